This is an optimization exercise on Yosys and OpenROAD, whose aim is small area, a short achievable clock period and few clock cycles, not a production implementation.
Only simulation tests tie the RTL to the original design; equivalence was not proved.
Runs are listed by start time; runs that overlapped did not see each other's results, and the first one shown may already differ from the original design.
Not every run is shown, and edits may drop behaviour that the tests do not exercise.
Power figures rest on the tool's default switching activity, not on a simulated workload.

===== design/flow/design.v =====
module lzss_compress (
    input  wire        clk,
    input  wire        rst,
    input  wire        wr_en,
    input  wire [7:0]  wr_addr,
    input  wire [7:0]  wr_data,
    input  wire        start,
    input  wire [8:0]  src_len,
    output wire        busy,
    output wire        tok_valid,
    input  wire        tok_ready,
    output wire        tok_match,
    output wire [15:0] tok_data
);
    localparam MAX_MATCH = 5'd18;
    localparam MIN_MATCH = 5'd3;
    localparam S_IDLE = 2'd0;
    localparam S_SCAN = 2'd1;
    localparam S_EMIT = 2'd2;
    localparam S_DONE = 2'd3;
    reg [1:0] state;
    reg [7:0] mem [0:255];
    reg [8:0] n;          
    reg [8:0] p;          
    reg [8:0] i;          
    reg [4:0] k;          
    reg [4:0] best_len;
    reg [8:0] best_off;
    wire [8:0] ik = i + {4'd0, k};
    wire [8:0] pk = p + {4'd0, k};
    wire extend = (k < MAX_MATCH) && (pk < n) && (mem[ik[7:0]] == mem[pk[7:0]]);
    wire       is_match = (best_len >= MIN_MATCH);
    wire [4:0] len_m3   = best_len - MIN_MATCH;
    wire [8:0] p_next   = is_match ? (p + {4'd0, best_len}) : (p + 9'd1);
    always @(posedge clk) begin
        if (wr_en && state == S_IDLE)
            mem[wr_addr] <= wr_data;
    end
    always @(posedge clk) begin
        if (rst) begin
            state <= S_IDLE;
        end else begin
            case (state)
                S_IDLE: begin
                    if (start) begin
                        n        <= src_len;
                        p        <= 9'd0;
                        i        <= 9'd0;
                        k        <= 5'd0;
                        best_len <= 5'd0;
                        best_off <= 9'd0;
                        state    <= (src_len == 9'd0) ? S_DONE : S_SCAN;
                    end
                end
                S_SCAN: begin
                    if (i == p) begin
                        state <= S_EMIT;
                    end else if (extend) begin
                        k <= k + 5'd1;
                    end else begin
                        if (k > best_len) begin
                            best_len <= k;
                            best_off <= p - i;
                        end
                        k <= 5'd0;
                        i <= i + 9'd1;
                    end
                end
                S_EMIT: begin
                    if (tok_ready) begin
                        p        <= p_next;
                        i        <= 9'd0;
                        k        <= 5'd0;
                        best_len <= 5'd0;
                        best_off <= 9'd0;
                        state    <= (p_next >= n) ? S_DONE : S_SCAN;
                    end
                end
                S_DONE: begin
                    state <= S_IDLE;
                end
            endcase
        end
    end
    assign busy      = (state != S_IDLE);
    assign tok_valid = (state == S_EMIT);
    assign tok_match = is_match;
    assign tok_data  = is_match ? {3'd0, best_off, len_m3[3:0]}
                                : {8'd0, mem[p[7:0]]};
endmodule

===== design/flow/run.sh =====
#!/bin/bash
# synth_recipe.tcl (not shown) runs the flow's synth.tcl, then flattens the netlist and writes it again
# the make line also repeats each setting of config.mk as NAME=value (left out here)
make -C /OpenROAD-flow-scripts/flow DESIGN_CONFIG=/design/flow/config.mk WORK_HOME=/design/flow/orfs CLKGATE_MAP_FILE= SYNTH_SCRIPT=/design/flow/synth_recipe.tcl finish

===== design/flow/config.mk =====
export PLATFORM = sky130hd
export DESIGN_NAME = lzss_compress
export DESIGN_NICKNAME = lzss_compress
export VERILOG_FILES = /design/flow/design.v
export SDC_FILE = /design/flow/constraint.sdc
export NUM_CORES = 4
export LEC_CHECK = 0
export CAP_MARGIN = 20
export CORE_MARGIN = 2
export CORE_UTILIZATION = 40
export SLEW_MARGIN = 20

===== design/flow/constraint.sdc =====
create_clock -name core_clock -period 10.0 [get_ports {clk}]
set_input_delay 2.0000 -clock core_clock [delete_from_list [all_inputs] [get_ports {clk}]]
set_output_delay 2.0000 -clock core_clock [all_outputs]
set_load 0.01 [all_outputs]

==> results of run 1 <==
logic make-up (layout without fill, tap and decap cells):
family / Yosys count / after routing / share of synthesized area [%]
compound gates: 323 / 323 / 2.017
xor+xnor: 41 / 41 / 0.3209
fa+ha+maj: 52 / 52 / 0.5838
buf+inv: 600 / 824 / 2.418
flops: 2104 / 2104 / 54.11
mux: 1990 / 1990 / 37.40
other cells: 1 / 38 / 0.003216
simple gates: 796 / 796 / 3.151
how the worst max path moves through the flow:
stage,cells past startpoint,endpoint,slack [ns],startpoint
after floorplan,10,tok_data[0],4.14,flop
final,14,i[6]$_SDFFCE_PN0P_,1.91,k[0]$_SDFFCE_PN0P_
after global placement,14,i[4]$_SDFFCE_PN0P_,2.50,k[0]$_SDFFCE_PN0P_
after detailed placement,14,i[5]$_SDFFCE_PN0P_,2.40,k[0]$_SDFFCE_PN0P_
after CTS,9,tok_data[3],1.85,flop
after global routing,8,tok_data[6],1.82,flop
stage by stage:
step                      cells  hold slack, ns  setup slack, ns  instance area (um^2)
after floorplan            5909          0.5058            4.139                116600
after global placement     9621          0.6173            2.496                122700
after detailed placement   9624          0.6360            2.404                122800
after CTS                 10030          0.6499            1.850                130400
after global routing      10040          0.6645            1.821                130400
final                     10070          0.6528            1.910                130500
layer usage:
layer  global-route usage, %  share of wire (%)
met1                   38.73                 35
met2                   42.82                 44
met3                   12.17                 15
met4                   15.22                6.0
met5                       0              0.043
flip-flops by register name (all words and copies together), names as in the netlist, named ones only:
register  flops
n             9
k             5
p             9
mem        2048
best_off      9
state         2
best_len      5
i             9
report_power, final:
group / internal, mW / switching [mW]
Combinational: 1.75 / 2.71
Clock: 5.14 / 3.71
Sequential: 9.72 / 0.0416
critical path, cell delays in order, from the launching register on:
cell and delay, ns:
edfxtp_1 0.54, ha_4 0.25, fa_4 1.24, buf_12 0.53
buf_4 0.50, mux4_2 0.39, nand3_1 0.10, a31oi_1 0.16
a22oi_1 0.25, o211ai_1 0.40, a221oi_1 1.10, nand3_1 0.38
xor2_1 0.28, nor3b_1 0.84, a21boi_1 0.52
cells in the final DEF (no fill, tap or decap), types with 12 or more instances in the layout:
cell type,count
and2_1,28
o211ai_1,15
a2111oi_0,28
inv_1,42
a211oi_1,23
clkbuf_1,34
mux4_2,1890
a221oi_1,12
clkdlybuf4s50_1,37
nor3_1,16
clkinvlp_4,12
a21oi_1,35
clkinv_1,42
diode_2,35
xor2_1,13
ha_1,46
a31oi_1,23
bufinv_16,38
mux2i_1,69
nand3_1,114
o21ai_0,48
clkinv_2,42
nand2b_1,15
buf_12,43
a21o_1,18
clkbuf_16,227
xnor2_1,21
edfxtp_1,2094
nor2_1,234
buf_4,277
a22oi_1,17
nor2_2,96
nand4_1,15
and3_1,23
mux2_2,30
nand2_1,156
nor2b_1,26
final cells by class:
class	count	share of cell area [%]
Tap cell	3900	3.740
Timing Repair Buffer	368	2.633
Clock buffer	261	4.451
Multi-Input combinational cell	3205	39.24
Inverter	48	0.1381
Clock inverter	147	1.372
Antenna cell	35	0.06712
Sequential cell	2104	48.36
==> summary.txt, run 1 <==
leakage=around 40 nW; P per Cell Area=approximately 180 nW/um^2; Avg WL per Cell=43.92 um; DRT Wirelength=442,200 um; GRT Total Usage=between 20% and 30%; die area=295,800 um^2; fill cell count=about 24,000; Post-Syn Area=116,600 um^2; Post-synth ARST share=0%; vias in the first global route=about 71,000; Setup Fix Bufs, Post-CTS=0; CTS Sinks=between 2,000 and 2,500; worst min-delay path startpoint=i[8]$_SDFFCE_PN0P_; Setup Viol. Count Final=0; Nets=slightly above 6,000; relative slew slack=between 10% and 20%; I/O Buffers=45; largest net degree at the start of global routing=111; most common cell in the netlist=edfxtp_1; CTS Root Cell=clkbuf_16; WP data arrival=8.63 ns; H-tree depth=4; crit start category=flop; final slew viol count=0; std cell rows=198; layout overhead on the synthesized area=11.92%; Synth Register Bits=about 2,100; Crit. End Element=flop; clock buffer count from CTS=227; RD Place Congestion=around 0.95; WS Path Type=flop to flop; share of cells above drive strength 1=roughly 45%; clock buffer depth=4; Setup Total Neg Slack=0 ns; EDFF count, synth=2,094; worst-path maximum fanout=between 80 and 90; unrepaired setup endpoints after global routing=false; detailed-route vias per instance=just over 7; reg2reg end=i[6]$_SDFFCE_PN0P_; Initial Utilization=approximately 40%; Tcrit/Tclk final=80.90%; Peak VDD IR=approximately 160 uV; Hold Vio Cnt, Final=0; first-pass GRT wire length=604,000 um; syn avg cell area=~20 um^2; Hold Path Sink=i[8]$_SDFFCE_PN0P_; fin crit period=8.090 ns; Worst-path clk slew=0.06 ns; Syn Inst Count=5,907; hold buffers post-CTS=0; top post-synthesis cells by area=edfxtp_1 (54%), mux4_2 (37%), nor2_1 (1.1%); Post-CTS Resized=0; Hold Path Depth=2; DRC=0; Synth area leader=edfxtp_1; die width=543.9 um; # IOs=49; post-route total power=between 20 and 25 mW; yosys warns=1; Worst EP required=10.54 ns; number of antenna violations at the first check in global routing=31; Post-DRT Antenna Nets=0; reg-to-reg setup timing slack=1.91 ns; Main synth FF type=edfxtp_1; Yosys cell types=92; skew final=0.05947 ns; top post-synthesis cells by count=edfxtp_1 (2,094), mux4_2 (1,890), nor2_1 (332), clkbuf_1 (236), nand2_1 (158); Die Y=543.9 um; Worst-Margin Slew=1.240 ns; part of the Yosys area used for sequential elements=54.11%; total gr overflow=0; top-area cell type share of the netlist area=53.93%; FF/Latch Area=63,100 um^2; status=finished clean; r2r startpoint=k[0]$_SDFFCE_PN0P_; Detail Placement HPWL=283,200 um; fin util=44.90%; Core ar.=290,600 um^2; R2R depth=14; vias=73,230; Max Cap Viol=0; Worst Hold Class=flop to flop; Iter 0 DRT Violations=13,050; drt first pass iters=6; CTS tree=built; multi-input logic area=51,200 um^2; FMAX=between 100 and 150 MHz; clock latency on the worst-skew pair=0.96 ns
Testbench counts, summed over its fixed seeds: cycles 1,119,467.
==> run 2: changes to the inputs <==
==> design/flow/design.v (replaced) <==
module lzss_compress (
    input  wire        clk,
    input  wire        rst,
    input  wire        wr_en,
    input  wire [7:0]  wr_addr,
    input  wire [7:0]  wr_data,
    input  wire        start,
    input  wire [8:0]  src_len,
    output wire        busy,
    output wire        tok_valid,
    input  wire        tok_ready,
    output wire        tok_match,
    output wire [15:0] tok_data
);
    reg        wen_r;
    reg  [7:0] waddr_r;
    reg  [7:0] wdata_r;
    reg        busy_r;
    always @(posedge clk) begin
        if (rst) wen_r <= 1'b0;
        else     wen_r <= wr_en & ~busy_r;
        waddr_r <= wr_addr;
        wdata_r <= wr_data;
    end
    wire [2047:0] mem;
    genvar g;
    generate
        for (g = 0; g < 256; g = g + 1) begin : row
            reg [7:0] b;
            always @(posedge clk)
                if (wen_r && waddr_r == g) b <= wdata_r;
            assign mem[g*8 +: 8] = b;
        end
    endgenerate
    reg         run;
    reg  [8:0]  n;
    reg  [8:0]  ptr;       
    reg  [8:0]  ptr1;      
    reg  [4:0]  k;         
    reg         fresh;     
    reg  [7:0]  c;         
    reg  [7:0]  c_prev;    
    reg  [7:0]  lit;       
    reg  [255:1] V;
    reg         o_valid, k_valid;
    reg  [16:0] o_tok, k_tok;
    wire stall = k_valid;
    wire [255:0] mask;
    generate
        for (g = 0; g < 256; g = g + 1) begin : msk
            assign mask[g] = (ptr > g);
        end
    endgenerate
    wire [255:0] E;
    wire [255:1] S;
    generate
        for (g = 0; g < 256; g = g + 1) begin : cmp
            assign E[g] = (mem[g*8 +: 8] == c);
        end
        for (g = 1; g < 256; g = g + 1) begin : srv
            if (g == 1)
                assign S[g] = E[0] & mask[0] & fresh;
            else
                assign S[g] = E[g-1] & (fresh ? mask[g-1] : V[g-1]);
        end
    endgenerate
    wire [255:1] S2 = E[254:0] & mask[254:0];
    wire lt_n    = (ptr < n);
    wire can_cmp = (k != 5'd18) && lt_n;
    wire anyS    = |S;
    wire cont    = can_cmp & anyS;
    wire anyV    = |V;
    wire k_is2   = (k == 5'd2);
    wire merge   = ~fresh & ~k_is2;
    function [7:0] first_set;
        input [255:0] v;
        reg   [7:0]   idx;
        reg   [255:0] t;
        integer       lvl, w;
        begin
            t = v;
            idx = 8'd0;
            for (lvl = 7; lvl >= 0; lvl = lvl - 1) begin
                w = 1 << lvl;
                if (~|(t & ((256'd1 << w) - 256'd1))) begin
                    idx[lvl] = 1'b1;
                    t = t >> w;
                end
            end
            first_set = idx;
        end
    endfunction
    wire [7:0] jmin    = first_set({V, 1'b0});
    wire [8:0] off     = ptr - {1'b0, jmin};
    wire       is_m    = ~fresh & anyV & (k > 5'd2);
    wire [4:0] len_m3  = k - 5'd3;
    wire [16:0] tok    = is_m ? {1'b1, 4'd0, off[7:0], len_m3[3:0]}
                              : {1'b0, 8'd0, (fresh ? c : lit)};
    wire [7:0] rd_next = mem[ptr1[7:0]*8 +: 8];
    wire go   = run & ~stall;
    wire emit = go & ~cont;
    wire done = merge ? ~lt_n : (fresh & (ptr1 >= n));
    wire [7:0] c0 = (wen_r && waddr_r == 8'd0) ? wdata_r : mem[7:0];
    always @(posedge clk) begin
        if (rst) begin
            run <= 1'b0;
        end else if (!busy_r) begin
            if (start) run <= (src_len != 9'd0);
        end else if (go && !cont && done) begin
            run <= 1'b0;
        end
    end
    always @(posedge clk) begin
        if (!busy_r) begin
            n      <= src_len;
            ptr    <= 9'd0;
            ptr1   <= 9'd1;
            k      <= 5'd0;
            fresh  <= 1'b1;
            c      <= c0;
        end else if (go) begin
            if (cont) begin
                ptr    <= ptr1;
                ptr1   <= ptr1 + 9'd1;
                k      <= k + 5'd1;
                fresh  <= 1'b0;
                c      <= rd_next;
                c_prev <= c;
                V      <= S;
                if (fresh) lit <= c;
            end else if (merge) begin
                ptr    <= ptr1;
                ptr1   <= ptr1 + 9'd1;
                k      <= 5'd1;
                c      <= rd_next;
                c_prev <= c;
                V      <= S2;
                lit    <= c;
            end else if (fresh) begin
                ptr    <= ptr1;
                ptr1   <= ptr1 + 9'd1;
                c      <= rd_next;
                c_prev <= c;
            end else begin
                ptr    <= ptr - 9'd1;
                ptr1   <= ptr;
                k      <= 5'd0;
                fresh  <= 1'b1;
                c      <= c_prev;
            end
        end
    end
    wire take = o_valid & tok_ready;
    always @(posedge clk) begin
        if (rst) begin
            o_valid <= 1'b0;
            k_valid <= 1'b0;
        end else if (k_valid) begin
            if (take) begin
                o_tok   <= k_tok;
                k_valid <= 1'b0;
            end
        end else if (emit) begin
            if (!o_valid || tok_ready) begin
                o_tok   <= tok;
                o_valid <= 1'b1;
            end else begin
                k_tok   <= tok;
                k_valid <= 1'b1;
            end
        end else if (take) begin
            o_valid <= 1'b0;
        end
    end
    wire run_nx   = rst ? 1'b0 :
                    !busy_r ? (start & (src_len != 9'd0)) :
                    (run & ~(go & ~cont & done));
    wire o_nx     = rst ? 1'b0 :
                    k_valid ? 1'b1 :
                    emit ? 1'b1 : (o_valid & ~tok_ready);
    wire kv_nx    = rst ? 1'b0 :
                    k_valid ? ~take :
                    (emit & o_valid & ~tok_ready);
    always @(posedge clk) begin
        if (rst)         busy_r <= 1'b0;
        else if (!busy_r) busy_r <= start;
        else             busy_r <= run_nx | o_nx | kv_nx;
    end
    assign busy      = busy_r;
    assign tok_valid = o_valid;
    assign tok_match = o_tok[16];
    assign tok_data  = o_tok[15:0];
endmodule
==> summary.txt, run 2 <==
number of antenna violations at the first check in global routing=96 (was 31); Post-Syn Area=129,300 um^2 (was 116,600 um^2); xor/xnor share of the synthesized area=13.90% (was 0.3209%); Design Area, Final=146,200 um^2 (was 130,500 um^2); largest net degree at the start of global routing=126 (was 111); Post-CTS Resized=0 (unchanged); Setup Viol. Count Final=0 (unchanged); yosys warns=1 (unchanged); skew final=0.06028 ns (was 0.05947 ns); post-route total power=25.49 mW (was 23.06 mW); H-tree depth=5 (was 4); Peak VDD IR=146.7 uV (was 157.0 uV); GRT Total Usage=36.67% (was 29.74%); Largest stage delay, worst path=0.89 ns (was 1.24 ns); Biggest register=row.b (was mem); share of cells above drive strength 1=17.96% (was 44.87%); FMAX=119.3 MHz (was 123.6 MHz); EDFF count, synth=2,354 (was 2,094); Initial Utilization=40.22% (was 40.12%); top post-synthesis cells by count=edfxtp_1 (2,354), xor2_1 (1,509), nor2_1 (708), mux4_2 (677), xnor2_1 (542) (was edfxtp_1 (2,094), mux4_2 (1,890), nor2_1 (332), clkbuf_1 (236), nand2_1 (158)); most common cell in the netlist=edfxtp_1 (unchanged); WP data arrival=9.05 ns (was 8.63 ns); Main synth FF type=edfxtp_1 (unchanged); Post-synth ARST share=0% (unchanged); die width=572.5 um (was 543.9 um); dpl ws=2.096 ns (was 2.404 ns); Core ar.=321,400 um^2 (was 290,600 um^2); die area=327,700 um^2 (was 295,800 um^2); simple-gate area share of the yosys netlist=8.113% (was 3.151%); clock buffer depth=4 (unchanged); DP Area=136,400 um^2 (was 122,800 um^2); P per Cell Area=174.4 nW/um^2 (was 176.7 nW/um^2); syn avg cell area=13.83 um^2 (was 19.74 um^2); clock buffer count from CTS=284 (was 227); DRT Wirelength=611,300 um (was 442,200 um); Post-DRT Antenna Nets=0 (unchanged); slowest CP cell=a2111oi_1 (was fa_4); Iter 0 DRT Violations=13,980 (was 13,050); Max Cap Viol=0 (unchanged); Worst-Margin Slew=1.387 ns (was 1.240 ns); Layout Cells excl Fill=14,020 (was 10,070); Tcrit/Tclk final=83.80% (was 80.90%); Compound-Gate Fraction of Synth Area=5.778% (was 2.017%); Worst-path clk slew=0.06 ns (about the same); max reg flops=2,048 (unchanged); combinational family with the most area after synthesis=XOR/XNOR gates (was multiplexers); status=finished clean (unchanged); worst-path maximum fanout=34 (was 85); placed cells=13,430 (was 9,624); std cell rows=208 (was 198); clock latency on the worst-skew pair=0.96 ns (about the same); Synth area leader=edfxtp_1 (unchanged); Setup WS post-layout=1.620 ns (was 1.910 ns); leakage=49.09 nW (was 39.63 nW); mux share of post-synthesis cell area=13.77% (was 37.40%); Synth Register Bits=2,407 (was 2,104); CTS Sinks=2,407 (was 2,104); Worst EP required=10.67 ns (was 10.54 ns); Hold Vio Cnt, Final=0 (unchanged); Setup Fix Bufs, Post-CTS=0 (unchanged); Setup Total Neg Slack=0 ns (unchanged); CTS tree=built (unchanged); Detail Placement HPWL=452,400 um (was 283,200 um); I/O Buffers=44 (was 45); fill cell count=28,310 (was 24,350); # IOs=49 (unchanged); WS Path Type=flop to flop (unchanged); RD Place Congestion=1.131 (was 0.9522); DRC=0 (unchanged); Adder-Cell Fraction of Synth Area=0.3252% (was 0.5838%); fin crit period=8.380 ns (was 8.090 ns); reg-to-reg setup timing slack=1.62 ns (was 1.91 ns); total gr overflow=0 (unchanged); Crit path top cell by count=buf_4 (was nand3_1); final slew viol count=0 (unchanged); CTS Root Cell=clkbuf_16 (unchanged); hold buffers post-CTS=0 (unchanged); top-area cell type share of the netlist area=54.69% (was 53.93%); crit start category=flop (unchanged); Syn Inst Count=9,345 (was 5,907); detailed-route vias per instance=6.583 (was 7.273); first-pass GRT wire length=809,300 um (was 604,000 um); relative slew slack=7.505% (was 16.26%); most frequent cells in the layout=edfxtp_1 (2,354), xor2_1 (1,509), nor2_1 (703) (was edfxtp_1 (2,094), mux4_2 (1,890), buf_4 (277)); top post-synthesis cells by area=edfxtp_1 (55%), mux4_2 (12%), xor2_1 (10%) (was edfxtp_1 (54%), mux4_2 (37%), nor2_1 (1.1%)); Hold Path Depth=2 (unchanged); vias=92,290 (was 73,230); Worst Hold Class=flop to flop (unchanged); unrepaired setup endpoints after global routing=false (unchanged); vias in the first global route=88,100 (was 70,690); part of the Yosys area used for sequential elements=55.51% (was 54.11%); drt first pass iters=8 (was 6); Die Y=572.5 um (was 543.9 um); multi-input logic area=54,750 um^2 (was 51,200 um^2); Largest regs=row.b (2048), V (255); FF/Latch Area=71,820 um^2 (was 63,100 um^2); layout overhead on the synthesized area=13.08% (was 11.92%); Yosys cell types=103 (was 92); Avg WL per Cell=43.61 um (was 43.92 um); Nets=9,482 (was 6,036); Crit. End Element=flop (unchanged); commonest non-fill, non-tap cell in the layout=edfxtp_1 (unchanged); R2R depth=28 (was 14)
run 2: path summary, 6_finish.rpt:
| path | start | to |
|---|---|---|
| worst min-delay path | k_tok[16]$_DFFE_PP_ | o_tok[16]$_DFFE_PP_ |
| worst min register to register | k_tok[16]$_DFFE_PP_ | o_tok[16]$_DFFE_PP_ |
| worst max register to register | V[88]$_DFFE_PP_ | o_tok[11]$_DFFE_PP_ |
| worst max-delay path | V[88]$_DFFE_PP_ | o_tok[11]$_DFFE_PP_ |
run 2: worst max-delay path, delay by kind of cell (launching register included):
family                     cells  cell delay (ns)
AOI/OAI and AO/OA             16             4.08
xor gates and xnor gates       1             0.20
adders and majority gates      1             0.15
buffers and inverters          6             1.07
DFF                            1             0.47
and+or+nand+nor                4             2.13
run 2: metrics by stage:
step | util, % | hold slack [ns]
global placement | 42.41 | 0.5203
global route | 45.44 | 0.5554
finish | 45.48 | 0.5314
detailed placement | 42.45 | 0.5213
CTS | 45.40 | 0.5365
floorplan | - | 0.4244
run 2: power by group:
part | total, mW | internal [mW] | switching, mW
combinational | 3.32 | 1.11 | 2.21
sequential | 11.4 | 11.2 | 0.224
clock | 10.8 | 6.20 | 4.58
total | 25.5 | 18.5 | 7.02
run 2: per-layer routing:
layer	global-route usage (%)	share of wire, %	routed length, um
met2	54.20	43	265500
met5	0	0.053	327
met4	18.71	5.9	36060
met3	9.789	11	65880
met1	49.61	40	243600
run 2: logic make-up after synthesis:
family | Yosys count
other | 1
xor gates and xnor gates | 2051
adders and majority gates | 33
buffers and inverters | 758
muxes | 926
DFF | 2407
and+or+nand+nor | 2096
AOI/OAI and AO/OA | 1073
run 2: final cells by class:
class	instances	area share [%]
diodes	74	0.1267
clock buffers	350	5.088
clock inverters	158	1.396
inverters	78	0.2020
multi-input cells	6183	37.46
flip-flops and latches	2407	49.14
well taps	4305	3.685
repair buffers	465	2.911
Testbench counts for the RTL of run 2, summed over its fixed seeds: cycles 39,578.
==> run 3: changes to the inputs <==
==> design/flow/design.v (replaced) <==
module lzss_compress (
    input  wire        clk,
    input  wire        rst,
    input  wire        wr_en,
    input  wire [7:0]  wr_addr,
    input  wire [7:0]  wr_data,
    input  wire        start,
    input  wire [8:0]  src_len,
    output wire        busy,
    output wire        tok_valid,
    input  wire        tok_ready,
    output wire        tok_match,
    output wire [15:0] tok_data
);
    genvar g;
    reg        wen_r;
    reg  [7:0] waddr_r;
    reg  [7:0] wdata_r;
    reg        busy_r;
    always @(posedge clk) begin
        if (rst) wen_r <= 1'b0;
        else     wen_r <= wr_en & ~busy_r;
        waddr_r <= wr_addr;
        wdata_r <= wr_data;
    end
    wire [2047:0] mem;
    generate
        for (g = 0; g < 256; g = g + 1) begin : row
            reg [7:0] b;
            always @(posedge clk)
                if (wen_r && waddr_r == g) b <= wdata_r;
            assign mem[g*8 +: 8] = b;
        end
    endgenerate
    reg         run;
    reg  [8:0]  n;
    reg  [8:0]  ptr;       
    reg  [8:0]  ptr1;      
    reg  [4:0]  k;         
    reg         fresh;     
    reg  [7:0]  c;         
    reg  [7:0]  c_prev;    
    reg  [7:0]  lit;       
    reg  [255:1] V;
    reg         pend;
    reg         p_m;
    reg  [7:0]  p_a;       
    reg  [7:0]  p_j;       
    reg  [3:0]  p_l;       
    reg         o_valid;
    reg  [16:0] o_tok;
    wire o_free = ~o_valid | tok_ready;
    wire p_free = ~pend | o_free;
    wire go     = run & p_free;
    wire [255:0] mask;
    generate
        for (g = 0; g < 256; g = g + 1) begin : msk
            assign mask[g] = (ptr > g);
        end
    endgenerate
    wire [255:0] E;
    generate
        for (g = 0; g < 256; g = g + 1) begin : cmp
            assign E[g] = (mem[g*8 +: 8] == c);
        end
    endgenerate
    wire [255:1] Vs = fresh ? mask[254:0] : {V[254:1], 1'b0};
    wire [255:1] S  = E[254:0] & Vs;
    wire lt_n    = (ptr < n);
    wire can_cmp = (k != 5'd18) && lt_n;
    wire anyS    = |S;
    wire cont    = can_cmp & anyS;
    wire anyV    = |V;
    wire k_is2   = (k == 5'd2);
    wire merge   = ~fresh & ~k_is2;
    function [3:0] first16;
        input [15:0] v;
        integer q;
        begin
            first16 = 4'd15;
            for (q = 14; q >= 0; q = q - 1)
                if (v[q]) first16 = q;
        end
    endfunction
    wire [255:0] Vf = {V, 1'b0};
    wire [15:0]  grp_any;
    wire [63:0]  grp_idx;
    generate
        for (g = 0; g < 16; g = g + 1) begin : enc
            assign grp_any[g]         = |Vf[g*16 +: 16];
            assign grp_idx[g*4 +: 4]  = first16(Vf[g*16 +: 16]);
        end
    endgenerate
    wire [3:0] jmin_hi = first16(grp_any);
    wire [3:0] jmin_lo = grp_idx[jmin_hi*4 +: 4];
    wire [7:0] jmin    = {jmin_hi, jmin_lo};
    wire       is_m    = ~fresh & anyV & (k > 5'd2);
    wire [4:0] len_m3  = k - 5'd3;
    wire [7:0] rd_next = mem[ptr1[7:0]*8 +: 8];
    wire emit = go & ~cont;
    wire done = merge ? ~lt_n : (fresh & (ptr1 >= n));
    wire [7:0] c0 = (wen_r && waddr_r == 8'd0) ? wdata_r : mem[7:0];
    wire       backup   = ~cont & ~merge & ~fresh;
    wire       sel_v    = ~fresh & cont;
    wire       new_tok  = cont ? fresh : merge;    
    wire [255:1] V_nx   = E[254:0] & (sel_v ? {V[254:1], 1'b0} : mask[254:0]);
    always @(posedge clk) begin
        if (rst) begin
            run <= 1'b0;
        end else if (!busy_r) begin
            run <= start & (src_len != 9'd0);
        end else if (emit && done) begin
            run <= 1'b0;
        end
    end
    always @(posedge clk) begin
        if (!busy_r) begin
            n      <= src_len;
            ptr    <= 9'd0;
            ptr1   <= 9'd1;
            k      <= 5'd0;
            fresh  <= 1'b1;
            c      <= c0;
        end else if (go) begin
            ptr    <= backup ? ptr - 9'd1 : ptr1;
            ptr1   <= backup ? ptr : ptr1 + 9'd1;
            k      <= cont ? k + 5'd1 : {4'd0, merge};
            fresh  <= ~cont & ~merge;
            c      <= backup ? c_prev : rd_next;
            c_prev <= c;
            V      <= V_nx;
            if (new_tok) lit <= c;
        end
    end
    wire [8:0] p_off = {1'b0, p_a} - {1'b0, p_j};
    always @(posedge clk) begin
        if (rst) begin
            pend    <= 1'b0;
            o_valid <= 1'b0;
        end else begin
            if (p_free) pend <= emit;
            if (o_free) o_valid <= pend;
        end
        if (emit) begin
            p_m <= is_m;
            p_a <= is_m ? ptr[7:0] : (fresh ? c : lit);
            p_j <= jmin;
            p_l <= len_m3[3:0];
        end
        if (o_free && pend)
            o_tok <= p_m ? {1'b1, 4'd0, p_off[7:0], p_l} : {1'b0, 8'd0, p_a};
    end
    wire run_nx  = run & ~(emit & done);
    wire pend_nx = p_free ? emit : pend;
    wire o_nx    = o_free ? pend : o_valid;
    always @(posedge clk) begin
        if (rst)          busy_r <= 1'b0;
        else if (!busy_r) busy_r <= start;
        else              busy_r <= run_nx | pend_nx | o_nx;
    end
    assign busy      = busy_r;
    assign tok_valid = o_valid;
    assign tok_match = o_tok[16];
    assign tok_data  = o_tok[15:0];
endmodule
--- a/design/flow/config.mk
+++ b/design/flow/config.mk
@@ -8,4 +8,5 @@
 export CAP_MARGIN = 20
 export CORE_MARGIN = 2
 export CORE_UTILIZATION = 40
+export SETUP_SLACK_MARGIN = 5
 export SLEW_MARGIN = 20
==> summary.txt, run 3 <==
Core ar.=321,400 um^2 (unchanged); Worst-Margin Slew=1.434 ns (was 1.387 ns); number of antenna violations at the first check in global routing=90 (was 96); Main synth FF type=edfxtp_1 (unchanged); WS Path Type=flop to flop (unchanged); CTS Root Cell=clkbuf_16 (unchanged); Syn Inst Count=9,310 (was 9,345); Worst-path clk slew=0.07 ns (was 0.06 ns); placed cells=13,370 (was 13,430); std cell rows=208 (unchanged); final slew viol count=0 (unchanged); Clock power frac=39.6% (was 42.3%); Max Cap Viol=0 (unchanged); syn avg cell area=13.90 um^2 (was 13.83 um^2); Crit. End Element=flop (unchanged); Hold Vio Cnt, Final=0 (unchanged); crit-path leading delay family=compound AO/OA/AOI/OAI gates (unchanged); Synth area leader=edfxtp_1 (unchanged); Reg power frac=41.7% (was 44.7%); leakage=52.34 nW (was 49.09 nW); most common cell in the netlist=edfxtp_1 (unchanged); detailed-route vias per instance=6.788 (was 6.583); EDFF count, synth=2,362 (was 2,354); unrepaired setup endpoints after global routing=true (was false); P per Cell Area=170.8 nW/um^2 (was 174.4 nW/um^2); CP cell instances=buf_16 > nor3_1 > buf_4 > nand2_1 > a21oi_1 > a21oi_1 > a22o_1 > a211o_1 > a2111oi_2 > nand4_1 > nor3_4 > buf_6 > nor4_4 > buf_6 > buf_12 > buf_16 > buf_16 > a31o_4; most frequent cells in the layout=edfxtp_1 (2,362), xor2_1 (1,552), mux4_2 (678) (was edfxtp_1 (2,354), xor2_1 (1,509), nor2_1 (703)); switching power=7.928 mW (was 7.021 mW); Setup Viol. Count Final=0 (unchanged); die area=328,100 um^2 (was 327,700 um^2); Detail Placement HPWL=448,400 um (was 452,400 um); clock latency on the worst-skew pair=0.97 ns (was 0.96 ns); Synth Register Bits=2,415 (was 2,407); DRC=0 (unchanged); CTS Sinks=2,415 (was 2,407); share of cells above drive strength 1=26.96% (was 17.96%); slowest CP cell=a21oi_1 (was a2111oi_1); I/O Buffers=44 (unchanged); fin crit period=5.427 ns (was 8.380 ns); Largest stage delay, worst path=0.72 ns (was 0.89 ns); total gr overflow=0 (unchanged); FMAX=184.3 MHz (was 119.3 MHz); reg-to-reg setup timing slack=4.57 ns (was 1.62 ns); Die Y=572.8 um (was 572.5 um); layout overhead on the synthesized area=22.23% (was 13.08%); worst-path maximum fanout=44 (was 34); largest net degree at the start of global routing=135 (was 126); Worst EP required=10.71 ns (was 10.67 ns); yosys warns=1 (unchanged); Setup Total Neg Slack=0 ns (unchanged); Post-DRT Antenna Nets=0 (unchanged); Post-synth ARST share=0% (unchanged); relative slew slack=4.058% (was 7.505%); top post-synthesis cells by count=edfxtp_1 (2,362), xor2_1 (1,564), mux4_2 (678), nor2_1 (550), xnor2_1 (485) (was edfxtp_1 (2,354), xor2_1 (1,509), nor2_1 (708), mux4_2 (677), xnor2_1 (542)); clock buffer depth=4 (unchanged); DRT Wirelength=679,000 um (was 611,300 um); Crit path top cell by count=buf_16 (was buf_4); # IOs=49 (unchanged); Comb power frac=18.7% (was 13.0%); Tcrit/Tclk final=54.27% (was 83.80%); Post-Syn Area=129,400 um^2 (was 129,300 um^2); max reg flops=2,048 (unchanged); Layout Cells excl Fill=14,390 (was 14,020); top post-synthesis cells by area=edfxtp_1 (55%), mux4_2 (12%), xor2_1 (11%) (was edfxtp_1 (55%), mux4_2 (12%), xor2_1 (10%)); Biggest register=row.b (unchanged); part of the Yosys area used for sequential elements=55.63% (was 55.51%); H-tree depth=5 (unchanged); RD Place Congestion=1.110 (was 1.131); die width=572.8 um (was 572.5 um); Pint=19.08 mW (was 18.47 mW); commonest non-fill, non-tap cell in the layout=edfxtp_1 (unchanged); drt first pass iters=7 (was 8); first-pass GRT wire length=884,800 um (was 809,300 um); vias=97,660 (was 92,290); Initial Utilization=40.26% (was 40.22%); status=finished clean (unchanged); Largest regs=row.b (2048), V (255), o_tok (13) (was row.b (2048), V (255)); worst path bufs/invs=7 (was 6); skew final=0.06567 ns (was 0.06028 ns); Worst Hold Class=flop to flop (unchanged); Peak VDD IR=149.7 uV (was 146.7 uV); Yosys cell types=105 (was 103); crit start category=flop (unchanged); GRT Total Usage=40.10% (was 36.67%); top-area cell type share of the netlist area=54.81% (was 54.69%); Nets=9,853 (was 9,482); Iter 0 DRT Violations=15,860 (was 13,980); Switching Share=29.35% (was 27.54%); WP data arrival=6.13 ns (was 9.05 ns); vias in the first global route=92,100 (was 88,100); CTS tree=built (unchanged); Avg WL per Cell=47.19 um (was 43.61 um); clock buffer count from CTS=286 (was 284)
run 3: changes by cell type in the layout (fill, tap and decap cells not counted), moves of 60 or more:
cell,before,now
nor2_1,703,501
nor4_1,426,254
a21oi_1,281,147
a211oi_1,122,17
nor4_2,21,123
nor4_4,2,97
nand3_1,75,156
buf_16,0,76
buf_4,361,424
bufbuf_16,0,60
xnor2_1,542,482
run 3: worst paths after layout:
check,from,endpoint,cells past startpoint
hold / removal,run$_SDFFE_PP0P_,run$_SDFFE_PP0P_,2
setup / recovery,ptr[3]$_SDFFE_PN0P_,V[184]$_DFFE_PP_,18
hold reg to reg,run$_SDFFE_PP0P_,run$_SDFFE_PP0P_,2
setup reg to reg,ptr[3]$_SDFFE_PN0P_,V[184]$_DFFE_PP_,18
run 3: cell type report:
class / count / area (um^2)
diodes: 60 / 150.1
clock buffers: 351 / 7485
clock inverters: 169 / 1858
fillers: 27340 / 163200
inverters: 139 / 538.0
multi-input cells: 6156 / 59680
flip-flops and latches: 2415 / 72080
well taps: 4305 / 5386
repair buffers: 792 / 10980
run 3: repair_timing:
| item | 4_1_cts | 5_1_grt |
|---|---|---|
| endpoints found under the setup margin | 322 | 322 |
| gates cloned | 94 | 31 |
| hold buffers | 0 | 0 |
| resized for setup | 889 | 310 |
| pin swaps | 103 | 116 |
| setup buffers | 268 | 46 |
run 3: power groups by stage:
| stage | Combinational (mW) | Sequential [mW] | Clock, mW |
|---|---|---|---|
| floorplan | 2.18 | 11.5 | 0 |
| CTS | 4.68 | 11.3 | 10.7 |
| detailed placement | 3.40 | 11.5 | 0 |
| global route | 5.12 | 11.3 | 11.1 |
| global placement | 3.37 | 11.5 | 0 |
| finish | 5.06 | 11.3 | 10.7 |
run 3: cells by family (layout without fill, tap and decap cells):
logic type / Yosys count / in the layout / synth area share, %
flip-flops: 2415 / 2415 / 55.63
AND/OR/NAND/NOR: 2277 / 2278 / 9.115
XOR/XNOR: 2049 / 2049 / 13.87
AO/OA/AOI/OAI: 902 / 908 / 4.870
multiplexers: 884 / 884 / 13.43
buffers and inverters: 749 / 1451 / 2.756
adder cells (fa/ha/maj): 33 / 33 / 0.3249
other: 1 / 64 / 0.002898
run 3: worst reg2reg max path, delay by kind of cell (launching register included):
kind            cells  cell delay [ns]
compound gates      6             2.13
buf+inv             7             1.40
simple gates        5             1.24
flops               1             0.42
run 3: metrics by stage:
| step | worst slack, ns | hold WS [ns] | total power, mW | area, um^2 | utilization [%] |
|---|---|---|---|---|---|
| 4_1_cts | 4.887 | 0.5164 | 26.65 | 155500 | 48.39 |
| 3_5_place_dp | 2.563 | 0.5104 | 14.89 | 135900 | 42.29 |
| 5_1_grt | 4.676 | 0.5489 | 27.45 | 158100 | 49.18 |
| 6_report | 4.573 | 0.5122 | 27.01 | 158200 | 49.21 |
| 2_1_floorplan | 3.103 | 0.4393 | 13.69 | 129500 | - |
| 3_3_place_gp | 2.203 | 0.4891 | 14.86 | 135700 | 42.23 |
run 3: metal layers:
layer,up-vias,global-route usage (%),part of all wire [%]
li1,36900,-,-
met1,51220,53.67,38
met2,7786,56.85,42
met3,1704,11.91,13
met4,52,25.16,7.8
met5,-,0.1742,0.064
Testbench counts for the RTL of run 3, summed over its fixed seeds: cycles 39,674.
==> run 4: changes to the inputs <==
--- a/design/flow/design.v
+++ b/design/flow/design.v
@@ -38,14 +38,17 @@
     reg  [8:0]  ptr1;      
     reg  [4:0]  k;         
     reg         fresh;     
+    reg         mrg;       
     reg  [7:0]  c;         
     reg  [7:0]  c_prev;    
-    reg  [7:0]  lit;       
-    reg  [255:1] V;
+    reg  [7:0]  c_prev2;   
+    reg  [255:1] V;        
+    reg  [255:1] U;        
     reg         pend;
     reg         p_m;
     reg  [7:0]  p_a;       
-    reg  [7:0]  p_j;       
+    reg  [3:0]  p_any;     
+    reg  [23:0] p_idx;     
     reg  [3:0]  p_l;       
     reg         o_valid;
     reg  [16:0] o_tok;
@@ -64,46 +67,49 @@
             assign E[g] = (mem[g*8 +: 8] == c);
         end
     endgenerate
-    wire [255:1] Vs = fresh ? mask[254:0] : {V[254:1], 1'b0};
+    wire [255:1] Vs = fresh ? mask[254:0] : mrg ? {U[254:1], 1'b0} : {V[254:1], 1'b0};
     wire [255:1] S  = E[254:0] & Vs;
+    wire [255:1] S2 = E[254:0] & mask[254:0];
     wire lt_n    = (ptr < n);
     wire can_cmp = (k != 5'd18) && lt_n;
     wire anyS    = |S;
     wire cont    = can_cmp & anyS;
-    wire anyV    = |V;
     wire k_is2   = (k == 5'd2);
     wire merge   = ~fresh & ~k_is2;
-    function [3:0] first16;
-        input [15:0] v;
+    function [5:0] first64;
+        input [63:0] v;
         integer q;
         begin
-            first16 = 4'd15;
-            for (q = 14; q >= 0; q = q - 1)
-                if (v[q]) first16 = q;
+            first64 = 6'd63;
+            for (q = 62; q >= 0; q = q - 1)
+                if (v[q]) first64 = q;
         end
     endfunction
     wire [255:0] Vf = {V, 1'b0};
-    wire [15:0]  grp_any;
-    wire [63:0]  grp_idx;
+    wire [3:0]   q_any;
+    wire [23:0]  q_idx;
     generate
-        for (g = 0; g < 16; g = g + 1) begin : enc
-            assign grp_any[g]         = |Vf[g*16 +: 16];
-            assign grp_idx[g*4 +: 4]  = first16(Vf[g*16 +: 16]);
+        for (g = 0; g < 4; g = g + 1) begin : enc
+            assign q_any[g]        = |Vf[g*64 +: 64];
+            assign q_idx[g*6 +: 6] = first64(Vf[g*64 +: 64]);
         end
     endgenerate
-    wire [3:0] jmin_hi = first16(grp_any);
-    wire [3:0] jmin_lo = grp_idx[jmin_hi*4 +: 4];
-    wire [7:0] jmin    = {jmin_hi, jmin_lo};
-    wire       is_m    = ~fresh & anyV & (k > 5'd2);
+    wire       is_m    = ~fresh & ~mrg & (k > 5'd2);
+    wire [7:0] lit     = fresh ? c : (k[1] ? c_prev2 : c_prev);
     wire [4:0] len_m3  = k - 5'd3;
-    wire [7:0] rd_next = mem[ptr1[7:0]*8 +: 8];
+    wire [15:0] rs_hi = 16'd1 << ptr1[7:4];
+    wire [15:0] rs_lo = 16'd1 << ptr1[3:0];
+    reg  [7:0]  rd_next;
+    integer ri;
+    always @(*) begin
+        rd_next = 8'd0;
+        for (ri = 0; ri < 256; ri = ri + 1)
+            rd_next = rd_next | ({8{rs_hi[ri >> 4] & rs_lo[ri & 15]}} & mem[ri*8 +: 8]);
+    end
     wire emit = go & ~cont;
     wire done = merge ? ~lt_n : (fresh & (ptr1 >= n));
     wire [7:0] c0 = (wen_r && waddr_r == 8'd0) ? wdata_r : mem[7:0];
     wire       backup   = ~cont & ~merge & ~fresh;
-    wire       sel_v    = ~fresh & cont;
-    wire       new_tok  = cont ? fresh : merge;    
-    wire [255:1] V_nx   = E[254:0] & (sel_v ? {V[254:1], 1'b0} : mask[254:0]);
     always @(posedge clk) begin
         if (rst) begin
             run <= 1'b0;
@@ -120,19 +126,24 @@
             ptr1   <= 9'd1;
             k      <= 5'd0;
             fresh  <= 1'b1;
+            mrg    <= 1'b0;
             c      <= c0;
         end else if (go) begin
             ptr    <= backup ? ptr - 9'd1 : ptr1;
             ptr1   <= backup ? ptr : ptr1 + 9'd1;
             k      <= cont ? k + 5'd1 : {4'd0, merge};
             fresh  <= ~cont & ~merge;
+            mrg    <= ~cont & merge;
             c      <= backup ? c_prev : rd_next;
-            c_prev <= c;
-            V      <= V_nx;
-            if (new_tok) lit <= c;
+            c_prev  <= c;
+            c_prev2 <= c_prev;
+            V      <= S;
+            U      <= S2;
         end
     end
-    wire [8:0] p_off = {1'b0, p_a} - {1'b0, p_j};
+    wire [1:0] jq    = p_any[0] ? 2'd0 : p_any[1] ? 2'd1 : p_any[2] ? 2'd2 : 2'd3;
+    wire [5:0] jlo   = p_idx[jq*6 +: 6];
+    wire [8:0] p_off = {1'b0, p_a} - {1'b0, jq, jlo};
     always @(posedge clk) begin
         if (rst) begin
             pend    <= 1'b0;
@@ -141,10 +152,11 @@
             if (p_free) pend <= emit;
             if (o_free) o_valid <= pend;
         end
-        if (emit) begin
+        if (go) begin
             p_m <= is_m;
-            p_a <= is_m ? ptr[7:0] : (fresh ? c : lit);
-            p_j <= jmin;
+            p_a <= is_m ? ptr[7:0] : lit;
+            p_any <= q_any;
+            p_idx <= q_idx;
             p_l <= len_m3[3:0];
         end
         if (o_free && pend)
--- a/design/flow/config.mk
+++ b/design/flow/config.mk
@@ -7,6 +7,7 @@
 export LEC_CHECK = 0
 export CAP_MARGIN = 20
 export CORE_MARGIN = 2
-export CORE_UTILIZATION = 40
+export CORE_UTILIZATION = 60
+export CTS_CLUSTER_SIZE = 30
 export SETUP_SLACK_MARGIN = 5
 export SLEW_MARGIN = 20
==> summary.txt, run 4 <==
CTS Root Cell=clkbuf_16 (unchanged); hold buffers post-CTS=0 (unchanged); dpl ws=2.349 ns (was 2.563 ns); Die Y=477.3 um (was 572.8 um); total gr overflow=12,840; top post-synthesis cells by count=edfxtp_1 (2,634), xor2_1 (1,812), nor2_1 (1,020), nor4_1 (583), nand2_1 (511) (was edfxtp_1 (2,362), xor2_1 (1,564), mux4_2 (678), nor2_1 (550), xnor2_1 (485)); most common cell in the netlist=edfxtp_1 (unchanged); status=did not finish (was finished clean); combinational family with the most area after synthesis=XOR/XNOR gates (unchanged); first-pass GRT wire length=1,512,000 um; clock buffer count from CTS=303 (was 286); xor/xnor share of the synthesized area=13.35% (was 13.87%); std cell rows=173 (was 208); I/O Buffers=44 (unchanged); # IOs=49 (unchanged); top post-synthesis cells by area=edfxtp_1 (59%), xor2_1 (12%), nor2_1 (2.8%) (was edfxtp_1 (55%), mux4_2 (12%), xor2_1 (11%)); vias in the first global route=141,400; Main synth FF type=edfxtp_1 (unchanged); Yosys cell types=99 (was 105); largest net degree at the start of global routing=157; Initial Utilization=60.39% (was 40.26%); Synth area leader=edfxtp_1 (unchanged); clock buffer depth=4 (unchanged); Compound-Gate Fraction of Synth Area=11.87% (was 4.870%); yosys warns=1 (unchanged); die width=477.3 um (was 572.8 um); simple-gate area share of the yosys netlist=11.41% (was 9.115%); error msg=[ERROR GRT-0116] Global routing finished with congestion. Check the congestion regions in the DRC Viewer.; placed cells=13,790 (was 13,370); GRT Total Usage=96.65%; Detail Placement HPWL=709,700 um (was 448,400 um); Post-Syn Area=134,400 um^2 (was 129,400 um^2); RD Place Congestion=1.767 (was 1.110); Syn Inst Count=10,730 (was 9,310); H-tree depth=5 (unchanged); mux share of post-synthesis cell area=1.065% (was 13.43%); top-area cell type share of the netlist area=58.86% (was 54.81%); Adder-Cell Fraction of Synth Area=0.3501% (was 0.3249%); CTS Sinks=2,688 (was 2,415); part of the Yosys area used for sequential elements=59.66% (was 55.63%); Synth Register Bits=2,688 (was 2,415); syn avg cell area=12.52 um^2 (was 13.90 um^2); EDFF count, synth=2,634 (was 2,362); Post-synth ARST share=0% (unchanged); last stage reached=global routing
-- run 4: cell types whose count changed after synthesis, sizes merged, moves of 72 or more --
cell	delta
edfxtp	+272
xor2	+248
nand3	-84
xnor2	-248
a22o	+258
nor2b	+104
a221oi	+254
nor2	+472
nor4	+112
mux4	-678
a211oi	+241
a22oi	+470
nand2	+103
mux2i	-72
-- run 4: per-layer routing --
metal  GRT usage, %  GRT overflow
met5          72.16           146
met3          86.74          1172
met1          93.83          1380
met4          95.23          2645
met2          110.4          7501
-- run 4: cells by family after synthesis --
family          after synthesis
compound gates             2111
xor+xnor                   2049
fa+ha+maj                    37
buf+inv                     648
flops                      2688
mux                         138
other cells                   1
simple gates               3061
-- run 4: worst max-delay path by stage --
stage | start | endpoint | slack [ns] | cells past startpoint
floorplan | tok_ready | U[0]$_DFFE_PP_ | -0.67 | 6
global placement | ptr[1]$_SDFFE_PN0P_ | ptr1[5]$_SDFFE_PN0P_ | 2.38 | 14
detailed placement | ptr[1]$_SDFFE_PN0P_ | ptr1[5]$_SDFFE_PN0P_ | 2.35 | 14
CTS | ptr1[2]$_SDFFE_PN0P_ | c[1]$_DFFE_PP_ | 4.92 | 12
-- run 4: power groups by stage --
stage | combinational (mW) | sequential [mW] | clock (mW)
4_1_cts | 3.19 | 12.5 | 10.7
3_5_place_dp | 2.81 | 12.8 | 0
3_3_place_gp | 2.75 | 12.8 | 0
2_1_floorplan | 1.69 | 12.8 | 0
-- run 4: through the flow --
stage / instance area, um^2 / utilization, % / power, mW
floorplan: 134400 / - / 14.50
global placement: 141300 / 63.52 / 15.53
detailed placement: 141500 / 63.60 / 15.59
CTS: 153800 / 69.14 / 26.38
-- run 4: timing repair --
item | CTS
setup buffers | 68
cloned | 28
endpoints found under the setup margin | 35
pin swaps | 25
resized for setup | 339
Testbench counts for the RTL of run 4, summed over its fixed seeds: cycles 39,674.
==> run 5: changes to the inputs <==
--- a/design/flow/design.v
+++ b/design/flow/design.v
@@ -38,17 +38,14 @@
     reg  [8:0]  ptr1;      
     reg  [4:0]  k;         
     reg         fresh;     
-    reg         mrg;       
     reg  [7:0]  c;         
     reg  [7:0]  c_prev;    
     reg  [7:0]  c_prev2;   
-    reg  [255:1] V;        
-    reg  [255:1] U;        
+    reg  [255:1] V;
     reg         pend;
     reg         p_m;
     reg  [7:0]  p_a;       
-    reg  [3:0]  p_any;     
-    reg  [23:0] p_idx;     
+    reg  [7:0]  p_j;       
     reg  [3:0]  p_l;       
     reg         o_valid;
     reg  [16:0] o_tok;
@@ -67,34 +64,37 @@
             assign E[g] = (mem[g*8 +: 8] == c);
         end
     endgenerate
-    wire [255:1] Vs = fresh ? mask[254:0] : mrg ? {U[254:1], 1'b0} : {V[254:1], 1'b0};
+    wire [255:1] Vs = fresh ? mask[254:0] : {V[254:1], 1'b0};
     wire [255:1] S  = E[254:0] & Vs;
-    wire [255:1] S2 = E[254:0] & mask[254:0];
     wire lt_n    = (ptr < n);
     wire can_cmp = (k != 5'd18) && lt_n;
     wire anyS    = |S;
     wire cont    = can_cmp & anyS;
+    wire anyV    = |V;
     wire k_is2   = (k == 5'd2);
     wire merge   = ~fresh & ~k_is2;
-    function [5:0] first64;
-        input [63:0] v;
+    function [3:0] first16;
+        input [15:0] v;
         integer q;
         begin
-            first64 = 6'd63;
-            for (q = 62; q >= 0; q = q - 1)
-                if (v[q]) first64 = q;
+            first16 = 4'd15;
+            for (q = 14; q >= 0; q = q - 1)
+                if (v[q]) first16 = q;
         end
     endfunction
     wire [255:0] Vf = {V, 1'b0};
-    wire [3:0]   q_any;
-    wire [23:0]  q_idx;
+    wire [15:0]  grp_any;
+    wire [63:0]  grp_idx;
     generate
-        for (g = 0; g < 4; g = g + 1) begin : enc
-            assign q_any[g]        = |Vf[g*64 +: 64];
-            assign q_idx[g*6 +: 6] = first64(Vf[g*64 +: 64]);
+        for (g = 0; g < 16; g = g + 1) begin : enc
+            assign grp_any[g]         = |Vf[g*16 +: 16];
+            assign grp_idx[g*4 +: 4]  = first16(Vf[g*16 +: 16]);
         end
     endgenerate
-    wire       is_m    = ~fresh & ~mrg & (k > 5'd2);
+    wire [3:0] jmin_hi = first16(grp_any);
+    wire [3:0] jmin_lo = grp_idx[jmin_hi*4 +: 4];
+    wire [7:0] jmin    = {jmin_hi, jmin_lo};
+    wire       is_m    = ~fresh & anyV & (k > 5'd2);
     wire [7:0] lit     = fresh ? c : (k[1] ? c_prev2 : c_prev);
     wire [4:0] len_m3  = k - 5'd3;
     wire [15:0] rs_hi = 16'd1 << ptr1[7:4];
@@ -110,6 +110,8 @@
     wire done = merge ? ~lt_n : (fresh & (ptr1 >= n));
     wire [7:0] c0 = (wen_r && waddr_r == 8'd0) ? wdata_r : mem[7:0];
     wire       backup   = ~cont & ~merge & ~fresh;
+    wire       sel_v    = ~fresh & cont;
+    wire [255:1] V_nx   = E[254:0] & (sel_v ? {V[254:1], 1'b0} : mask[254:0]);
     always @(posedge clk) begin
         if (rst) begin
             run <= 1'b0;
@@ -126,24 +128,19 @@
             ptr1   <= 9'd1;
             k      <= 5'd0;
             fresh  <= 1'b1;
-            mrg    <= 1'b0;
             c      <= c0;
         end else if (go) begin
             ptr    <= backup ? ptr - 9'd1 : ptr1;
             ptr1   <= backup ? ptr : ptr1 + 9'd1;
             k      <= cont ? k + 5'd1 : {4'd0, merge};
             fresh  <= ~cont & ~merge;
-            mrg    <= ~cont & merge;
             c      <= backup ? c_prev : rd_next;
             c_prev  <= c;
             c_prev2 <= c_prev;
-            V      <= S;
-            U      <= S2;
+            V      <= V_nx;
         end
     end
-    wire [1:0] jq    = p_any[0] ? 2'd0 : p_any[1] ? 2'd1 : p_any[2] ? 2'd2 : 2'd3;
-    wire [5:0] jlo   = p_idx[jq*6 +: 6];
-    wire [8:0] p_off = {1'b0, p_a} - {1'b0, jq, jlo};
+    wire [8:0] p_off = {1'b0, p_a} - {1'b0, p_j};
     always @(posedge clk) begin
         if (rst) begin
             pend    <= 1'b0;
@@ -155,8 +152,7 @@
         if (go) begin
             p_m <= is_m;
             p_a <= is_m ? ptr[7:0] : lit;
-            p_any <= q_any;
-            p_idx <= q_idx;
+            p_j <= jmin;
             p_l <= len_m3[3:0];
         end
         if (o_free && pend)
==> summary.txt, run 5 <==
status=did not finish (unchanged); last stage reached=global routing (unchanged); error msg=[ERROR GRT-0116] Global routing finished with congestion. Check the congestion regions in the DRC Viewer. (unchanged); hold buffers post-CTS=0 (unchanged); part of the Yosys area used for sequential elements=57.87% (was 59.66%); die width=459.3 um (was 477.3 um); Adder-Cell Fraction of Synth Area=0.3782% (was 0.3501%); Yosys cell types=101 (was 99); total gr overflow=about 21,000; syn avg cell area=12.36 um^2 (was 12.52 um^2); GRT Total Usage=104.5%; RD Place Congestion=1.775 (was 1.767); Compound-Gate Fraction of Synth Area=11.79% (was 11.87%); xor/xnor share of the synthesized area=14.43% (was 13.35%); # IOs=49 (unchanged); first-pass GRT wire length=1,491,000 um; Initial Utilization=60.20% (was 60.39%); Main synth FF type=edfxtp_1 (unchanged); largest net degree at the start of global routing=around 140; Post-Syn Area=124,400 um^2 (was 134,400 um^2); clock buffer depth=3 (was 4); Die Y=459.3 um (was 477.3 um); std cell rows=167 (was 173); top post-synthesis cells by count=edfxtp_1 (2,362), xor2_1 (1,604), nor2_1 (876), nor4_1 (502), xnor2_1 (446) (was edfxtp_1 (2,634), xor2_1 (1,812), nor2_1 (1,020), nor4_1 (583), nand2_1 (511)); Syn Inst Count=10,070 (was 10,730); simple-gate area share of the yosys netlist=11.30% (was 11.41%); CTS Root Cell=clkbuf_16 (unchanged); EDFF count, synth=2,362 (was 2,634); clock buffer count from CTS=240 (was 303); I/O Buffers=44 (unchanged); yosys warns=1 (unchanged); most common cell in the netlist=edfxtp_1 (unchanged); CTS Sinks=2,415 (was 2,688); Synth Register Bits=2,415 (was 2,688); placed cells=12,980 (was 13,790); combinational family with the most area after synthesis=XOR/XNOR gates (unchanged); vias in the first global route=139,800; H-tree depth=4 (was 5); Detail Placement HPWL=732,000 um (was 709,700 um); Post-synth ARST share=0% (unchanged); mux share of post-synthesis cell area=1.716% (was 1.065%); top-area cell type share of the netlist area=57.02% (was 58.86%); Synth area leader=edfxtp_1 (unchanged); top post-synthesis cells by area=edfxtp_1 (57%), xor2_1 (11%), xnor2_1 (3.1%) (was edfxtp_1 (59%), xor2_1 (12%), nor2_1 (2.8%))
-- run 5: cell types whose count changed after synthesis, sizes merged, moves of 95 or more --
cell / change
edfxtp: -272
a211oi: -236
xnor2: +209
xor2: -208
nor2: -144
nand3: +122
nor2b: -110
a22oi: -95
nand2: -95
-- run 5: worst max path at each step --
stage / slack (ns) / depth (start not counted) / from / endpoint
after CTS: 4.84 / 13 / ptr1[3]$_SDFFE_PN0P_ / c[0]$_DFFE_PP_
after detailed placement: 2.61 / 16 / c[5]$_DFFE_PP_ / V[136]$_DFFE_PP_
after global placement: 2.35 / 15 / c[4]$_DFFE_PP_ / V[40]$_DFFE_PP_
after floorplan: 3.14 / 6 / tok_ready / V[100]$_DFFE_PP_
-- run 5: what timing repair did --
action	CTS
gates cloned	43
pin swaps	79
setup buffers	131
setup endpoints to repair	293
gates resized for setup	666
-- run 5: cells by family after synthesis --
group,after synthesis
other cells,1
fa+ha+maj,37
buf+inv,635
simple gates,2793
flops,2415
compound gates,1928
xor+xnor,2050
mux,208
-- run 5: per-layer routing --
layer,GRT overflow,global-route usage [%]
met1,2489,97.33
met2,12950,126.1
met3,1739,90.67
met4,3153,103.7
met5,208,78.12
-- run 5: stage by stage --
step	instance area (um^2)	power [mW]	util, %	setup WS [ns]	hold WS [ns]
3_5_place_dp	132500	14.52	64.13	2.610	0.4934
2_1_floorplan	124400	13.25	-	3.138	0.4206
4_1_cts	147000	24.47	71.14	4.835	0.5112
3_3_place_gp	131900	14.44	63.85	2.353	0.4726
-- run 5: power groups by stage --
| stage | Sequential (mW) | Combinational (mW) | Clock [mW] |
|---|---|---|---|
| 2_1_floorplan | 11.5 | 1.75 | 0 |
| 3_3_place_gp | 11.5 | 2.94 | 0 |
| 3_5_place_dp | 11.5 | 3.02 | 0 |
| 4_1_cts | 11.3 | 3.72 | 9.49 |
Testbench counts for the RTL of run 5, summed over its fixed seeds: cycles 39,674.
==> run 6: changes to the inputs <==
--- a/design/flow/design.v
+++ b/design/flow/design.v
@@ -38,14 +38,18 @@
     reg  [8:0]  ptr1;      
     reg  [4:0]  k;         
     reg         fresh;     
+    reg         mrg;       
+    reg         rl;        
     reg  [7:0]  c;         
     reg  [7:0]  c_prev;    
     reg  [7:0]  c_prev2;   
-    reg  [255:1] V;
+    reg  [255:1] V;        
+    reg  [255:1] U;        
     reg         pend;
     reg         p_m;
     reg  [7:0]  p_a;       
-    reg  [7:0]  p_j;       
+    reg  [3:0]  p_any;     
+    reg  [23:0] p_idx;     
     reg  [3:0]  p_l;       
     reg         o_valid;
     reg  [16:0] o_tok;
@@ -64,37 +68,34 @@
             assign E[g] = (mem[g*8 +: 8] == c);
         end
     endgenerate
-    wire [255:1] Vs = fresh ? mask[254:0] : {V[254:1], 1'b0};
+    wire [255:1] Vs = fresh ? mask[254:0] : mrg ? {U[254:1], 1'b0} : {V[254:1], 1'b0};
     wire [255:1] S  = E[254:0] & Vs;
+    wire [255:1] S2 = E[254:0] & mask[254:0];
     wire lt_n    = (ptr < n);
     wire can_cmp = (k != 5'd18) && lt_n;
     wire anyS    = |S;
     wire cont    = can_cmp & anyS;
-    wire anyV    = |V;
     wire k_is2   = (k == 5'd2);
     wire merge   = ~fresh & ~k_is2;
-    function [3:0] first16;
-        input [15:0] v;
+    function [5:0] first64;
+        input [63:0] v;
         integer q;
         begin
-            first16 = 4'd15;
-            for (q = 14; q >= 0; q = q - 1)
-                if (v[q]) first16 = q;
+            first64 = 6'd63;
+            for (q = 62; q >= 0; q = q - 1)
+                if (v[q]) first64 = q;
         end
     endfunction
     wire [255:0] Vf = {V, 1'b0};
-    wire [15:0]  grp_any;
-    wire [63:0]  grp_idx;
+    wire [3:0]   q_any;
+    wire [23:0]  q_idx;
     generate
-        for (g = 0; g < 16; g = g + 1) begin : enc
-            assign grp_any[g]         = |Vf[g*16 +: 16];
-            assign grp_idx[g*4 +: 4]  = first16(Vf[g*16 +: 16]);
+        for (g = 0; g < 4; g = g + 1) begin : enc
+            assign q_any[g]        = |Vf[g*64 +: 64];
+            assign q_idx[g*6 +: 6] = first64(Vf[g*64 +: 64]);
         end
     endgenerate
-    wire [3:0] jmin_hi = first16(grp_any);
-    wire [3:0] jmin_lo = grp_idx[jmin_hi*4 +: 4];
-    wire [7:0] jmin    = {jmin_hi, jmin_lo};
-    wire       is_m    = ~fresh & anyV & (k > 5'd2);
+    wire       is_m    = ~fresh & ~mrg & (k > 5'd2);
     wire [7:0] lit     = fresh ? c : (k[1] ? c_prev2 : c_prev);
     wire [4:0] len_m3  = k - 5'd3;
     wire [15:0] rs_hi = 16'd1 << ptr1[7:4];
@@ -106,12 +107,11 @@
         for (ri = 0; ri < 256; ri = ri + 1)
             rd_next = rd_next | ({8{rs_hi[ri >> 4] & rs_lo[ri & 15]}} & mem[ri*8 +: 8]);
     end
-    wire emit = go & ~cont;
+    wire emit = go & ~rl & ~cont;
+    wire [8:0] p_cur = ptr - {4'd0, k};    
     wire done = merge ? ~lt_n : (fresh & (ptr1 >= n));
     wire [7:0] c0 = (wen_r && waddr_r == 8'd0) ? wdata_r : mem[7:0];
     wire       backup   = ~cont & ~merge & ~fresh;
-    wire       sel_v    = ~fresh & cont;
-    wire [255:1] V_nx   = E[254:0] & (sel_v ? {V[254:1], 1'b0} : mask[254:0]);
     always @(posedge clk) begin
         if (rst) begin
             run <= 1'b0;
@@ -128,19 +128,39 @@
             ptr1   <= 9'd1;
             k      <= 5'd0;
             fresh  <= 1'b1;
+            mrg    <= 1'b0;
             c      <= c0;
-        end else if (go) begin
+            rl     <= 1'b0;
+        end else if (!go) begin
+            ptr    <= p_cur;
+            ptr1   <= p_cur;
+            k      <= 5'd0;
+            fresh  <= 1'b1;
+            mrg    <= 1'b0;
+            rl     <= 1'b1;
+        end else if (rl) begin
+            ptr    <= ptr1;
+            ptr1   <= ptr1 + 9'd1;
+            c      <= rd_next;
+            rl     <= 1'b0;
+        end else begin
             ptr    <= backup ? ptr - 9'd1 : ptr1;
             ptr1   <= backup ? ptr : ptr1 + 9'd1;
             k      <= cont ? k + 5'd1 : {4'd0, merge};
             fresh  <= ~cont & ~merge;
+            mrg    <= ~cont & merge;
             c      <= backup ? c_prev : rd_next;
-            c_prev  <= c;
-            c_prev2 <= c_prev;
-            V      <= V_nx;
         end
     end
-    wire [8:0] p_off = {1'b0, p_a} - {1'b0, p_j};
+    always @(posedge clk) begin
+        c_prev  <= c;
+        c_prev2 <= c_prev;
+        V       <= S;
+        U       <= S2;
+    end
+    wire [1:0] jq    = p_any[0] ? 2'd0 : p_any[1] ? 2'd1 : p_any[2] ? 2'd2 : 2'd3;
+    wire [5:0] jlo   = p_idx[jq*6 +: 6];
+    wire [8:0] p_off = {1'b0, p_a} - {1'b0, jq, jlo};
     always @(posedge clk) begin
         if (rst) begin
             pend    <= 1'b0;
@@ -152,7 +172,8 @@
         if (go) begin
             p_m <= is_m;
             p_a <= is_m ? ptr[7:0] : lit;
-            p_j <= jmin;
+            p_any <= q_any;
+            p_idx <= q_idx;
             p_l <= len_m3[3:0];
         end
         if (o_free && pend)
--- a/design/flow/config.mk
+++ b/design/flow/config.mk
@@ -7,7 +7,6 @@
 export LEC_CHECK = 0
 export CAP_MARGIN = 20
 export CORE_MARGIN = 2
-export CORE_UTILIZATION = 60
-export CTS_CLUSTER_SIZE = 30
+export CORE_UTILIZATION = 40
 export SETUP_SLACK_MARGIN = 5
 export SLEW_MARGIN = 20
==> summary.txt, run 6 <==
status=did not finish (unchanged); last stage reached=global routing (unchanged); error msg=[ERROR GRT-0116] Global routing finished with congestion. Check the congestion regions in the DRC Viewer. (unchanged); Main synth FF type=edfxtp_1 (unchanged); Initial Utilization=40.24% (was 60.20%); part of the Yosys area used for sequential elements=58.00% (was 57.87%); Die Y=572.4 um (was 459.3 um); RD Place Congestion=1.698 (was 1.775); Adder-Cell Fraction of Synth Area=0.4280% (was 0.3782%); GRT Total Usage=82.06%; first-pass GRT wire length=1,826,000 um; CTS Root Cell=clkbuf_16 (unchanged); EDFF count, synth=2,110 (was 2,362); # IOs=49 (unchanged); mux share of post-synthesis cell area=1.214% (was 1.716%); top-area cell type share of the netlist area=49.03% (was 57.02%); CTS Sinks=2,689 (was 2,415); clock buffer depth=4 (was 3); Yosys cell types=104 (was 101); Detail Placement HPWL=845,900 um (was 732,000 um); Synth area leader=edfxtp_1 (unchanged); clock buffer count from CTS=309 (was 240); Post-Syn Area=129,200 um^2 (was 124,400 um^2); Post-synth ARST share=0% (unchanged); most common cell in the netlist=edfxtp_1 (unchanged); largest net degree at the start of global routing=118; top post-synthesis cells by count=edfxtp_1 (2,110), xor2_1 (1,632), nor2_1 (1,044), dfxtp_1 (579), nor4_1 (539) (was edfxtp_1 (2,362), xor2_1 (1,604), nor2_1 (876), nor4_1 (502), xnor2_1 (446)); dpl ws=2.516 ns (was 2.610 ns); top post-synthesis cells by area=edfxtp_1 (49%), xor2_1 (11%), dfxtp_1 (9.0%) (was edfxtp_1 (57%), xor2_1 (11%), xnor2_1 (3.1%)); I/O Buffers=44 (unchanged); vias in the first global route=147,600; std cell rows=208 (was 167); die width=572.4 um (was 459.3 um); total gr overflow=5,939; Compound-Gate Fraction of Synth Area=12.49% (was 11.79%); xor/xnor share of the synthesized area=14.00% (was 14.43%); DP Area=138,800 um^2 (was 132,500 um^2); yosys warns=1 (unchanged); Synth Register Bits=2,689 (was 2,415); syn avg cell area=12.06 um^2 (was 12.36 um^2); simple-gate area share of the yosys netlist=11.55% (was 11.30%); Syn Inst Count=10,710 (was 10,070); H-tree depth=5 (was 4); combinational family with the most area after synthesis=XOR/XNOR gates (unchanged)
==> run 6: cell count changes after synthesis, sizes merged, moves of 39 or more <==
| cell | previous run | this run |
|---|---|---|
| inv | 143 | 92 |
| buf | 327 | 366 |
| nand3 | 257 | 117 |
| nor2b | 43 | 149 |
| o211ai | 68 | 18 |
| nor2 | 878 | 1045 |
| edfxtp | 2362 | 2110 |
| dfxtp | 53 | 579 |
| mux2i | 175 | 114 |
| a211oi | 55 | 293 |
| o2111ai | 49 | 6 |
| nand2 | 417 | 459 |
==> run 6: cells by family after synthesis <==
kind of cell | Yosys count
AOI/OAI and AO/OA | 2125
xor gates and xnor gates | 2065
adders and majority gates | 43
buffers and inverters | 648
DFF | 2689
muxes | 152
other | 1
and+or+nand+nor | 2991
==> run 6: power by group through the flow <==
stage / Combinational [mW] / Sequential [mW] / Clock, mW
CTS: 4.05 / 12.2 / 11.6
detailed placement: 3.34 / 12.5 / 0
global placement: 3.32 / 12.5 / 0
floorplan: 1.85 / 12.4 / 0
==> run 6: how the worst min path moves through the flow <==
stage / startpoint / end / slack (ns)
2_1_floorplan: c[0]$_DFFE_PP_ / c_prev[0]$_DFF_P_ / 0.34
3_3_place_gp: run$_SDFFE_PP0P_ / pend$_SDFF_PP0_ / 0.48
3_5_place_dp: run$_SDFFE_PP0P_ / pend$_SDFF_PP0_ / 0.49
4_1_cts: run$_SDFFE_PP0P_ / pend$_SDFF_PP0_ / 0.50
==> run 6: what timing repair did <==
item                                    CTS
hold buffers                              0
resized for setup                       589
endpoints found under the setup margin   35
pin swaps                                84
setup buffers                           184
gates cloned                             52
==> run 6: metrics by stage <==
stage	total power [mW]	std cells	util (%)
2_1_floorplan	14.28	10720	-
3_3_place_gp	15.78	15110	43.07
3_5_place_dp	15.79	15140	43.23
4_1_cts	27.79	15940	48.33
==> run 6: layer usage <==
metal / track usage [%] / overflow
met1: 82.99 / 348
met2: 93.21 / 3426
met3: 73.04 / 434
met4: 76.38 / 1669
met5: 54.82 / 62
Testbench counts for the RTL of run 6, summed over its fixed seeds: cycles 39,674.
==> run 7: changes to the inputs <==
--- a/design/flow/config.mk
+++ b/design/flow/config.mk
@@ -7,6 +7,7 @@
 export LEC_CHECK = 0
 export CAP_MARGIN = 20
 export CORE_MARGIN = 2
-export CORE_UTILIZATION = 40
+export CORE_UTILIZATION = 50
+export CTS_CLUSTER_SIZE = 30
 export SETUP_SLACK_MARGIN = 5
 export SLEW_MARGIN = 20
==> summary.txt, run 7 <==
Initial Utilization=50.29% (was 40.24%); total gr overflow=a little under 8,000; last stage reached=global routing (unchanged); Detail Placement HPWL=757,200 um (was 845,900 um); Synth area leader=edfxtp_1 (unchanged); vias in the first global route=140,000; part of the Yosys area used for sequential elements=58.00% (unchanged); Die Y=512.4 um (was 572.4 um); top post-synthesis cells by area=edfxtp_1 (49%), xor2_1 (11%), dfxtp_1 (9.0%) (unchanged); clock buffer count from CTS=311 (was 309); top post-synthesis cells by count=edfxtp_1 (2,110), xor2_1 (1,632), nor2_1 (1,044), dfxtp_1 (579), nor4_1 (539) (unchanged); yosys warns=1 (unchanged); DP Area=137,100 um^2 (was 138,800 um^2); status=did not finish (unchanged); largest net degree at the start of global routing=150; CTS Sinks=2,689 (unchanged); GRT Total Usage=88.83%; Synth Register Bits=2,689 (unchanged); Main synth FF type=edfxtp_1 (unchanged); hold buffers post-CTS=0 (unchanged); CTS Root Cell=clkbuf_16 (unchanged); RD Place Congestion=1.645 (was 1.698); Yosys cell types=104 (unchanged); Post-Syn Area=129,200 um^2 (unchanged); H-tree depth=5 (unchanged); syn avg cell area=12.06 um^2 (unchanged); Post-synth ARST share=0% (unchanged); EDFF count, synth=2,110 (unchanged); std cell rows=186 (was 208); I/O Buffers=44 (unchanged); clock buffer depth=4 (unchanged); top-area cell type share of the netlist area=49.03% (unchanged); die width=512.4 um (was 572.4 um); # IOs=49 (unchanged); Syn Inst Count=10,710 (unchanged); placed cells=14,170 (was 15,140); first-pass GRT wire length=about 1,600,000 um; error msg=[ERROR GRT-0116] Global routing finished with congestion. Check the congestion regions in the DRC Viewer. (unchanged); most common cell in the netlist=edfxtp_1 (unchanged)
## run 7: cell families after synthesis
kind of cell | count (synthesis) | share of synthesized area (%)
compound gates | 2125 | 12.49
fa+ha+maj | 43 | 0.4280
buf+inv | 648 | 2.308
other cells | 1 | 0.002902
flops | 2689 | 58.00
mux | 152 | 1.214
simple gates | 2991 | 11.55
xor+xnor | 2065 | 14.00
## run 7: how the worst min path moves through the flow
stage / startpoint / end / slack [ns]
CTS: c_prev[0]$_DFF_P_ / c_prev2[0]$_DFF_P_ / 0.39
detailed placement: c_prev[2]$_DFF_P_ / c_prev2[2]$_DFF_P_ / 0.38
global placement: c_prev[2]$_DFF_P_ / c_prev2[2]$_DFF_P_ / 0.38
floorplan: c[0]$_DFFE_PP_ / c_prev[0]$_DFF_P_ / 0.34
## run 7: per-layer routing
metal / global-route usage, % / overflow
met2: 100.2 / 4665
met4: 84.29 / 1877
met3: 80.07 / 584
met1: 88.71 / 636
met5: 63.91 / 80
## run 7: timing repair
| action | in CTS |
|---|---|
| setup buffers | 79 |
| gates cloned | 18 |
| setup endpoints to repair | 35 |
| resized for setup | 341 |
| pin swaps | 34 |
## run 7: through the flow
| stage | total power [mW] | hold slack [ns] | util [%] | worst slack, ns |
|---|---|---|---|---|
| after floorplan | 14.28 | 0.3427 | - | 5.306 |
| after global placement | 15.64 | 0.3765 | 53.25 | 3.059 |
| after detailed placement | 15.67 | 0.3835 | 53.37 | 3.254 |
| after CTS | 27.31 | 0.3923 | 58.47 | 4.665 |
## run 7: power by group through the flow
| stage | clock, mW | combinational [mW] | sequential (mW) |
|---|---|---|---|
| 4_1_cts | 11.6 | 3.60 | 12.2 |
| 2_1_floorplan | 0 | 1.85 | 12.4 |
| 3_3_place_gp | 0 | 3.21 | 12.4 |
| 3_5_place_dp | 0 | 3.24 | 12.4 |
==> run 8: changes to the inputs <==
--- a/design/flow/design.v
+++ b/design/flow/design.v
@@ -98,15 +98,7 @@
     wire       is_m    = ~fresh & ~mrg & (k > 5'd2);
     wire [7:0] lit     = fresh ? c : (k[1] ? c_prev2 : c_prev);
     wire [4:0] len_m3  = k - 5'd3;
-    wire [15:0] rs_hi = 16'd1 << ptr1[7:4];
-    wire [15:0] rs_lo = 16'd1 << ptr1[3:0];
-    reg  [7:0]  rd_next;
-    integer ri;
-    always @(*) begin
-        rd_next = 8'd0;
-        for (ri = 0; ri < 256; ri = ri + 1)
-            rd_next = rd_next | ({8{rs_hi[ri >> 4] & rs_lo[ri & 15]}} & mem[ri*8 +: 8]);
-    end
+    wire [7:0] rd_next = mem[ptr1[7:0]*8 +: 8];
     wire emit = go & ~rl & ~cont;
     wire [8:0] p_cur = ptr - {4'd0, k};    
     wire done = merge ? ~lt_n : (fresh & (ptr1 >= n));
--- a/design/flow/config.mk
+++ b/design/flow/config.mk
@@ -7,7 +7,7 @@
 export LEC_CHECK = 0
 export CAP_MARGIN = 20
 export CORE_MARGIN = 2
-export CORE_UTILIZATION = 50
+export CORE_UTILIZATION = 40
 export CTS_CLUSTER_SIZE = 30
 export SETUP_SLACK_MARGIN = 5
 export SLEW_MARGIN = 20
==> summary.txt, run 8 <==
top post-synthesis cells by count=edfxtp_1 (2,110), xor2_1 (1,857), nor2_1 (742), mux4_2 (679), dfxtp_1 (579) (was edfxtp_1 (2,110), xor2_1 (1,632), nor2_1 (1,044), dfxtp_1 (579), nor4_1 (539)); detailed-route vias per instance=6.292; crit start category=flop; worst path bufs/invs=1; Syn Inst Count=9,917 (was 10,710); top-area cell type share of the netlist area=47.39% (was 49.03%); largest net degree at the start of global routing=152; Crit path depth=12; leakage=roughly 51 nW; total gr overflow=0; Crit path top cell by count=nand2_1; most frequent cells in the layout=edfxtp_1 (2,110), xor2_1 (1,857), nor2_1 (736); CTS Sinks=2,689 (unchanged); GRT Total Usage=a little under a third; slowest CP cell=a211oi_2; R2R depth=12; Worst Hold Class=flop to flop; clock buffer count from CTS=304 (was 311); Tcrit/Tclk final=50.89%; max reg flops=2,048; WS Path Type=flop to flop; Synth Register Bits=2,689 (unchanged); Setup Viol. Count Final=0; Crit. End Element=flop; Iter 0 DRT Violations=around 13,000; vias in the first global route=87,710; CP cell instances=buf_8 > nand2_1 > a21oi_1 > o22ai_1 > a211oi_2 > nor4_2 > nor4bb_1 > and4_1 > nand2_1 > o21a_4 > nor2_4 > o311ai_0; Max Cap Viol=0; die width=582.2 um (was 512.4 um); crit-path leading delay family=compound AO/OA/AOI/OAI gates; Post-DRT Antenna Nets=0; FF/Latch Area=about 75,000 um^2; fin crit period=5.089 ns; Hold Path Depth=0; Worst-path clk slew=about 0.060 ns; worst min-delay path startpoint=c_prev[6]$_DFF_P_; P per Cell Area=173.1 nW/um^2; # IOs=49 (unchanged); Worst EP required=around 11 ns; Nets=9,972; Initial Utilization=40.13% (was 50.29%); syn avg cell area=13.48 um^2 (was 12.06 um^2); Post-synth ARST share=0% (unchanged); Hold Vio Cnt, Final=0; r2r startpoint=ptr[7]$_SDFF_PN0_; number of antenna violations at the first check in global routing=44; clock latency on the worst-skew pair=0.95 ns; fill cell count=29,390; Main synth FF type=edfxtp_1 (unchanged); unrepaired setup endpoints after global routing=false; CTS Root Cell=clkbuf_16 (unchanged); Peak VDD IR=131.0 uV; post-route total power=~26 mW; final slew viol count=0; H-tree depth=5 (unchanged); share of cells above drive strength 1=between 15 and 20%; most common cell in the netlist=edfxtp_1 (unchanged); Synth area leader=edfxtp_1 (unchanged); hold buffers post-CTS=0 (unchanged); crit path from=ptr[7]$_SDFF_PN0_; WP data arrival=between 5 and 6 ns; Worst-Margin Slew=1.406 ns; drt first pass iters=9; Layout Cells excl Fill=14,550; vias=91,520; fin util=45.20%; Largest stage delay, worst path=0.68 ns; DRC=0; CTS tree=built; Setup Total Neg Slack=0 ns; Yosys cell types=97 (was 104); commonest non-fill, non-tap cell in the layout=edfxtp_1; EDFF count, synth=2,110 (unchanged); DRT Wirelength=527,400 um; placed cells=13,950 (was 14,170); skew final=about 0.05 ns; part of the Yosys area used for sequential elements=56.06% (was 58.00%); RD Place Congestion=1.067 (was 1.645); relative slew slack=under 10%; multi-input logic area=56,230 um^2; hold slack=0.3772 ns; Largest regs=row.b (2048), U (254), V (254); yosys warns=1 (unchanged); Biggest register=row.b; top post-synthesis cells by area=edfxtp_1 (47%), xor2_1 (12%), mux4_2 (11%) (was edfxtp_1 (49%), xor2_1 (11%), dfxtp_1 (9.0%)); FMAX=196.5 MHz; layout overhead on the synthesized area=12.64%; first-pass GRT wire length=719,900 um; clock buffer depth=4 (unchanged); Detail Placement HPWL=371,100 um (was 757,200 um); Post-Syn Area=133,700 um^2 (was 129,200 um^2); Die Y=582.2 um (was 512.4 um); die area=~340,000 um^2; worst-path maximum fanout=48; std cell rows=212 (was 186); Avg WL per Cell=36.26 um; I/O Buffers=44 (unchanged); Core ar.=333,200 um^2; status=finished clean (was did not finish)
-- run 8: cell types whose count changed after synthesis, moves of 107 or more --
cell      previous run  this run
nor2_1            1044       742
mux4_2               0       679
a22oi_1            420         3
nand4_1            290        79
buf_2              275       168
xor2_1            1632      1857
a221oi_1           305         8
xnor2_1            433       213
a22o_1             298         6
-- run 8: where the power goes --
| part | internal, mW | leakage, nW | switching (mW) | total, mW |
|---|---|---|---|---|
| registers | 12.1 | 23.6 | 0.0749 | 12.1 |
| clock network | 6.60 | 4.84 | 4.76 | 11.4 |
| logic | 0.902 | 22.4 | 1.67 | 2.57 |
-- run 8: worst paths after layout --
check                        to  slack, ns
max          ptr1[3]$_SDFF_PN0_       4.91
min          c_prev2[6]$_DFF_P_       0.38
max reg2reg  ptr1[3]$_SDFF_PN0_       4.91
min reg2reg  c_prev2[6]$_DFF_P_       0.38
-- run 8: through the flow --
| stage | cell area (um^2) | worst slack [ns] |
|---|---|---|
| final | 150600 | 4.911 |
| after global routing | 150600 | 4.995 |
| after CTS | 149900 | 5.003 |
| after detailed placement | 139300 | 3.168 |
| after global placement | 139200 | 2.948 |
| after floorplan | 133700 | 5.422 |
-- run 8: layout make-up --
| type | count | share of cell area, % |
|---|---|---|
| diodes | 16 | 0.02659 |
| clock buffers | 392 | 5.458 |
| clock inverters | 153 | 1.113 |
| inverters | 97 | 0.2476 |
| multi-input cells | 6481 | 37.34 |
| flip-flops and latches | 2689 | 49.82 |
| well taps | 4387 | 3.645 |
| repair buffers | 330 | 2.347 |
-- run 8: timing repair --
item                       in CTS  in global routing
gates resized for setup       112                 88
setup buffers                  24                  9
setup endpoints to repair      35                 34
gates cloned                    0                  5
pin swaps                       5                  7
-- run 8: per-layer routing --
layer  wire [um]  GRT usage (%)  share of wire [%]  vias to the layer above
met5          80              0              0.015                        -
met4       29990          13.91                5.7                       14
met3       53070          6.149                 10                      967
met2      230900          45.32                 44                     5546
met1      213300          41.73                 40                    47510
li1            -              -                  -                    37490
-- run 8: cell families after synthesis --
| family | after synthesis | share of synthesized area (%) |
|---|---|---|
| DFF | 2689 | 56.06 |
| and+or+nand+nor | 2428 | 9.121 |
| xor gates and xnor gates | 2070 | 13.56 |
| AOI/OAI and AO/OA | 1126 | 5.760 |
| muxes | 814 | 12.48 |
| buffers and inverters | 750 | 2.639 |
| adders and majority gates | 39 | 0.3762 |
| other | 1 | 0.002805 |
-- run 8: worst reg2reg max path, cell delays in order (launching register included) --
cell	delay, ns
dfxtp_2	0.60
buf_8	0.41
nand2_1	0.58
a21oi_1	0.65
o22ai_1	0.31
a211oi_2	0.68
nor4_2	0.19
nor4bb_1	0.19
and4_1	0.16
nand2_1	0.32
o21a_4	0.39
nor2_4	0.12
o311ai_0	0.35
Testbench counts for the RTL of run 8, summed over its fixed seeds: cycles 39,674.
==> run 9: changes to the inputs <==
--- a/design/flow/design.v
+++ b/design/flow/design.v
@@ -38,13 +38,11 @@
     reg  [8:0]  ptr1;      
     reg  [4:0]  k;         
     reg         fresh;     
-    reg         mrg;       
     reg         rl;        
     reg  [7:0]  c;         
     reg  [7:0]  c_prev;    
     reg  [7:0]  c_prev2;   
     reg  [255:1] V;        
-    reg  [255:1] U;        
     reg         pend;
     reg         p_m;
     reg  [7:0]  p_a;       
@@ -68,7 +66,7 @@
             assign E[g] = (mem[g*8 +: 8] == c);
         end
     endgenerate
-    wire [255:1] Vs = fresh ? mask[254:0] : mrg ? {U[254:1], 1'b0} : {V[254:1], 1'b0};
+    wire [255:1] Vs = fresh ? mask[254:0] : {V[254:1], 1'b0};
     wire [255:1] S  = E[254:0] & Vs;
     wire [255:1] S2 = E[254:0] & mask[254:0];
     wire lt_n    = (ptr < n);
@@ -95,7 +93,7 @@
             assign q_idx[g*6 +: 6] = first64(Vf[g*64 +: 64]);
         end
     endgenerate
-    wire       is_m    = ~fresh & ~mrg & (k > 5'd2);
+    wire       is_m    = ~fresh & (k > 5'd2);
     wire [7:0] lit     = fresh ? c : (k[1] ? c_prev2 : c_prev);
     wire [4:0] len_m3  = k - 5'd3;
     wire [7:0] rd_next = mem[ptr1[7:0]*8 +: 8];
@@ -120,7 +118,6 @@
             ptr1   <= 9'd1;
             k      <= 5'd0;
             fresh  <= 1'b1;
-            mrg    <= 1'b0;
             c      <= c0;
             rl     <= 1'b0;
         end else if (!go) begin
@@ -128,7 +125,6 @@
             ptr1   <= p_cur;
             k      <= 5'd0;
             fresh  <= 1'b1;
-            mrg    <= 1'b0;
             rl     <= 1'b1;
         end else if (rl) begin
             ptr    <= ptr1;
@@ -140,15 +136,13 @@
             ptr1   <= backup ? ptr : ptr1 + 9'd1;
             k      <= cont ? k + 5'd1 : {4'd0, merge};
             fresh  <= ~cont & ~merge;
-            mrg    <= ~cont & merge;
             c      <= backup ? c_prev : rd_next;
         end
     end
     always @(posedge clk) begin
         c_prev  <= c;
         c_prev2 <= c_prev;
-        V       <= S;
-        U       <= S2;
+        V       <= cont ? S : S2;
     end
     wire [1:0] jq    = p_any[0] ? 2'd0 : p_any[1] ? 2'd1 : p_any[2] ? 2'd2 : 2'd3;
     wire [5:0] jlo   = p_idx[jq*6 +: 6];
==> summary.txt, run 9 <==
status=finished clean (unchanged); largest net degree at the start of global routing=139 (was 152); Worst-path clk slew=0.07 ns (was 0.06 ns); EDFF count, synth=2,110 (unchanged); Iter 0 DRT Violations=14,330 (was 12,740); die width=569.3 um (was 582.2 um); WP data arrival=5.79 ns (was 5.87 ns); clock latency on the worst-skew pair=0.96 ns (was 0.95 ns); relative slew slack=12.33% (was 5.494%); Initial Utilization=40.19% (was 40.13%); top post-synthesis cells by area=edfxtp_1 (50%), mux4_2 (12%), xor2_1 (11%) (was edfxtp_1 (47%), xor2_1 (12%), mux4_2 (11%)); Setup Viol. Count Final=0 (unchanged); Hold Path Sink=c_prev2[0]$_DFF_P_ (was c_prev2[6]$_DFF_P_); switching power=7.720 mW (was 6.500 mW); RD Place Congestion=1.106 (was 1.067); number of antenna violations at the first check in global routing=68 (was 44); Worst Hold Class=flop to flop (unchanged); Nets=9,740 (was 9,972); Die Y=569.3 um (was 582.2 um); detailed-route vias per instance=6.598 (was 6.292); FF/Latch Area=69,930 um^2 (was 75,040 um^2); Pint=19.08 mW (was 19.57 mW); top post-synthesis cells by count=edfxtp_1 (2,110), xor2_1 (1,659), nor2_1 (688), mux4_2 (678), nor4_1 (541) (was edfxtp_1 (2,110), xor2_1 (1,857), nor2_1 (742), mux4_2 (679), dfxtp_1 (579)); share of cells above drive strength 1=20.04% (was 16.47%); std cell rows=207 (was 212); most frequent cells in the layout=edfxtp_1 (2,110), xor2_1 (1,656), mux4_2 (678) (was edfxtp_1 (2,110), xor2_1 (1,857), nor2_1 (736)); Hold Path Depth=0 (unchanged); Detail Placement HPWL=394,600 um (was 371,100 um); Avg WL per Cell=41.05 um (was 36.26 um); max reg flops=2,048 (unchanged); first-pass GRT wire length=775,200 um (was 719,900 um); worst-path maximum fanout=9 (was 48); Crit. End Element=flop (unchanged); vias in the first global route=88,460 (was 87,710); layout overhead on the synthesized area=16.27% (was 12.64%); yosys warns=1 (unchanged); Switching Share=28.81% (was 24.93%); dpl ws=2.512 ns (was 3.168 ns); WS Path Type=flop to flop (unchanged); unrepaired setup endpoints after global routing=true (was false); final slew viol count=0 (unchanged); fin crit period=5.142 ns (was 5.089 ns); FMAX=194.5 MHz (was 196.5 MHz); die area=324,100 um^2 (was 338,900 um^2); Post-Syn Area=127,800 um^2 (was 133,700 um^2); H-tree depth=5 (unchanged); Post-synth ARST share=0% (unchanged); reg-to-reg setup timing slack=4.86 ns (was 4.91 ns); part of the Yosys area used for sequential elements=54.64% (was 56.06%); reg2reg end=c[1]$_DFFE_PP_ (was ptr1[3]$_SDFF_PN0_); total gr overflow=0 (unchanged); crit start category=flop (unchanged); # IOs=49 (unchanged); Synth area leader=edfxtp_1 (unchanged); Setup WS post-layout=4.858 ns (was 4.911 ns); DRC=0 (unchanged); Reg power frac=41.7% (was 46.6%); multi-input logic area=56,840 um^2 (was 56,230 um^2); Worst EP required=10.65 ns (was 10.78 ns); top-area cell type share of the netlist area=49.56% (was 47.39%); vias=93,250 (was 91,520); clock buffer count from CTS=283 (was 304); DRT Wirelength=580,200 um (was 527,400 um); Core ar.=318,100 um^2 (was 333,200 um^2); fill cell count=27,850 (was 29,390); P per Cell Area=180.3 nW/um^2 (was 173.1 nW/um^2); Biggest register=row.b (unchanged); drt first pass iters=7 (was 9); most common cell in the netlist=edfxtp_1 (unchanged); Synth Register Bits=2,434 (was 2,689); Peak VDD IR=137.2 uV (was 131.0 uV); leakage=49.20 nW (was 50.83 nW); Max Cap Viol=0 (unchanged); worst min-delay path startpoint=c_prev[0]$_DFF_P_ (was c_prev[6]$_DFF_P_); r2r startpoint=ptr[8]$_SDFF_PN0_ (was ptr[7]$_SDFF_PN0_); Comb power frac=18.1% (was 9.9%); Hold Vio Cnt, Final=0 (unchanged); Yosys cell types=99 (was 97); Clock power frac=40.2% (was 43.6%); Post-DRT Antenna Nets=0 (unchanged); hold buffers post-CTS=0 (unchanged); CTS Root Cell=clkbuf_16 (unchanged); CTS Sinks=2,434 (was 2,689); commonest non-fill, non-tap cell in the layout=edfxtp_1 (unchanged); R2R depth=18 (was 12); clock buffer depth=4 (unchanged); Main synth FF type=edfxtp_1 (unchanged); skew final=0.06012 ns (was 0.05063 ns); Worst-Margin Slew=1.315 ns (was 1.406 ns); Setup Total Neg Slack=0 ns (unchanged); syn avg cell area=13.45 um^2 (was 13.48 um^2); CTS tree=built (unchanged); GRT Total Usage=34.71% (was 30.07%); Largest regs=row.b (2048), V (254), p_idx (24) (was row.b (2048), U (254), V (254)); Syn Inst Count=9,506 (was 9,917); I/O Buffers=44 (unchanged); Tcrit/Tclk final=51.42% (was 50.89%)
## run 9: changes by cell type after synthesis, sizes merged, moves of 70 or more
cell | previous run | this run
dfxtp | 579 | 324
a211oi | 300 | 87
xor2 | 1857 | 1659
xnor2 | 213 | 408
mux2i | 96 | 249
nor2b | 155 | 47
nand4 | 79 | 149
## run 9: timing repair
item	4_1_cts	5_1_grt
resized for setup	384	145
pin swaps	28	44
setup buffers	95	66
setup endpoints to repair	288	277
cloned	31	13
## run 9: cell type report
type,instances,area share (%)
clock buffers,353,5.046
multi-input cells,6309,38.24
diodes,59,0.09934
well taps,4180,3.519
inverters,109,0.2879
flip-flops and latches,2434,47.05
clock inverters,155,1.294
repair buffers,534,4.457
## run 9: worst max-delay path: stages, from the launching register on
cell and delay, ns:
dfxtp_4 0.44, buf_4 0.25, buf_4 0.18, nand2b_2 0.28, nor2_4 0.12, a31oi_1 1.00
a2bb2oi_1 0.20, o22ai_1 0.12, or4b_4 0.53, nor4_4 0.25, nand2_2 0.11, nor4_4 0.23
buf_6 0.23, buf_12 0.12, buf_6 0.12, o21ai_4 0.11, buf_12 0.22, mux2i_2 0.20
a21oi_1 0.09
## run 9: cell families after synthesis
logic type	count (synthesis)	share of synthesized area [%]
AO/OA/AOI/OAI	1000	5.213
XOR/XNOR	2067	14.16
AND/OR/NAND/NOR	2247	8.899
flip-flops	2434	54.64
adder cells (fa/ha/maj)	39	0.3935
buffers and inverters	767	2.587
other	1	0.002933
multiplexers	951	14.11
## run 9: routing by layer
layer	share of wire, %	track usage, %	up-vias
met5	0.055	0.1785	-
met4	6.4	18.56	48
met3	12	9.500	1477
met2	43	50.65	6950
met1	39	46.98	48160
li1	-	-	36610
## run 9: worst max-delay path by stage
stage | cells past startpoint | endpoint | slack [ns] | from
2_1_floorplan | 9 | ptr1[5]$_SDFF_PN0_ | 5.20 | tok_ready
3_3_place_gp | 17 | V[235]$_DFF_P_ | 1.73 | ptr[1]$_SDFF_PN0_
3_5_place_dp | 16 | V[242]$_DFF_P_ | 2.51 | ptr[5]$_SDFF_PN0_
4_1_cts | 18 | ptr1[6]$_SDFF_PN0_ | 4.96 | ptr[7]$_SDFF_PN0_
5_1_grt | 17 | ptr[0]$_SDFF_PN0_ | 4.95 | ptr[4]$_SDFF_PN0_
6_report | 18 | c[1]$_DFFE_PP_ | 4.86 | ptr[8]$_SDFF_PN0_
## run 9: stage by stage
stage          area (um^2)  power (mW)  std cells  utilization (%)  hold slack, ns
2_1_floorplan       127800       14.01       9509                -          0.3427
3_3_place_gp        133600       15.49      13360            42.01          0.3987
3_5_place_dp        133800       15.52      13360            42.06          0.4012
4_1_cts             147000       26.59      14000            46.22          0.4090
5_1_grt             148500       27.36      14090            46.70          0.4163
6_report            148600       26.80      14130            46.73          0.4098
## run 9: power groups by stage
stage          logic, mW  registers (mW)  clock network, mW
6_report            4.84            11.2               10.8
5_1_grt             4.94            11.2               11.2
4_1_cts             4.58            11.2               10.8
3_5_place_dp        4.11            11.4                  0
3_3_place_gp        4.08            11.4                  0
2_1_floorplan       2.62            11.4                  0
Testbench counts for the RTL of run 9, summed over its fixed seeds: cycles 39,674.
==> run 10: changes to the inputs <==
--- a/design/flow/design.v
+++ b/design/flow/design.v
@@ -38,11 +38,13 @@
     reg  [8:0]  ptr1;      
     reg  [4:0]  k;         
     reg         fresh;     
+    reg         mrg;       
     reg         rl;        
     reg  [7:0]  c;         
     reg  [7:0]  c_prev;    
     reg  [7:0]  c_prev2;   
     reg  [255:1] V;        
+    reg  [255:1] U;        
     reg         pend;
     reg         p_m;
     reg  [7:0]  p_a;       
@@ -66,7 +68,7 @@
             assign E[g] = (mem[g*8 +: 8] == c);
         end
     endgenerate
-    wire [255:1] Vs = fresh ? mask[254:0] : {V[254:1], 1'b0};
+    wire [255:1] Vs = fresh ? mask[254:0] : mrg ? {U[254:1], 1'b0} : {V[254:1], 1'b0};
     wire [255:1] S  = E[254:0] & Vs;
     wire [255:1] S2 = E[254:0] & mask[254:0];
     wire lt_n    = (ptr < n);
@@ -93,7 +95,7 @@
             assign q_idx[g*6 +: 6] = first64(Vf[g*64 +: 64]);
         end
     endgenerate
-    wire       is_m    = ~fresh & (k > 5'd2);
+    wire       is_m    = ~fresh & ~mrg & (k > 5'd2);
     wire [7:0] lit     = fresh ? c : (k[1] ? c_prev2 : c_prev);
     wire [4:0] len_m3  = k - 5'd3;
     wire [7:0] rd_next = mem[ptr1[7:0]*8 +: 8];
@@ -118,6 +120,7 @@
             ptr1   <= 9'd1;
             k      <= 5'd0;
             fresh  <= 1'b1;
+            mrg    <= 1'b0;
             c      <= c0;
             rl     <= 1'b0;
         end else if (!go) begin
@@ -125,6 +128,7 @@
             ptr1   <= p_cur;
             k      <= 5'd0;
             fresh  <= 1'b1;
+            mrg    <= 1'b0;
             rl     <= 1'b1;
         end else if (rl) begin
             ptr    <= ptr1;
@@ -136,13 +140,15 @@
             ptr1   <= backup ? ptr : ptr1 + 9'd1;
             k      <= cont ? k + 5'd1 : {4'd0, merge};
             fresh  <= ~cont & ~merge;
+            mrg    <= ~cont & merge;
             c      <= backup ? c_prev : rd_next;
         end
     end
     always @(posedge clk) begin
         c_prev  <= c;
         c_prev2 <= c_prev;
-        V       <= cont ? S : S2;
+        V       <= S;
+        U       <= S2;
     end
     wire [1:0] jq    = p_any[0] ? 2'd0 : p_any[1] ? 2'd1 : p_any[2] ? 2'd2 : 2'd3;
     wire [5:0] jlo   = p_idx[jq*6 +: 6];
==> design/flow/flow/run.sh (new file) <==
#!/bin/bash
# The standard layout (standard.sh) with one change: the timing repair
# after floorplan, clock tree synthesis and global routing aims for a setup
# slack of SETUP_PUSH ns at the design's clock period instead of the
# SETUP_SLACK_MARGIN of config.mk. The clock, constraints, synthesis and every
# other step are the standard flow's own.
set -euo pipefail
SETUP_PUSH=5.6
grep -q 'SETUP_SLACK_MARGIN=5 ' standard.sh
sed "s/SETUP_SLACK_MARGIN=5 /SETUP_SLACK_MARGIN=${SETUP_PUSH} /" standard.sh > standard_push.sh
bash standard.sh synth > log_synth.txt 2>&1
bash standard_push.sh > log_layout.txt 2>&1
test -s out/final.def
==> design/flow/standard.sh (new file) <==
#!/bin/bash
# synth_recipe.tcl (not shown) runs the flow's synth.tcl, then flattens the netlist and writes it again
# the make line also repeats each setting of config.mk as NAME=value (left out here)
make -C /OpenROAD-flow-scripts/flow DESIGN_CONFIG=/design/flow/config.mk WORK_HOME=/design/flow/orfs CLKGATE_MAP_FILE= SYNTH_SCRIPT=/design/flow/synth_recipe.tcl "${@:-finish}"
removed: design/flow/run.sh
==> summary.txt, run 10 <==
hold buffers post-CTS=0 (unchanged); vias in the first global route=90,940 (was 88,460); # IOs=49 (unchanged); DRT Wirelength=564,500 um (was 580,200 um); die area=338,900 um^2 (was 324,100 um^2); final slew viol count=0 (unchanged); Post-synth ARST share=0% (unchanged); top-area cell type share of the netlist area=47.39% (was 49.56%); relative slew slack=10.63% (was 12.33%); Design Area, Final=156,500 um^2 (was 148,600 um^2); fin util=46.98% (was 46.73%); Synth Register Bits=2,689 (was 2,434); CTS tree=built (unchanged); hold slack=0.3785 ns (was 0.4098 ns); share of cells above drive strength 1=20.31% (was 20.04%); Iter 0 DRT Violations=13,860 (was 14,330); Tcrit/Tclk final=45.95% (was 51.42%); die width=582.2 um (was 569.3 um); vias=94,760 (was 93,250); Setup Viol. Count Final=0 (unchanged); Hold Path Depth=0 (unchanged); FMAX=217.6 MHz (was 194.5 MHz); I/O Buffers=44 (unchanged); Pint=20.26 mW (was 19.08 mW); DP Area=139,300 um^2 (was 133,800 um^2); skew final=0.08343 ns (was 0.06012 ns); Synth area leader=edfxtp_1 (unchanged); clock latency on the worst-skew pair=0.98 ns (was 0.96 ns); Comb power frac=11.4% (was 18.1%); Post-Syn Area=133,700 um^2 (was 127,800 um^2); Yosys cell types=97 (was 99); Crit. End Element=flop (unchanged); status=finished clean (unchanged); most frequent cells in the layout=edfxtp_1 (2,110), xor2_1 (1,855), nor2_1 (728) (was edfxtp_1 (2,110), xor2_1 (1,656), mux4_2 (678)); Worst Hold Class=flop to flop (unchanged); P per Cell Area=173.6 nW/um^2 (was 180.3 nW/um^2); first-pass GRT wire length=761,500 um (was 775,200 um); number of antenna violations at the first check in global routing=44 (was 68); Avg WL per Cell=38.09 um (was 41.05 um); Peak VDD IR=132.4 uV (was 137.2 uV); DRC=0 (unchanged); CTS Sinks=2,689 (was 2,434); Biggest register=row.b (unchanged); clock buffer depth=4 (unchanged); unrepaired setup endpoints after global routing=true (unchanged); Largest regs=row.b (2048), U (254), V (254) (was row.b (2048), V (254), p_idx (24)); Worst EP required=10.81 ns (was 10.65 ns); Reg power frac=44.6% (was 41.7%); total gr overflow=0 (unchanged); Post-DRT Antenna Nets=0 (unchanged); layout overhead on the synthesized area=17.07% (was 16.27%); WP data arrival=5.40 ns (was 5.79 ns); part of the Yosys area used for sequential elements=56.06% (was 54.64%); yosys warns=1 (unchanged); Hold Vio Cnt, Final=0 (unchanged); worst-path maximum fanout=28 (was 9); Syn Inst Count=9,917 (was 9,506); Main synth FF type=edfxtp_1 (unchanged); clock buffer count from CTS=309 (was 283); RD Place Congestion=1.062 (was 1.106); CTS Root Cell=clkbuf_16 (unchanged); Max Cap Viol=0 (unchanged); max reg flops=2,048 (unchanged); syn avg cell area=13.48 um^2 (was 13.45 um^2); detailed-route vias per instance=6.394 (was 6.598); commonest non-fill, non-tap cell in the layout=edfxtp_1 (unchanged); Die Y=582.2 um (was 569.3 um); Core ar.=333,200 um^2 (was 318,100 um^2); Setup Total Neg Slack=0 ns (unchanged); Clock power frac=43.9% (was 40.2%); drt first pass iters=6 (was 7); largest net degree at the start of global routing=145 (was 139); R2R depth=16 (was 18); Initial Utilization=40.13% (was 40.19%); post-route total power=27.18 mW (was 26.80 mW); leakage=53.53 nW (was 49.20 nW); crit start category=flop (unchanged); WS Path Type=flop to flop (unchanged); fin crit period=4.595 ns (was 5.142 ns); GRT Total Usage=32.11% (was 34.71%); Switching Share=25.47% (was 28.81%); H-tree depth=5 (unchanged); EDFF count, synth=2,110 (unchanged); Worst-path clk slew=0.07 ns (about the same); switching power=6.922 mW (was 7.720 mW); Worst-Margin Slew=1.328 ns (was 1.315 ns); Detail Placement HPWL=367,500 um (was 394,600 um); most common cell in the netlist=edfxtp_1 (unchanged); std cell rows=212 (was 207); top post-synthesis cells by count=edfxtp_1 (2,110), xor2_1 (1,857), nor2_1 (742), mux4_2 (679), dfxtp_1 (579) (was edfxtp_1 (2,110), xor2_1 (1,659), nor2_1 (688), mux4_2 (678), nor4_1 (541)); Nets=10,240 (was 9,740); top post-synthesis cells by area=edfxtp_1 (47%), xor2_1 (12%), mux4_2 (11%) (was edfxtp_1 (50%), mux4_2 (12%), xor2_1 (11%))
## run 10: cell types whose count changed after synthesis, sizes merged, moves of 27 or more
cell,delta
dfxtp,+255
nor2b,+108
nand4,-70
a21oi,-47
xnor2,-195
mux2i,-153
xor2,+198
o211a,+27
o21ai,+31
nor2,+55
nand2,+54
a211oi,+213
## run 10: metrics by stage
stage | setup slack, ns | std cells
finish | 5.405 | 14820
CTS | 5.562 | 14670
floorplan | 5.720 | 9920
detailed placement | 3.062 | 13940
global placement | 2.744 | 13940
global route | 5.479 | 14810
## run 10: area by class of cell
class,count,area (um^2)
diodes,22,55.05
clock buffers,370,8307
clock inverters,186,2115
fillers,28950,176600
inverters,97,390.4
multi-input cells,6483,57310
flip-flops and latches,2689,75040
well taps,4387,5489
repair buffers,587,7825
## run 10: timing repair
| action | in CTS | in global routing |
|---|---|---|
| endpoints found under the setup margin | 43 | 43 |
| cloned | 48 | 15 |
| gates resized for setup | 444 | 153 |
| pin swaps | 36 | 33 |
| setup buffers | 122 | 116 |
## run 10: logic make-up (layout without fill, tap and decap cells)
group	after synthesis	count (layout)	share of synthesized area (%)
DFF	2689	2689	56.06
and+or+nand+nor	2428	2428	9.121
xor gates and xnor gates	2070	2070	13.56
AOI/OAI and AO/OA	1126	1128	5.760
muxes	814	814	12.48
buffers and inverters	750	1240	2.639
adders and majority gates	39	39	0.3762
other	1	26	0.002805
## run 10: layer usage
layer	share of wire [%]	routed length (um)	global-route usage, %
met5	0.035	200	0
met4	6.5	36470	16.45
met3	12	66630	8.396
met2	43	241000	47.33
met1	39	220200	43.63
## run 10: worst paths after layout
path | slack [ns] | to | startpoint
hold / removal | 0.38 | c_prev2[3]$_DFF_P_ | c_prev[3]$_DFF_P_
setup reg to reg | 5.41 | ptr[2]$_SDFF_PN0_ | ptr[0]$_SDFF_PN0_
setup / recovery | 5.41 | ptr[2]$_SDFF_PN0_ | ptr[0]$_SDFF_PN0_
hold reg to reg | 0.38 | c_prev2[3]$_DFF_P_ | c_prev[3]$_DFF_P_
## run 10: worst max-delay path, cell delays in order (launching register included)
cell	delay [ns]
dfxtp_4	0.43
buf_12	0.18
buf_4	0.14
a21oi_2	0.34
buf_4	0.26
nor2_4	0.10
a211oi_4	0.41
a211oi_2	0.24
a2111oi_4	0.41
nand4_1	0.28
and4b_2	0.42
nand4_1	0.14
buf_6	0.18
o21ai_2	0.17
buf_12	0.21
a21oi_1	0.10
o31ai_2	0.34
## run 10: power by group through the flow
stage               sequential (mW)  combinational, mW  clock, mW
global route                   12.1               3.20       12.4
global placement               12.4               2.44          0
finish                         12.1               3.11       11.9
floorplan                      12.4               1.63          0
detailed placement             12.4               2.46          0
CTS                            12.1               2.91       12.0
Testbench counts for the RTL of run 10, summed over its fixed seeds: cycles 39,674.
==> run 11: changes to the inputs <==
--- a/design/flow/design.v
+++ b/design/flow/design.v
@@ -18,8 +18,7 @@
     reg  [7:0] wdata_r;
     reg        busy_r;
     always @(posedge clk) begin
-        if (rst) wen_r <= 1'b0;
-        else     wen_r <= wr_en & ~busy_r;
+        wen_r   <= wr_en & ~busy_r;
         waddr_r <= wr_addr;
         wdata_r <= wr_data;
     end
--- a/design/flow/config.mk
+++ b/design/flow/config.mk
@@ -7,7 +7,7 @@
 export LEC_CHECK = 0
 export CAP_MARGIN = 20
 export CORE_MARGIN = 2
-export CORE_UTILIZATION = 40
+export CORE_UTILIZATION = 50
 export CTS_CLUSTER_SIZE = 30
 export SETUP_SLACK_MARGIN = 5
 export SLEW_MARGIN = 20
==> summary.txt, run 11 <==
RD Place Congestion=1.084 (was 1.062); Avg WL per Cell=40.33 um (was 38.09 um); Tcrit/Tclk final=48.37% (was 45.95%); top-area cell type share of the netlist area=47.58% (was 47.39%); relative slew slack=17.83% (was 10.63%); post-route total power=27.65 mW (was 27.18 mW); share of cells above drive strength 1=19.74% (was 20.31%); syn avg cell area=13.54 um^2 (was 13.48 um^2); detailed-route vias per instance=6.823 (was 6.394); CTS Sinks=2,689 (unchanged); Pint=20.10 mW (was 20.26 mW); clock latency on the worst-skew pair=0.94 ns (was 0.98 ns); EDFF count, synth=2,110 (unchanged); part of the Yosys area used for sequential elements=56.29% (was 56.06%); skew final=0.03454 ns (was 0.08343 ns); Comb power frac=15.8% (was 11.4%); Syn Inst Count=9,834 (was 9,917); P per Cell Area=179.3 nW/um^2 (was 173.6 nW/um^2); vias=94,800 (was 94,760); vias in the first global route=90,480 (was 90,940); DRC=0 (unchanged); Worst EP required=10.68 ns (was 10.81 ns); DRT Wirelength=560,400 um (was 564,500 um); Nets=10,150 (was 10,240); first-pass GRT wire length=758,500 um (was 761,500 um); H-tree depth=5 (unchanged); Yosys cell types=97 (unchanged); leakage=53.08 nW (was 53.53 nW); Reg power frac=44.0% (was 44.6%); most frequent cells in the layout=edfxtp_1 (2,110), xor2_1 (1,875), nor2_1 (743) (was edfxtp_1 (2,110), xor2_1 (1,855), nor2_1 (728)); Detail Placement HPWL=359,800 um (was 367,500 um); Main synth FF type=edfxtp_1 (unchanged); Post-Syn Area=133,200 um^2 (was 133,700 um^2); die width=520.1 um (was 582.2 um); Peak VDD IR=204.8 uV (was 132.4 uV); Worst-Margin Slew=1.221 ns (was 1.328 ns); Max Cap Viol=0 (unchanged); Worst-path clk slew=0.06 ns (was 0.07 ns); Setup WS post-layout=5.163 ns (was 5.405 ns); Core ar.=265,100 um^2 (was 333,200 um^2); GRT Total Usage=40.58% (was 32.11%); I/O Buffers=44 (unchanged); top post-synthesis cells by count=edfxtp_1 (2,110), xor2_1 (1,882), nor2_1 (753), mux4_2 (679), dfxtp_1 (579) (was edfxtp_1 (2,110), xor2_1 (1,857), nor2_1 (742), mux4_2 (679), dfxtp_1 (579)); status=finished clean (unchanged); number of antenna violations at the first check in global routing=66 (was 44); clock buffer count from CTS=300 (was 309); clock buffer depth=4 (unchanged); Clock power frac=40.3% (was 43.9%); WP data arrival=5.51 ns (was 5.40 ns); Largest regs=row.b (2048), U (254), V (254) (unchanged); Crit. End Element=flop (unchanged); drt first pass iters=22 (was 6); hold buffers post-CTS=0 (unchanged); commonest non-fill, non-tap cell in the layout=edfxtp_1 (unchanged); final slew viol count=0 (unchanged); dpl ws=3.342 ns (was 3.062 ns); std cell rows=189 (was 212); Synth area leader=edfxtp_1 (unchanged); CTS Root Cell=clkbuf_16 (unchanged); Setup Total Neg Slack=0 ns (unchanged); largest net degree at the start of global routing=143 (was 145); CTS tree=built (unchanged); Hold Vio Cnt, Final=0 (unchanged); # IOs=49 (unchanged); FMAX=206.8 MHz (was 217.6 MHz); WS Path Type=flop to flop (unchanged); Synth Register Bits=2,689 (unchanged); Post-DRT Antenna Nets=0 (unchanged); Biggest register=row.b (unchanged); Post-synth ARST share=0% (unchanged); Initial Utilization=50.23% (was 40.13%); Die Y=520.1 um (was 582.2 um); Switching Share=27.32% (was 25.47%); Worst Hold Class=flop to flop (unchanged); fin crit period=4.837 ns (was 4.595 ns); most common cell in the netlist=edfxtp_1 (unchanged); max reg flops=2,048 (unchanged); worst-path maximum fanout=104 (was 28); total gr overflow=0 (unchanged); switching power=7.557 mW (was 6.922 mW); die area=270,500 um^2 (was 338,900 um^2); layout overhead on the synthesized area=15.82% (was 17.07%); top post-synthesis cells by area=edfxtp_1 (48%), xor2_1 (12%), mux4_2 (11%) (was edfxtp_1 (47%), xor2_1 (12%), mux4_2 (11%)); unrepaired setup endpoints after global routing=true (unchanged); Iter 0 DRT Violations=13,650 (was 13,860); yosys warns=1 (unchanged); Setup Viol. Count Final=0 (unchanged); reg-to-reg setup timing slack=5.16 ns (was 5.41 ns); crit start category=flop (unchanged)
run 11: cell count changes in the layout (fill, tap and decap cells not counted), sizes merged, moves of 21 or more:
| cell | before | now |
|---|---|---|
| nor3 | 112 | 81 |
| mux2i | 96 | 117 |
| xnor2 | 213 | 187 |
| bufinv | 41 | 20 |
| xor2 | 1857 | 1882 |
| a21oi | 236 | 210 |
run 11: critical path: stages, from the launching register on:
cell and delay (ns):
dfxtp_4 0.72, buf_4 0.45, buf_12 0.46, mux4_2 0.47, mux4_2 0.56, mux4_2 0.65, mux2_2 0.46, nand2_1 0.11
o21ai_0 0.16, mux2i_1 0.21, a21oi_1 0.08
run 11: area by class of cell:
| cell class | count | area (um^2) |
|---|---|---|
| Fill cell | 20860 | 110900 |
| Inverter | 96 | 387.9 |
| Multi-Input combinational cell | 6405 | 56690 |
| Timing Repair Buffer | 590 | 7949 |
| Clock inverter | 154 | 1444 |
| Sequential cell | 2689 | 75040 |
| Antenna cell | 39 | 97.59 |
| Clock buffer | 389 | 8202 |
| Tap cell | 3533 | 4420 |
run 11: path summary, 6_finish.rpt:
check,startpoint,end,depth (start not counted)
setup / recovery,ptr1[1]$_SDFF_PN0_,c[5]$_DFFE_PP_,10
hold / removal,c_prev[1]$_DFF_P_,c_prev2[1]$_DFF_P_,0
setup reg to reg,ptr1[1]$_SDFF_PN0_,c[5]$_DFFE_PP_,10
hold reg to reg,c_prev[1]$_DFF_P_,c_prev2[1]$_DFF_P_,0
run 11: power by group through the flow:
stage               Combinational, mW  Sequential, mW  Clock [mW]
CTS                              4.17            12.2        11.1
floorplan                        2.25            12.4           0
detailed placement               3.38            12.4           0
finish                           4.36            12.2        11.1
global placement                 3.35            12.4           0
global route                     4.45            12.2        11.5
run 11: per-stage QoR:
step / hold slack (ns) / instances / utilization [%] / cell area (um^2)
floorplan: 0.3427 / 9837 / - / 133200
global placement: 0.3586 / 12990 / 51.85 / 137400
detailed placement: 0.3634 / 12990 / 51.88 / 137500
CTS: 0.3717 / 13790 / 57.68 / 152900
global route: 0.3824 / 13870 / 58.16 / 154200
finish: 0.3740 / 13900 / 58.18 / 154200
run 11: routing by layer:
metal  part of all wire (%)  vias up  wire, um  global-route usage, %
met4                    7.1       48     40000                  24.19
li1                       -    37690         -                      -
met2                     43     6782    239200                  58.83
met3                     12     1544     68860                  11.69
met5                  0.060        -       337                      0
met1                     38    48740    212000                  54.30
run 11: logic make-up after synthesis:
family	count (synthesis)	share of synthesized area [%]
flops	2689	56.29
simple gates	2391	9.001
xor+xnor	2069	13.61
compound gates	1068	5.504
mux	832	12.67
buf+inv	745	2.552
fa+ha+maj	39	0.3777
other cells	1	0.002816
run 11: timing repair:
action                                  in CTS  in global routing
resized for setup                          398                133
endpoints found under the setup margin      35                 43
pin swaps                                   49                 39
cloned                                      64                  5
setup buffers                              192                 58
Testbench counts for the RTL of run 11, summed over its fixed seeds: cycles 39,674.
==> run 12: changes to the inputs <==
--- a/design/flow/flow/run.sh
+++ b/design/flow/flow/run.sh
@@ -5,7 +5,7 @@
 # SETUP_SLACK_MARGIN of config.mk. The clock, constraints, synthesis and every
 # other step are the standard flow's own.
 set -euo pipefail
-SETUP_PUSH=5.6
+SETUP_PUSH=5.8
 grep -q 'SETUP_SLACK_MARGIN=5 ' standard.sh
 sed "s/SETUP_SLACK_MARGIN=5 /SETUP_SLACK_MARGIN=${SETUP_PUSH} /" standard.sh > standard_push.sh
 bash standard.sh synth > log_synth.txt 2>&1
--- a/design/flow/config.mk
+++ b/design/flow/config.mk
@@ -7,7 +7,7 @@
 export LEC_CHECK = 0
 export CAP_MARGIN = 20
 export CORE_MARGIN = 2
-export CORE_UTILIZATION = 50
+export CORE_UTILIZATION = 45
 export CTS_CLUSTER_SIZE = 30
 export SETUP_SLACK_MARGIN = 5
 export SLEW_MARGIN = 20
==> summary.txt, run 12 <==
status=finished clean (unchanged); Pint=20.06 mW (was 20.10 mW); fin util=52.76% (was 58.18%); Synth area leader=edfxtp_1 (unchanged); detailed-route vias per instance=6.655 (was 6.823); Max Cap Viol=0 (unchanged); EDFF count, synth=2,110 (unchanged); top-area cell type share of the netlist area=47.58% (unchanged); max reg flops=2,048 (unchanged); die width=548.0 um (was 520.1 um); most frequent cells in the layout=edfxtp_1 (2,110), xor2_1 (1,878), nor2_1 (742) (was edfxtp_1 (2,110), xor2_1 (1,875), nor2_1 (743)); Detail Placement HPWL=362,300 um (was 359,800 um); FMAX=199.5 MHz (was 206.8 MHz); Comb power frac=15.9% (was 15.8%); crit-path leading delay family=simple AND/OR/NAND/NOR gates (was multiplexers); WL met1=219,000 um (was 212,000 um); unrepaired setup endpoints after global routing=true (unchanged); Post-Syn Area=133,200 um^2 (unchanged); vias=95,070 (was 94,800); Initial Utilization=45.28% (was 50.23%); routed wl met3=74,120 um (was 68,860 um); layout overhead on the synthesized area=16.50% (was 15.82%); WS Path Type=flop to flop (unchanged); first-pass GRT wire length=774,200 um (was 758,500 um); yosys warns=1 (unchanged); leakage=53.25 nW (was 53.08 nW); met2 wire length=241,200 um (was 239,200 um); hold buffers post-CTS=0 (unchanged); Switching Share=27.70% (was 27.32%); post-route total power=27.75 mW (was 27.65 mW); Peak VDD IR=142.6 uV (was 204.8 uV); Yosys cell types=97 (unchanged); r2r startpoint=c[4]$_DFFE_PP_ (was ptr1[1]$_SDFF_PN0_); Syn Inst Count=9,834 (unchanged); commonest non-fill, non-tap cell in the layout=edfxtp_1 (unchanged); Worst Hold Class=flop to flop (unchanged); final slew viol count=0 (unchanged); Worst-Margin Slew=1.291 ns (was 1.221 ns); Avg WL per Cell=40.12 um (was 40.33 um); # IOs=49 (unchanged); drt first pass iters=6 (was 22); P per Cell Area=178.9 nW/um^2 (was 179.3 nW/um^2); Worst-path clk slew=0.06 ns (about the same); most common cell in the netlist=edfxtp_1 (unchanged); H-tree depth=5 (unchanged); worst path bufs/invs=5 (was 2); share of cells above drive strength 1=19.71% (was 19.74%); CTS Sinks=2,689 (unchanged); Setup WS post-layout=4.988 ns (was 5.163 ns); worst min-delay path startpoint=c_prev[5]$_DFF_P_ (was c_prev[1]$_DFF_P_); std cell rows=199 (was 189); top post-synthesis cells by area=edfxtp_1 (48%), xor2_1 (12%), mux4_2 (11%) (unchanged); GRT Total Usage=37.31% (was 40.58%); Biggest register=row.b (unchanged); Synth Register Bits=2,689 (unchanged); slowest CP cell=nor4_1 (was dfxtp_4); Largest stage delay, worst path=1.02 ns (was 0.72 ns); Largest regs=row.b (2048), U (254), V (254) (unchanged); CTS Root Cell=clkbuf_16 (unchanged); WP data arrival=5.84 ns (was 5.51 ns); vias in the first global route=90,390 (was 90,480); DRT Wirelength=573,200 um (was 560,400 um); largest net degree at the start of global routing=145 (was 143); die area=300,300 um^2 (was 270,500 um^2); max layer used=met5 (unchanged); Post-DRT Antenna Nets=0 (unchanged); Setup Total Neg Slack=0 ns (unchanged); Die Y=548.0 um (was 520.1 um); Clock power frac=40.2% (was 40.3%); reg-to-reg setup timing slack=4.99 ns (was 5.16 ns); total gr overflow=0 (unchanged); crit path from=c[4]$_DFFE_PP_ (was ptr1[1]$_SDFF_PN0_); Post-synth ARST share=0% (unchanged); RD Place Congestion=1.080 (was 1.084); fill cell count=24,210 (was 20,860); CTS tree=built (unchanged); fin crit period=5.012 ns (was 4.837 ns); DRC=0 (unchanged); Tcrit/Tclk final=50.12% (was 48.37%); switching power=7.686 mW (was 7.557 mW); FF/Latch Area=75,040 um^2 (unchanged); number of antenna violations at the first check in global routing=63 (was 66); clock buffer count from CTS=304 (was 300); syn avg cell area=13.54 um^2 (unchanged); multi-input logic area=56,780 um^2 (was 56,690 um^2); I/O Buffers=44 (unchanged); part of the Yosys area used for sequential elements=56.29% (unchanged); top post-synthesis cells by count=edfxtp_1 (2,110), xor2_1 (1,882), nor2_1 (753), mux4_2 (679), dfxtp_1 (579) (unchanged); Hold Vio Cnt, Final=0 (unchanged); Iter 0 DRT Violations=14,900 (was 13,650); Worst EP required=10.83 ns (was 10.68 ns); skew final=0.06345 ns (was 0.03454 ns); worst-path maximum fanout=7 (was 104); relative slew slack=13.78% (was 17.83%); Nets=10,150 (about the same); crit start category=flop (unchanged); clock latency on the worst-skew pair=0.97 ns (was 0.94 ns); CP cell instances=buf_12 > buf_16 > buf_4 > xor2_1 > nor4_1 > nand3_1 > a21oi_1 > nor4_1 > nand4_1 > nor4_2 > nand4_1 > buf_6 > o221ai_4 > buf_4 > nand3b_2 > o21ai_0 > a221o_1 (was buf_4 > buf_12 > mux4_2 > mux4_2 > mux4_2 > mux2_2 > nand2_1 > o21ai_0 > mux2i_1 > a21oi_1); Crit. End Element=flop (unchanged); Main synth FF type=edfxtp_1 (unchanged); Core ar.=294,100 um^2 (was 265,100 um^2); dpl ws=3.296 ns (was 3.342 ns); Reg power frac=43.9% (was 44.0%); Setup Viol. Count Final=0 (unchanged); clock buffer depth=4 (unchanged)
-- run 12: cells by family after synthesis --
| family | Yosys count | synth area share [%] |
|---|---|---|
| AOI/OAI and AO/OA | 1068 | 5.504 |
| xor gates and xnor gates | 2069 | 13.61 |
| adders and majority gates | 39 | 0.3777 |
| buffers and inverters | 745 | 2.552 |
| DFF | 2689 | 56.29 |
| muxes | 832 | 12.67 |
| other | 1 | 0.002816 |
| and+or+nand+nor | 2391 | 9.001 |
-- run 12: final cells by class --
cell class | instances | share of cell area, %
sequential | 2689 | 48.37
multi-input combinational | 6405 | 36.60
timing repair buffer | 589 | 5.278
clock buffer | 398 | 5.269
tap | 3919 | 3.161
clock inverter | 146 | 0.9944
inverter | 96 | 0.2532
antenna | 44 | 0.07097
-- run 12: per-layer routing --
metal	track usage, %	up-vias
met5	0	-
met4	21.00	40
met3	11.95	1522
met2	53.42	6950
met1	50.03	48870
li1	-	37700
-- run 12: final timing paths --
path	cells past startpoint	to
hold / removal	0	c_prev2[5]$_DFF_P_
setup reg to reg	17	ptr1[5]$_SDFF_PN0_
hold reg to reg	0	c_prev2[5]$_DFF_P_
setup / recovery	17	ptr1[5]$_SDFF_PN0_
-- run 12: worst register-to-register path: stages (launching register included) --
cell and delay [ns]:
edfxtp_1 0.42, buf_12 0.18, buf_16 0.18, buf_4 0.22, xor2_1 0.19, nor4_1 1.02, nand3_1 0.20, a21oi_1 0.76
nor4_1 0.12, nand4_1 0.21, nor4_2 0.08, nand4_1 0.10, buf_6 0.18, o221ai_4 0.18, buf_4 0.20, nand3b_2 0.19
o21ai_0 0.12, a221o_1 0.33
-- run 12: power by group through the flow --
stage	combinational, mW	clock [mW]	sequential, mW
2_1_floorplan	2.25	0	12.4
3_3_place_gp	3.36	0	12.4
3_5_place_dp	3.38	0	12.4
4_1_cts	4.25	11.2	12.2
5_1_grt	4.50	11.6	12.2
6_report	4.41	11.2	12.2
-- run 12: timing repair --
item	4_1_cts	5_1_grt
setup buffers	209	38
endpoints found under the setup margin	44	35
resized for setup	428	102
pin swaps	38	19
gates cloned	74	5
-- run 12: stage by stage --
step / cells / hold slack (ns) / cell area [um^2]
2_1_floorplan: 9837 / 0.3427 / 133200
3_3_place_gp: 13370 / 0.3618 / 137900
3_5_place_dp: 13370 / 0.3682 / 138000
4_1_cts: 14200 / 0.3787 / 154100
5_1_grt: 14250 / 0.3968 / 155000
6_report: 14290 / 0.3853 / 155100
==> run 13: changes to the inputs <==
--- a/design/flow/design.v
+++ b/design/flow/design.v
@@ -18,7 +18,8 @@
     reg  [7:0] wdata_r;
     reg        busy_r;
     always @(posedge clk) begin
-        wen_r   <= wr_en & ~busy_r;
+        if (rst) wen_r <= 1'b0;
+        else     wen_r <= wr_en & ~busy_r;
         waddr_r <= wr_addr;
         wdata_r <= wr_data;
     end
--- a/design/flow/flow/run.sh
+++ b/design/flow/flow/run.sh
@@ -5,7 +5,7 @@
 # SETUP_SLACK_MARGIN of config.mk. The clock, constraints, synthesis and every
 # other step are the standard flow's own.
 set -euo pipefail
-SETUP_PUSH=5.8
+SETUP_PUSH=5.6
 grep -q 'SETUP_SLACK_MARGIN=5 ' standard.sh
 sed "s/SETUP_SLACK_MARGIN=5 /SETUP_SLACK_MARGIN=${SETUP_PUSH} /" standard.sh > standard_push.sh
 bash standard.sh synth > log_synth.txt 2>&1
--- a/design/flow/config.mk
+++ b/design/flow/config.mk
@@ -7,7 +7,8 @@
 export LEC_CHECK = 0
 export CAP_MARGIN = 20
 export CORE_MARGIN = 2
-export CORE_UTILIZATION = 45
+export CORE_UTILIZATION = 40
 export CTS_CLUSTER_SIZE = 30
 export SETUP_SLACK_MARGIN = 5
 export SLEW_MARGIN = 20
+export TNS_END_PERCENT = 5
==> summary.txt, run 13 <==
status=finished clean (unchanged); Hold Vio Cnt, Final=0 (unchanged); yosys warns=1 (unchanged); Peak VDD IR=132.2 uV (was 142.6 uV); syn avg cell area=13.48 um^2 (was 13.54 um^2); Yosys cell types=97 (unchanged); commonest non-fill, non-tap cell in the layout=edfxtp_1 (unchanged); WL met1=217,900 um (was 219,000 um); P per Cell Area=174.5 nW/um^2 (was 178.9 nW/um^2); WP data arrival=5.56 ns (was 5.84 ns); Worst-path clk slew=0.07 ns (was 0.06 ns); top-area cell type share of the netlist area=47.39% (was 47.58%); CTS Sinks=2,689 (unchanged); Initial Utilization=40.13% (was 45.28%); Core ar.=333,200 um^2 (was 294,100 um^2); hold slack=0.3753 ns (was 0.3853 ns); Synth area leader=edfxtp_1 (unchanged); CTS tree=built (unchanged); first-pass GRT wire length=750,300 um (was 774,200 um); die width=582.2 um (was 548.0 um); I/O Buffers=44 (unchanged); EDFF count, synth=2,110 (unchanged); met2 wire length=241,600 um (was 241,200 um); routed wl met3=65,150 um (was 74,120 um); number of antenna violations at the first check in global routing=43 (was 63); Post-DRT Antenna Nets=0 (unchanged); vias=94,090 (was 95,070); H-tree depth=5 (unchanged); clock latency on the worst-skew pair=0.99 ns (was 0.97 ns); Largest regs=row.b (2048), U (254), V (254) (unchanged); Crit path top cell by count=buf_6; skew final=0.08948 ns (was 0.06345 ns); vias in the first global route=90,260 (was 90,390); CP cell instances=buf_6 > nand3b_1 > buf_4 > o211ai_1 > nand2_1 > a211oi_2 > a311oi_4 > nand4b_1 > nor4_4 > nand4_1 > buf_6 > o21a_2 > nor3_1 > o31a_1 (was buf_12 > buf_16 > buf_4 > xor2_1 > nor4_1 > nand3_1 > a21oi_1 > nor4_1 > nand4_1 > nor4_2 > nand4_1 > buf_6 > o221ai_4 > buf_4 > nand3b_2 > o21ai_0 > a221o_1); Setup Total Neg Slack=0 ns (unchanged); clock buffer depth=4 (unchanged); Largest stage delay, worst path=1.13 ns (was 1.02 ns); Die Y=582.2 um (was 548.0 um); final slew viol count=0 (unchanged); RD Place Congestion=1.062 (was 1.080); largest net degree at the start of global routing=145 (unchanged); fin crit period=4.681 ns (was 5.012 ns); Iter 0 DRT Violations=13,640 (was 14,900); std cell rows=212 (was 199); max reg flops=2,048 (unchanged); Crit. End Element=flop (unchanged); max layer used=met5 (unchanged); DRC=0 (unchanged); drt first pass iters=6 (unchanged); hold buffers post-CTS=0 (unchanged); crit start category=flop (unchanged); GRT Total Usage=31.56% (was 37.31%); Tcrit/Tclk final=46.81% (was 50.12%); Worst EP required=10.88 ns (was 10.83 ns); layout overhead on the synthesized area=15.98% (was 16.50%); Detail Placement HPWL=367,500 um (was 362,300 um); slowest CP cell=a211oi_2 (was nor4_1); detailed-route vias per instance=6.387 (was 6.655); # IOs=49 (unchanged); most frequent cells in the layout=edfxtp_1 (2,110), xor2_1 (1,857), nor2_1 (731) (was edfxtp_1 (2,110), xor2_1 (1,878), nor2_1 (742)); leakage=52.79 nW (was 53.25 nW); worst-path maximum fanout=21 (was 7); CTS Root Cell=clkbuf_16 (unchanged); top post-synthesis cells by count=edfxtp_1 (2,110), xor2_1 (1,857), nor2_1 (742), mux4_2 (679), dfxtp_1 (579) (was edfxtp_1 (2,110), xor2_1 (1,882), nor2_1 (753), mux4_2 (679), dfxtp_1 (579)); Setup Viol. Count Final=0 (unchanged); WS Path Type=flop to flop (unchanged); share of cells above drive strength 1=19.20% (was 19.71%); DRT Wirelength=558,200 um (was 573,200 um); Post-synth ARST share=0% (unchanged); Worst Hold Class=flop to flop (unchanged); top post-synthesis cells by area=edfxtp_1 (47%), xor2_1 (12%), mux4_2 (11%) (was edfxtp_1 (48%), xor2_1 (12%), mux4_2 (11%)); Main synth FF type=edfxtp_1 (unchanged); most common cell in the netlist=edfxtp_1 (unchanged); Syn Inst Count=9,917 (was 9,834); unrepaired setup endpoints after global routing=true (unchanged); Post-Syn Area=133,700 um^2 (was 133,200 um^2); Biggest register=row.b (unchanged); relative slew slack=11.12% (was 13.78%); Avg WL per Cell=37.90 um (was 40.12 um); Synth Register Bits=2,689 (unchanged); clock buffer count from CTS=309 (was 304); fin util=46.55% (was 52.76%); Worst-Margin Slew=1.331 ns (was 1.291 ns); die area=338,900 um^2 (was 300,300 um^2); Nets=10,140 (was 10,150); Max Cap Viol=0 (unchanged); part of the Yosys area used for sequential elements=56.06% (was 56.29%); FMAX=213.6 MHz (was 199.5 MHz); fill cell count=29,070 (was 24,210); total gr overflow=0 (unchanged)
[run 13: cell count changes after synthesis, moves of 12 or more]
cell,previous run,this run
a21oi_1,209,236
o21ai_0,160,179
xor2_1,1882,1857
nor3_1,77,108
buf_4,85,124
or4_1,28,16
xnor2_1,187,213
mux2i_1,117,96
nand3_1,77,95
clkbuf_1,257,276
buf_2,214,168
a211oi_1,281,300
[run 13: logic make-up (layout without fill, tap and decap cells)]
logic type / count (synthesis) / in the layout / synth area share, %
AND/OR/NAND/NOR: 2428 / 2428 / 9.121
buffers and inverters: 750 / 1144 / 2.639
adder cells (fa/ha/maj): 39 / 39 / 0.3762
XOR/XNOR: 2070 / 2070 / 13.56
other: 1 / 31 / 0.002805
flip-flops: 2689 / 2689 / 56.06
AO/OA/AOI/OAI: 1126 / 1128 / 5.760
multiplexers: 814 / 814 / 12.48
[run 13: what timing repair did]
item | CTS | global route
setup buffers | 86 | 66
gates resized for setup | 371 | 148
cloned | 32 | 21
endpoints found under the setup margin | 43 | 43
pin swaps | 27 | 30
[run 13: routing by layer]
metal	vias to the layer above	global-route usage [%]
li1	37900	-
met1	48620	43.13
met2	6338	47.12
met3	1203	7.866
met4	22	14.87
met5	-	0
[run 13: path summary, 6_finish.rpt]
path,endpoint,depth (start not counted),from,slack [ns]
worst max-delay path,ptr[0]$_SDFF_PN0_,14,ptr[8]$_SDFF_PN0_,5.32
worst min-delay path,c_prev2[3]$_DFF_P_,0,c_prev[3]$_DFF_P_,0.38
worst max register to register,ptr[0]$_SDFF_PN0_,14,ptr[8]$_SDFF_PN0_,5.32
worst min register to register,c_prev2[3]$_DFF_P_,0,c_prev[3]$_DFF_P_,0.38
[run 13: cell type report]
| type | instances | area, um^2 | area share (%) |
|---|---|---|---|
| flip-flops and latches | 2689 | 75040 | 48.39 |
| multi-input cells | 6483 | 57040 | 36.78 |
| clock buffers | 370 | 8307 | 5.357 |
| repair buffers | 491 | 6625 | 4.272 |
| well taps | 4387 | 5489 | 3.540 |
| clock inverters | 186 | 2115 | 1.364 |
| inverters | 97 | 392.9 | 0.2533 |
| diodes | 27 | 67.56 | 0.04357 |
[run 13: metrics by stage]
step,worst slack (ns),cells,instance area [um^2],power [mW]
5_1_grt,5.381,14710,155000,27.63
4_1_cts,5.475,14620,153200,26.90
6_report,5.319,14730,155100,27.07
3_3_place_gp,2.744,13940,139200,14.83
2_1_floorplan,5.720,9920,133700,14.05
3_5_place_dp,3.062,13940,139300,14.85
[run 13: critical path: cells and delay by family, from the launching register on]
kind,cells,cell delay (ns)
buffers and inverters,3,0.68
flip-flops,1,0.43
AND/OR/NAND/NOR,6,1.16
AO/OA/AOI/OAI,5,2.26
[run 13: report_power, final]
group	internal, mW	leakage [nW]	switching, mW	total [mW]
clock network	7.01	5.09	4.93	11.9
logic	1.11	24.1	1.88	2.99
registers	12.1	23.6	0.0623	12.1
Testbench counts for the RTL of run 13, summed over its fixed seeds: cycles 39,674.

afterwards: timing with drivers on the ports:
In the flow no input, the clock included, has a driving cell. The finished layouts below were timed again as built, in two steps. Step 1 sets driving cells, clkbuf_16 on the clock port and buf_2 on the other inputs (assumed; they add their load-dependent delay and slew). Step 2 times the ports against the registers' clock, not the clock port: input delays grow and output delays shrink by t, the midpoint of the rising clock arrivals with the driver on. a / b / c = ideal / step 1 / step 2; a / b = the first two.
run	shift t [ns]	slack for setup (ns)	latest minus earliest clock arrival (ns)	worst slew at a driven data input, ns
run 1	1.020	1.910 / 1.883 / 1.910	0.091 / 0.091	0.18
run 2	1.048	1.620 / 1.620 / 1.620	0.060 / 0.060	0.15
run 3	1.052	4.573 / 4.573 / 4.573	0.070 / 0.071	0.11
run 8	1.018	4.911 / 4.911 / 4.522	0.067 / 0.067	0.05
run 9	1.036	4.858 / 4.858 / 4.289	0.060 / 0.060	0.07
run 10	1.053	5.405 / 5.405 / 5.199	0.084 / 0.084	0.05
run 11	1.034	5.163 / 5.163 / 4.973	0.039 / 0.039	0.11
run 12	1.036	4.988 / 4.988 / 4.983	0.073 / 0.073	0.08
run 13	1.050	5.319 / 5.319 / 5.214	0.089 / 0.089	0.05
After both steps setup and hold are still met in every run listed. For run 9, which loses most, drivers alone change the setup slack by 0.000 ns; drivers and shift together by -0.569 ns.
